From an optimization exercise on the open Yosys and OpenROAD flow, aimed at small area; shortcuts taken in it are not production practice.
Where RTL was checked, it was by simulation tests only, not by an equivalence proof against the original.
Runs are listed by start time; runs that overlapped did not see each other's results, and the first one shown may already differ from the original design.
Not every run is shown, and edits may drop behaviour that the tests do not exercise.
The RTL of runs 1, 3 and 4 was laid out without a check of its function.
No activity file was given, so power comes from the tool's default toggle rates.

[flow/run.sh]
#!/bin/bash
# synth_recipe.tcl (not shown) runs the flow's synth.tcl, then flattens the netlist and writes it again
# the make line also repeats each setting of config.mk as NAME=value (left out here)
make -C /OpenROAD-flow-scripts/flow DESIGN_CONFIG=/design/flow/config.mk WORK_HOME=/design/flow/orfs CLKGATE_MAP_FILE= SYNTH_SCRIPT=/design/flow/synth_recipe.tcl finish
[flow/config.mk]
export PLATFORM = sky130hd
export DESIGN_NAME = ptpc
export DESIGN_NICKNAME = ptpc
export VERILOG_FILES = /design/flow/design.v
export SDC_FILE = /design/flow/constraint.sdc
export NUM_CORES = 4
export LEC_CHECK = 0
export CAP_MARGIN = 20
export CORE_MARGIN = 2
export CORE_UTILIZATION = 40
export SLEW_MARGIN = 20
export SYNTH_MEMORY_MAX_BITS = 8192
[flow/constraint.sdc]
create_clock -name core_clock -period 20.0 [get_ports {clk}]
set_input_delay 4.0000 -clock core_clock [delete_from_list [all_inputs] [get_ports {clk}]]
set_output_delay 4.0000 -clock core_clock [all_outputs]
set_load 0.01 [all_outputs]
[flow/design.v]
module ptpc (
    input  wire        clk,
    input  wire        rst,           
    input  wire        tick,          
    input  wire        rx_in,         
    input  wire        tx_fault,      
    input  wire        bus_valid,
    input  wire        bus_write,
    input  wire [5:0]  bus_addr,      
    input  wire [1:0]  bus_size,      
    input  wire [31:0] bus_wdata,
    output reg  [31:0] bus_rdata,
    output wire        bus_err,
    output wire        ready,
    output wire        tx_out
);
    localparam [3:0] E_BUSY    = 4'd1;
    localparam [3:0] E_LEN     = 4'd2;
    localparam [3:0] E_SYMBOL  = 4'd3;
    localparam [3:0] E_OPCODE  = 4'd4;
    localparam [3:0] E_TXFAULT = 4'd5;
    localparam [7:0] CAP = 8'd67;
    reg         tx_proto;
    reg  [1:0]  rx_proto_mask;
    reg  [7:0]  tol_pct;
    reg  [15:0] tx_repeat;
    reg  [31:0] tx_pulse;
    reg  [7:0]  tx_len;
    reg         tx_mode;
    reg  [127:0] txd;
    reg         rx_en;
    reg         tx_err;
    reg         cmd_err;
    reg  [3:0]  err_code;
    reg  [63:0] time_r;
    reg         tx_busy;
    reg         abort_pending;
    reg         tx_out_r;
    reg  [127:0] t_bits;
    reg  [7:0]  t_n;
    reg  [31:0] t_unit;
    reg         t_proto;
    reg  [15:0] t_repeat;
    reg  [15:0] t_rep;
    reg  [7:0]  t_pos;
    reg         t_phase;      
    reg  [63:0] t_remain;
    reg         ts_armed;
    reg         ts_level;
    reg         ts_edge;
    reg  [63:0] ts_last;
    reg  [63:0] buf0;
    reg  [12:0] buf_mem [1:67];
    reg  [7:0]  cc;
    reg  [1:0]  rc;
    reg         slot_valid;
    reg  [63:0] slot_value;
    reg  [7:0]  slot_bitlen;
    reg  [31:0] slot_pulse;
    reg  [7:0]  slot_proto;
    reg         rxo_valid;
    reg  [63:0] rxo_value;
    reg  [7:0]  rxo_bitlen;
    reg  [31:0] rxo_pulse;
    reg  [7:0]  rxo_proto;
    localparam [2:0] D_IDLE  = 3'd0;
    localparam [2:0] D_PSEL  = 3'd1;
    localparam [2:0] D_DIV1  = 3'd2;
    localparam [2:0] D_DIV2  = 3'd3;
    localparam [2:0] D_PAIRA = 3'd4;
    localparam [2:0] D_PAIRB = 3'd5;
    localparam [2:0] D_CHECK = 3'd6;
    reg  [2:0]  d_state;
    reg         d_p;           
    reg  [7:0]  d_cc;          
    reg  [63:0] d_s;           
    reg  [63:0] d_unit;
    reg  [63:0] d_tol;
    reg  [5:0]  d_k;           
    reg  [63:0] d_a;           
    reg  [63:0] d_code;
    reg  [71:0] dv_q;
    reg  [6:0]  dv_r;
    reg  [6:0]  dv_div;
    reg  [6:0]  dv_cnt;
    assign ready  = (d_state == D_IDLE);
    assign tx_out = tx_out_r;
    wire        acc      = bus_valid & ready;
    wire        legal    = (bus_size == 2'd2) && (bus_addr[1:0] == 2'b00);
    wire [3:0]  ridx     = bus_addr[5:2];
    wire        wr       = acc & legal & bus_write;
    wire        is_cmd   = wr && (ridx == 4'd0);
    wire        do_tick  = tick & ready;
    assign bus_err = acc & ~legal;
    wire rx_active = rx_en & ~tx_busy;
    always @(*) begin
        bus_rdata = 32'd0;
        if (acc && legal && !bus_write) begin
            case (ridx)
                4'd1:  bus_rdata = {16'd0, err_code, 2'b00, cmd_err, tx_err, 2'b00,
                                    tx_out_r, abort_pending, slot_valid, rx_active,
                                    rx_en, tx_busy};
                4'd2:  bus_rdata = {tx_repeat, tol_pct, 5'd0, rx_proto_mask, tx_proto};
                4'd3:  bus_rdata = tx_pulse;
                4'd4:  bus_rdata = {23'd0, tx_mode, tx_len};
                4'd5:  bus_rdata = txd[31:0];
                4'd6:  bus_rdata = txd[63:32];
                4'd7:  bus_rdata = txd[95:64];
                4'd8:  bus_rdata = txd[127:96];
                4'd9:  bus_rdata = {8'd0, rxo_proto, rxo_bitlen, 7'd0, rxo_valid};
                4'd10: bus_rdata = rxo_value[31:0];
                4'd11: bus_rdata = rxo_value[63:32];
                4'd12: bus_rdata = rxo_pulse;
                4'd13: bus_rdata = {19'd0, ts_edge, ts_level, ts_armed, rc, cc};
                4'd14: bus_rdata = buf0[31:0];
                4'd15: bus_rdata = buf0[63:32];
                default: bus_rdata = 32'd0;
            endcase
        end
    end
    reg sym_bad;
    integer j;
    always @(*) begin
        sym_bad = 1'b0;
        for (j = 0; j < 64; j = j + 1)
            if ((j < tx_len) && (txd[2*j+1 -: 2] == 2'b10))
                sym_bad = 1'b1;
    end
    wire        len_bad  = tx_mode ? ((tx_len == 8'd0) || (tx_len > 8'd64))
                                   : ((tx_len == 8'd0) || (tx_len > 8'd128));
    wire [7:0]  start_n    = tx_mode ? {tx_len[6:0], 1'b0} : tx_len;
    wire [31:0] start_unit = (tx_pulse != 32'd0) ? tx_pulse
                                                 : (tx_proto ? 32'd650 : 32'd350);
    wire [7:0]  start_idx  = start_n - 8'd1;
    wire        start_bit  = txd[start_idx[6:0]];
    wire [63:0] start_high = start_bit ? (tx_proto ? {31'd0, start_unit, 1'b0}
                                                   : {32'd0, start_unit} * 64'd3)
                                       : {32'd0, start_unit};
    wire [63:0] u64    = {32'd0, t_unit};
    wire [63:0] wide_u = t_proto ? (u64 << 1) : (u64 * 64'd3);
    wire [63:0] sync_l = t_proto ? (u64 * 64'd10) : (u64 * 64'd31);
    wire [7:0]  cur_idx  = t_n - 8'd1 - t_pos;
    wire        cur_bit  = t_bits[cur_idx[6:0]];
    wire        cur_sync = (t_pos == t_n);
    wire [63:0] low_dur  = cur_sync ? sync_l : (cur_bit ? u64 : wide_u);
    wire [7:0]  nxt_pos  = cur_sync ? 8'd0 : (t_pos + 8'd1);
    wire [7:0]  nxt_idx  = t_n - 8'd1 - nxt_pos;
    wire        nxt_bit  = t_bits[nxt_idx[6:0]];
    wire        nxt_sync = (nxt_pos == t_n);
    wire [63:0] nxt_high = nxt_sync ? u64 : (nxt_bit ? wide_u : u64);
    wire [63:0] rem_dec  = t_remain - 64'd1;
    wire        tx_last  = cur_sync && (t_rep == t_repeat - 16'd1);
    reg tx_busy_after;
    always @(*) begin
        tx_busy_after = tx_busy;
        if (tx_busy) begin
            if (tx_fault)
                tx_busy_after = 1'b0;
            else if (rem_dec == 64'd0 && t_phase && (abort_pending || tx_last))
                tx_busy_after = 1'b0;
        end
    end
    wire [63:0] time_next = time_r + 64'd1;
    wire        rx_act_after = rx_en & ~tx_busy_after;
    wire        is_edge  = rx_act_after && ts_armed && (rx_in != ts_level);
    wire        is_event = is_edge && ts_edge;
    wire [63:0] dur      = time_next - ts_last;
    wire        d_long   = (dur > 64'd5000);
    wire        d_match  = d_long && ({1'b0, dur} + 65'd200 > {1'b0, buf0})
                                  && ({1'b0, dur} < {1'b0, buf0} + 65'd200);
    wire [1:0]  rc_inc   = rc + 2'd1;
    wire [7:0]  cc_dec   = (cc == 8'd0) ? 8'd0 : (cc - 8'd1);
    wire [7:0]  cc_ord   = (cc >= CAP) ? 8'd1 : (cc + 8'd1);
    wire        start_decode = do_tick && is_event && d_match && (rc_inc == 2'd2);
    wire [6:0]  idx_a   = {d_k, 1'b0} + 7'd1;
    wire [6:0]  idx_b   = {d_k, 1'b0} + 7'd2;
    wire [6:0]  rd_idx  = (d_state == D_PAIRA) ? idx_a : idx_b;
    wire [63:0] rd_val  = {51'd0, buf_mem[rd_idx]};
    wire [67:0] unit_x  = {4'd0, d_unit};
    wire [67:0] tol_x   = {4'd0, d_tol};
    wire [67:0] wide_x  = d_p ? (unit_x << 1) : (unit_x * 68'd3);
    wire [67:0] a_x     = {4'd0, d_a};
    wire [67:0] b_x     = {4'd0, rd_val};
    wire a_short = (a_x + tol_x >= unit_x) && (a_x <= unit_x + tol_x);
    wire a_wide  = (a_x + tol_x >= wide_x) && (a_x <= wide_x + tol_x);
    wire b_short = (b_x + tol_x >= unit_x) && (b_x <= unit_x + tol_x);
    wire b_wide  = (b_x + tol_x >= wide_x) && (b_x <= wide_x + tol_x);
    wire pair_zero = a_short && b_wide;
    wire pair_one  = a_wide && b_short;
    wire [7:0]  d_pairs = {1'b0, d_cc[7:1]};
    wire        d_ok    = (d_cc > 8'd6) && (d_code != 64'd0);
    wire [7:0]  dv_sh   = {dv_r, dv_q[71]};
    wire        dv_ge   = (dv_sh >= {1'b0, dv_div});
    wire [7:0]  dv_sub  = dv_sh - {1'b0, dv_div};
    wire [71:0] tol_prod = {8'd0, d_unit} * {64'd0, tol_pct};
    integer i;
    always @(posedge clk) begin
        if (rst) begin
            tx_proto      <= 1'b0;
            rx_proto_mask <= 2'b11;
            tol_pct       <= 8'd60;
            tx_repeat     <= 16'd10;
            tx_pulse      <= 32'd0;
            tx_len        <= 8'd0;
            tx_mode       <= 1'b0;
            txd           <= 128'd0;
            rx_en         <= 1'b0;
            tx_err        <= 1'b0;
            cmd_err       <= 1'b0;
            err_code      <= 4'd0;
            time_r        <= 64'd0;
            tx_busy       <= 1'b0;
            abort_pending <= 1'b0;
            tx_out_r      <= 1'b0;
            t_bits        <= 128'd0;
            t_n           <= 8'd0;
            t_unit        <= 32'd0;
            t_proto       <= 1'b0;
            t_repeat      <= 16'd0;
            t_rep         <= 16'd0;
            t_pos         <= 8'd0;
            t_phase       <= 1'b0;
            t_remain      <= 64'd0;
            ts_armed      <= 1'b0;
            ts_level      <= 1'b0;
            ts_edge       <= 1'b0;
            ts_last       <= 64'd0;
            buf0          <= 64'd0;
            cc            <= 8'd0;
            rc            <= 2'd0;
            slot_valid    <= 1'b0;
            slot_value    <= 64'd0;
            slot_bitlen   <= 8'd0;
            slot_pulse    <= 32'd0;
            slot_proto    <= 8'd0;
            rxo_valid     <= 1'b0;
            rxo_value     <= 64'd0;
            rxo_bitlen    <= 8'd0;
            rxo_pulse     <= 32'd0;
            rxo_proto     <= 8'd0;
            d_state       <= D_IDLE;
            d_p           <= 1'b0;
            d_cc          <= 8'd0;
            d_s           <= 64'd0;
            d_unit        <= 64'd0;
            d_tol         <= 64'd0;
            d_k           <= 6'd0;
            d_a           <= 64'd0;
            d_code        <= 64'd0;
            dv_q          <= 72'd0;
            dv_r          <= 7'd0;
            dv_div        <= 7'd0;
            dv_cnt        <= 7'd0;
        end else begin
            if (wr) begin
                case (ridx)
                    4'd0: begin
                        case (bus_wdata)
                            32'd0: ;                                    
                            32'd1: begin                                
                                if (tx_busy) begin
                                    cmd_err <= 1'b1; err_code <= E_BUSY;
                                end else if (len_bad) begin
                                    cmd_err <= 1'b1; err_code <= E_LEN;
                                end else if (tx_mode && sym_bad) begin
                                    cmd_err <= 1'b1; err_code <= E_SYMBOL;
                                end else begin
                                    t_bits   <= txd;
                                    t_n      <= start_n;
                                    t_proto  <= tx_proto;
                                    t_repeat <= tx_repeat;
                                    t_unit   <= start_unit;
                                    if (tx_repeat != 16'd0) begin
                                        tx_busy       <= 1'b1;
                                        abort_pending <= 1'b0;
                                        ts_armed      <= 1'b0;
                                        ts_edge       <= 1'b0;
                                        t_rep         <= 16'd0;
                                        t_pos         <= 8'd0;
                                        t_phase       <= 1'b0;
                                        t_remain      <= start_high;
                                        tx_out_r      <= 1'b1;
                                    end
                                end
                            end
                            32'd2: begin                                
                                if (tx_busy) abort_pending <= 1'b1;
                            end
                            32'd3: rx_en <= 1'b1;                       
                            32'd4: begin                                
                                rx_en    <= 1'b0;
                                ts_armed <= 1'b0;
                                ts_edge  <= 1'b0;
                            end
                            32'd5: begin                                
                                rxo_valid <= slot_valid;
                                if (slot_valid) begin
                                    rxo_value  <= slot_value;
                                    rxo_bitlen <= slot_bitlen;
                                    rxo_pulse  <= slot_pulse;
                                    rxo_proto  <= slot_proto;
                                end else begin
                                    rxo_value  <= 64'd0;
                                    rxo_bitlen <= 8'd0;
                                    rxo_pulse  <= 32'd0;
                                    rxo_proto  <= 8'd0;
                                end
                                slot_valid  <= 1'b0;
                                slot_value  <= 64'd0;
                                slot_bitlen <= 8'd0;
                                slot_pulse  <= 32'd0;
                                slot_proto  <= 8'd0;
                            end
                            default: begin                              
                                cmd_err  <= 1'b1;
                                err_code <= E_OPCODE;
                            end
                        endcase
                    end
                    4'd1: begin                                         
                        if (bus_wdata[8]) tx_err  <= 1'b0;
                        if (bus_wdata[9]) cmd_err <= 1'b0;
                        if ((bus_wdata[8] || !tx_err) && (bus_wdata[9] || !cmd_err))
                            err_code <= 4'd0;
                    end
                    4'd2: begin                                         
                        tx_proto      <= bus_wdata[0];
                        rx_proto_mask <= bus_wdata[2:1];
                        tol_pct       <= (bus_wdata[15:8] > 8'd100) ? 8'd100 : bus_wdata[15:8];
                        tx_repeat     <= bus_wdata[31:16];
                    end
                    4'd3: tx_pulse <= bus_wdata;
                    4'd4: begin
                        tx_len  <= bus_wdata[7:0];
                        tx_mode <= bus_wdata[8];
                    end
                    4'd5: txd[31:0]   <= bus_wdata;
                    4'd6: txd[63:32]  <= bus_wdata;
                    4'd7: txd[95:64]  <= bus_wdata;
                    4'd8: txd[127:96] <= bus_wdata;
                    default: ;                                          
                endcase
            end
            if (do_tick) begin
                if (tx_busy) begin
                    if (tx_fault) begin
                        tx_busy       <= 1'b0;
                        tx_out_r      <= 1'b0;
                        abort_pending <= 1'b0;
                        tx_err        <= 1'b1;
                        err_code      <= E_TXFAULT;
                    end else if (rem_dec != 64'd0) begin
                        t_remain <= rem_dec;
                    end else if (!t_phase) begin
                        t_phase  <= 1'b1;
                        t_remain <= low_dur;
                        tx_out_r <= 1'b0;
                    end else if (abort_pending || tx_last) begin
                        tx_busy       <= 1'b0;
                        tx_out_r      <= 1'b0;
                        abort_pending <= 1'b0;
                        t_remain      <= rem_dec;
                    end else begin
                        if (cur_sync) t_rep <= t_rep + 16'd1;
                        t_pos    <= nxt_pos;
                        t_phase  <= 1'b0;
                        t_remain <= nxt_high;
                        tx_out_r <= 1'b1;
                    end
                end
                time_r <= time_next;
                if (!rx_act_after) begin
                    ts_armed <= 1'b0;
                    ts_edge  <= 1'b0;
                end else if (!ts_armed) begin
                    ts_armed <= 1'b1;
                    ts_level <= rx_in;
                end else if (rx_in != ts_level) begin
                    ts_level <= rx_in;
                    ts_last  <= time_next;
                    if (!ts_edge) begin
                        ts_edge <= 1'b1;
                    end else begin
                        if (d_match) begin
                            if (rc_inc == 2'd2) begin
                                rc      <= 2'd0;
                                d_cc    <= cc_dec;
                                d_s     <= buf0;
                                d_p     <= 1'b0;
                                d_state <= D_PSEL;
                            end else begin
                                rc <= rc_inc;
                            end
                            cc   <= 8'd0;
                            buf0 <= dur;
                        end else if (d_long) begin
                            cc   <= 8'd0;
                            buf0 <= dur;
                        end else begin
                            if (cc >= CAP) rc <= 2'd0;
                            cc <= cc_ord;
                            buf_mem[cc_ord[6:0]] <= dur[12:0];
                        end
                    end
                end
            end
            case (d_state)
                D_PSEL: begin
                    if (rx_proto_mask[d_p]) begin
                        dv_q    <= {8'd0, d_s};
                        dv_r    <= 7'd0;
                        dv_div  <= d_p ? 7'd10 : 7'd31;
                        dv_cnt  <= 7'd72;
                        d_state <= D_DIV1;
                    end else if (!d_p) begin
                        d_p <= 1'b1;
                    end else begin
                        d_state <= D_IDLE;
                    end
                end
                D_DIV1, D_DIV2: begin
                    if (dv_cnt != 7'd0) begin
                        dv_q   <= {dv_q[70:0], dv_ge};
                        dv_r   <= dv_ge ? dv_sub[6:0] : dv_sh[6:0];
                        dv_cnt <= dv_cnt - 7'd1;
                    end else if (d_state == D_DIV1) begin
                        d_unit  <= dv_q[63:0];
                        dv_q    <= {8'd0, dv_q[63:0]} * {64'd0, tol_pct};
                        dv_r    <= 7'd0;
                        dv_div  <= 7'd100;
                        dv_cnt  <= 7'd72;
                        d_state <= D_DIV2;
                    end else begin
                        d_tol   <= dv_q[63:0];
                        d_k     <= 6'd0;
                        d_code  <= 64'd0;
                        d_state <= (d_pairs == 8'd0) ? D_CHECK : D_PAIRA;
                    end
                end
                D_PAIRA: begin
                    d_a     <= rd_val;
                    d_state <= D_PAIRB;
                end
                D_PAIRB: begin
                    if (pair_zero || pair_one) begin
                        d_code <= {d_code[62:0], ~pair_zero};
                        d_k    <= d_k + 6'd1;
                        d_state <= ({2'b00, d_k} + 8'd1 == d_pairs) ? D_CHECK : D_PAIRA;
                    end else begin
                        if (!d_p) begin
                            d_p     <= 1'b1;
                            d_state <= D_PSEL;
                        end else begin
                            d_state <= D_IDLE;
                        end
                    end
                end
                D_CHECK: begin
                    if (d_ok) begin
                        slot_valid  <= 1'b1;
                        slot_value  <= d_code;
                        slot_bitlen <= d_pairs;
                        slot_pulse  <= d_unit[31:0];
                        slot_proto  <= d_p ? 8'd2 : 8'd1;
                        d_state     <= D_IDLE;
                    end else if (!d_p) begin
                        d_p     <= 1'b1;
                        d_state <= D_PSEL;
                    end else begin
                        d_state <= D_IDLE;
                    end
                end
                default: ;
            endcase
        end
    end
endmodule
==> flow_metrics.tcl, run 1 <==
set metrics [dict create \
    reg2reg_slack_ns 6.80 \
    syn_to_final_growth_pct 9.44 \
    hp-class "register to register" \
    worst_path_most_repeated_cell "a21oi_1" \
    tns_ns 0 \
    drive_gt1_share_pct 8.18 \
    synth_edf_count 871 \
    fin_worst_skew_ns 0.0919 \
    gp_congestion 0.981 \
    fmax_mhz 75.8 \
    dieArea_sq_mm 0.384 \
    power_leakage_nw 64.4 \
    post_cts_buffers 0 \
    yosys_warnings 1 \
    syn_inst 16641 \
    cp_slowest_cell "a2111oi_0" \
    crit_type "register to register" \
    max-cap-violations 0 \
    antenna_found_initial 26 \
    nets 17738 \
    h-tree-depth 4 \
    ys.flop_type "dfxtp_1" \
    numPortBuffers 81 \
    synth-async-reset-ratio_pct 0 \
    firstDrtPassIters 6 \
    cts_hold_buf 0 \
    clk_pin_slew_worst_paths_ns 0.06 \
    layout_commonest_cell "nand2_1" \
    syn_avg_cell_area_sq_um 9.11 \
    ys_seq_area_share_pct 34.3 \
    setup_viol 0 \
    die_h_um 620 \
    cts_root_buffer "clkbuf_16" \
    path_buf_inv 5 \
    synth_fp_nets 18169 \
    num_rows 226 \
    hpwlAfterDp_um 410000 \
    cts_tree "built" \
    routed_wl_um 550000 \
    cp_top_family "compound AO/OA/AOI/OAI gates" \
    drv_slew 0 \
    worstPathMaxFanout 70 \
    drtAntennaViolNets 0 \
    track_usage_pct 27.9 \
    clk_latency_ns 0.98 \
    cp_data_required_time_ns 20.85 \
    cts_made_buffers 237 \
    vias 127661 \
    start_util_pct 40.1 \
    relSlewSlack_pct 15.6 \
    drtIter0Drc 12710 \
    rsz0062_at_grt "false" \
    grt_start_max_net_pins 182 \
    mappedNetlistArea_sq_mm 0.152 \
    drc 0 \
    synth.distinct_cells 101 \
    grt_pass1_wl_um 814000 \
    wl_per_cell_um 25.7 \
    outcome "no timing/DRC/antenna violations" \
    fin_crit_sh_pct 66.0 \
    critPathArrivalTime_ns 14.05 \
    io_pins 82 \
    power_density_mw_per_mm2 90.1 \
    end_kind "register" \
    gr-total-overflow 0 \
    ys_ff_latch 2159 \
    whs_ns 0.460 \
    fillers 36404 \
    core_area_sq_mm 0.378 \
    period_needed_ns 13.20 \
    ir_drop_mv 0.117 \
    vias_per_cell 5.95 \
    layout_common_cells "nand2_1, a21oi_1, dfxtp_1, nor2_1, ha_1" \
    worstMarginPinSlew_ns 1.25 \
    cts_buffer_depth 4 \
    final_hold_viol_count 0 \
    cts.repair.resized 0 \
    max_stage_delay_ns 0.94 \
    die_w_um 620 \
    crit_path_start_kind "register" \
    grt_pass1_vias 121577 \
    cts.sinks 2159 \
]
-- per-layer routing --
metal,vias up,wire length [um],global-route usage (%)
li1,59102,-,-
met1,63001,237000,38.3
met2,4638,246000,43.8
met3,912,38100,3.42
met4,8,29100,12.9
met5,-,55,0
-- per-stage QoR --
step / instances / util (%) / power [mW] / area [sq um] / worst slack, ns
4_1_cts: 21431 / 43.8 / 15.0 / 166000 / 6.69
2_1_floorplan: 16641 / - / 8.68 / 152000 / 8.88
5_1_grt: 21434 / 43.9 / 15.7 / 166000 / 5.85
6_report: 21441 / 43.9 / 14.9 / 166000 / 6.80
3_3_place_gp: 20986 / 41.7 / 10.3 / 158000 / 6.86
3_5_place_dp: 20986 / 41.7 / 10.3 / 158000 / 6.73
-- final cells by class --
type	instances	area [sq um]	share of cell area [%]
repair buffers	352	2910	1.75
clock buffers	313	6590	3.97
diodes	9	22.5	0.0136
clock inverters	132	1660	1.00
multi-input cells	12638	93300	56.3
flip-flops and latches	2159	52000	31.3
well taps	5016	6280	3.78
inverters	822	3090	1.86
-- synth_stat cells (all sizes together), types with 29 or more instances --
library cell | number | area, sq um
or2 | 44 | 275
o211ai | 146 | 1100
inv | 817 | 3070
buf | 110 | 467
a31oi | 134 | 838
fa | 473 | 9470
a211oi | 182 | 1370
o31ai | 47 | 353
xor2 | 320 | 2800
a211o | 33 | 289
or3 | 116 | 726
a21o | 386 | 2900
nand3 | 489 | 2460
and4 | 29 | 254
edfxtp | 871 | 26200
a22o | 72 | 631
o21bai | 92 | 691
nor3b | 29 | 218
o21a | 101 | 758
xnor2 | 465 | 4070
and3 | 126 | 788
ha | 1008 | 12600
nand2 | 2220 | 8340
a311oi | 31 | 272
and2 | 292 | 1830
a21oi | 1575 | 7880
o21ai | 599 | 3000
nand4 | 320 | 2110
a2111oi | 35 | 307
mux2 | 56 | 631
or4 | 43 | 330
dfxtp | 1288 | 25800
nor2 | 1167 | 4390
a22oi | 57 | 428
clkbuf | 912 | 3430
nor4 | 141 | 948
mux4 | 367 | 8270
nor3 | 281 | 1410
mux2i | 360 | 3600
a221oi | 113 | 990
nor2b | 131 | 820
nand2b | 169 | 1060
-- power by group --
| group | internal [mW] | switching, mW |
|---|---|---|
| logic | 1.89 | 3.27 |
| clock network | 2.69 | 1.96 |
| registers | 4.91 | 0.222 |
-- worst register-to-register path, delay by kind of cell, from the launching register on --
family,cells,cell delay [ns]
buffers and inverters,5,3.16
AO/OA/AOI/OAI,23,5.55
AND/OR/NAND/NOR,6,1.30
adder cells (fa/ha/maj),2,0.65
multiplexers,3,1.61
XOR/XNOR,1,0.24
flip-flops,1,0.64
-- path summary, 6_finish.rpt --
kind            startpoint             to  cells past startpoint
max                 d_k[0]     d_code[31]                     40
min          rxo_value[49]  rxo_value[49]                      2
max reg2reg         d_k[0]     d_code[31]                     40
min reg2reg  rxo_value[49]  rxo_value[49]                      2
-- sequential cells by signal, summed over array words and instances (netlist names), 32 cells and up --
name        count
ts_last        64
slot_value     64
t_unit         32
buf_mem       871
tx_pulse       32
buf0           64
d_unit         64
t_remain       64
time_r         64
dv_q           72
d_code         64
slot_pulse     32
rxo_value      64
rxo_pulse      32
d_tol          64
txd           128
d_s            64
t_bits        128
-- cells by family after synthesis --
group	share of synthesized area, %
XOR/XNOR	4.54
multiplexers	8.25
buffers and inverters	4.61
AND/OR/NAND/NOR	17.6
AO/OA/AOI/OAI	16.1
adder cells (fa/ha/maj)	14.6
flip-flops	34.3
==> run 2, diff against run 1 <==
==> flow/design.v (replaced) <==
module ptpc (
    input  wire        clk,
    input  wire        rst,           
    input  wire        tick,          
    input  wire        rx_in,         
    input  wire        tx_fault,      
    input  wire        bus_valid,
    input  wire        bus_write,
    input  wire [5:0]  bus_addr,      
    input  wire [1:0]  bus_size,      
    input  wire [31:0] bus_wdata,
    output reg  [31:0] bus_rdata,
    output wire        bus_err,
    output wire        ready,
    output wire        tx_out
);
    localparam [3:0] E_BUSY    = 4'd1;
    localparam [3:0] E_LEN     = 4'd2;
    localparam [3:0] E_SYMBOL  = 4'd3;
    localparam [3:0] E_OPCODE  = 4'd4;
    localparam [3:0] E_TXFAULT = 4'd5;
    reg         tx_proto;
    reg  [1:0]  rx_proto_mask;
    reg  [7:0]  tol_pct;
    reg  [15:0] tx_repeat;
    reg  [31:0] tx_pulse;
    reg  [7:0]  tx_len;
    reg         tx_mode;
    reg  [127:0] txd;
    reg         rx_en;
    reg         tx_err;
    reg         cmd_err;
    reg  [3:0]  err_code;
    reg  [63:0] cnt;
    reg         tx_busy;
    reg         abort_pending;
    reg         t_phase;      
    reg  [127:0] t_bits;
    reg  [6:0]  t_nm1;        
    reg  [7:0]  t_idx;        
    reg  [31:0] t_unit;
    reg         t_proto;
    reg  [15:0] t_rep;        
    reg  [4:0]  t_mc;         
    reg         ts_armed;
    reg         ts_level;
    reg         ts_edge;
    reg  [63:0] buf0;
    reg  [67*13-1:0] sr;      
    reg  [6:0]  cc;
    reg         rc;
    reg         slot_valid;
    reg  [32:0] slot_value;
    reg  [5:0]  slot_bitlen;
    reg  [12:0] slot_pulse;
    reg         slot_p2;
    reg         rxo_valid;
    reg  [32:0] rxo_value;
    reg  [5:0]  rxo_bitlen;
    reg  [12:0] rxo_pulse;
    reg         rxo_p2;
    localparam [3:0] D_IDLE  = 4'd0;
    localparam [3:0] D_PSEL  = 4'd1;
    localparam [3:0] D_DIV1  = 4'd2;
    localparam [3:0] D_UNIT  = 4'd3;
    localparam [3:0] D_MUL   = 4'd4;
    localparam [3:0] D_DIV2  = 4'd5;
    localparam [3:0] D_ROT   = 4'd6;
    localparam [3:0] D_PAIRA = 4'd7;
    localparam [3:0] D_PAIRB = 4'd8;
    localparam [3:0] D_CHECK = 4'd9;
    localparam [3:0] D_NEXTP = 4'd10;
    localparam [3:0] D_END   = 4'd11;
    reg  [3:0]  d_state;
    reg         d_p;          
    reg         d_pass;       
    reg         d_any1;
    reg  [19:0] d_w;          
    reg  [6:0]  d_r;          
    reg  [12:0] d_unit;
    reg  [4:0]  d_it;
    reg  [6:0]  d_ptr;        
    reg         d_as, d_aw;   
    assign ready  = (d_state == D_IDLE);
    assign tx_out = tx_busy & ~t_phase;
    wire        acc      = bus_valid & ready;
    wire        legal    = (bus_size == 2'd2) && (bus_addr[1:0] == 2'b00);
    wire [3:0]  ridx     = bus_addr[5:2];
    wire        wr       = acc & legal & bus_write;
    wire        do_tick  = tick & ready;
    assign bus_err = acc & ~legal;
    wire rx_active = rx_en & ~tx_busy;
    always @(*) begin
        bus_rdata = 32'd0;
        if (acc && legal && !bus_write) begin
            case (ridx)
                4'd1:  bus_rdata = {16'd0, err_code, 2'b00, cmd_err, tx_err, 2'b00,
                                    tx_out, abort_pending, slot_valid, rx_active,
                                    rx_en, tx_busy};
                4'd2:  bus_rdata = {tx_repeat, tol_pct, 5'd0, rx_proto_mask, tx_proto};
                4'd3:  bus_rdata = tx_pulse;
                4'd4:  bus_rdata = {23'd0, tx_mode, tx_len};
                4'd5:  bus_rdata = txd[31:0];
                4'd6:  bus_rdata = txd[63:32];
                4'd7:  bus_rdata = txd[95:64];
                4'd8:  bus_rdata = txd[127:96];
                4'd9:  bus_rdata = {8'd0, 6'd0, rxo_p2, rxo_valid & ~rxo_p2,
                                    2'd0, rxo_bitlen, 7'd0, rxo_valid};
                4'd10: bus_rdata = rxo_value[31:0];
                4'd11: bus_rdata = {31'd0, rxo_value[32]};
                4'd12: bus_rdata = {19'd0, rxo_pulse};
                4'd13: bus_rdata = {19'd0, ts_edge, ts_level, ts_armed, 1'b0, rc, 1'b0, cc};
                4'd14: bus_rdata = buf0[31:0];
                4'd15: bus_rdata = buf0[63:32];
                default: bus_rdata = 32'd0;
            endcase
        end
    end
    reg sym_bad;
    integer j;
    always @(*) begin
        sym_bad = 1'b0;
        for (j = 0; j < 64; j = j + 1)
            if ((j < tx_len) && txd[2*j+1] && !txd[2*j])
                sym_bad = 1'b1;
    end
    wire        len_bad  = (tx_len == 8'd0) || (tx_mode ? (tx_len > 8'd64) : (tx_len > 8'd128));
    wire [6:0]  lm1      = tx_len[6:0] - 7'd1;
    wire [6:0]  start_nm1 = tx_mode ? {lm1[5:0], 1'b1} : lm1;
    wire [31:0] start_unit = (tx_pulse != 32'd0) ? tx_pulse
                                                 : (tx_proto ? 32'd650 : 32'd350);
    wire [63:0] cnt_inc   = cnt + 64'd1;
    wire        unit_done = (cnt_inc[31:0] == t_unit);
    wire        cur_sync  = t_idx[7];
    wire        cur_bit   = t_bits[t_idx[6:0]];
    reg  [4:0]  m1;
    always @(*) begin
        if (!t_phase)
            m1 = (!cur_sync && cur_bit) ? (t_proto ? 5'd1 : 5'd2) : 5'd0;
        else if (cur_sync)
            m1 = t_proto ? 5'd9 : 5'd30;
        else
            m1 = cur_bit ? 5'd0 : (t_proto ? 5'd1 : 5'd2);
    end
    wire        part_end = unit_done && (t_mc == m1);
    wire        tx_last  = cur_sync && (t_rep == 16'd1);
    wire        tx_stop  = tx_fault || (part_end && t_phase && (abort_pending || tx_last));
    wire        tx_busy_after = tx_busy & ~tx_stop;
    wire        rx_act_after = rx_en & ~tx_busy_after;
    wire [63:0] dur      = cnt_inc;
    wire        d_long   = (dur > 64'd5000);
    wire [64:0] dd       = {1'b0, dur} - {1'b0, buf0};
    wire        d_near   = dd[64] ? ((&dd[63:8]) && (dd[7:0] >= 8'd57))
                                  : ((~|dd[63:8]) && (dd[7:0] < 8'd200));
    wire        d_match  = d_long && d_near;
    wire        can_dec  = (cc >= 7'd8) && (~|buf0[63:17]);
    wire [12:0] rd_x   = sr[13*66 +: 13];
    wire [15:0] x16    = {3'd0, rd_x};
    wire [15:0] u16    = {3'd0, d_unit};
    wire [15:0] t16    = {3'd0, d_w[12:0]};
    wire [15:0] wide16 = d_p ? {2'd0, d_unit, 1'b0} : ({2'd0, d_unit, 1'b0} + u16);
    wire        x_s    = (x16 + t16 >= u16)    && (x16 <= u16 + t16);
    wire        x_w    = (x16 + t16 >= wide16) && (x16 <= wide16 + t16);
    wire        pair_zero = d_as & x_w;
    wire        pair_one  = d_aw & x_s;
    wire [6:0]  ccm1      = cc - 7'd1;
    wire [6:0]  last_idx  = {ccm1[6:1], 1'b0};    
    wire [6:0]  dv_d   = (d_state == D_DIV1) ? (d_p ? 7'd10 : 7'd31) : 7'd100;
    wire        dv_in  = (d_state == D_DIV1) ? buf0[d_it] : d_w[19];
    wire [7:0]  dv_sh  = {d_r, dv_in};
    wire        dv_ge  = (dv_sh >= {1'b0, dv_d});
    wire [7:0]  dv_sub = dv_sh - {1'b0, dv_d};
    wire        rot    = (d_state == D_ROT && d_ptr != 7'd1) ||
                         d_state == D_PAIRA ||
                         (d_state == D_PAIRB && (pair_zero || pair_one));
    wire [6:0]  ptr_inc = (d_ptr == 7'd66) ? 7'd0 : d_ptr + 7'd1;
    wire        push   = do_tick && rx_act_after && ts_armed && (rx_in != ts_level) &&
                         ts_edge && !d_long;
    always @(posedge clk) begin
        if (push || rot)
            sr <= {sr[66*13-1:0], rot ? rd_x : dur[12:0]};
    end
    always @(posedge clk) begin
        if (rst) begin
            tx_proto      <= 1'b0;
            rx_proto_mask <= 2'b11;
            tol_pct       <= 8'd60;
            tx_repeat     <= 16'd10;
            tx_pulse      <= 32'd0;
            tx_len        <= 8'd0;
            tx_mode       <= 1'b0;
            txd           <= 128'd0;
            rx_en         <= 1'b0;
            tx_err        <= 1'b0;
            cmd_err       <= 1'b0;
            err_code      <= 4'd0;
            tx_busy       <= 1'b0;
            abort_pending <= 1'b0;
            ts_armed      <= 1'b0;
            ts_level      <= 1'b0;
            ts_edge       <= 1'b0;
            buf0          <= 64'd0;
            cc            <= 7'd0;
            rc            <= 1'b0;
            slot_valid    <= 1'b0;
            slot_value    <= 33'd0;
            slot_bitlen   <= 6'd0;
            slot_pulse    <= 13'd0;
            slot_p2       <= 1'b0;
            rxo_valid     <= 1'b0;
            rxo_value     <= 33'd0;
            rxo_bitlen    <= 6'd0;
            rxo_pulse     <= 13'd0;
            rxo_p2        <= 1'b0;
            d_state       <= D_IDLE;
        end else begin
            if (wr) begin
                case (ridx)
                    4'd0: begin
                        case (bus_wdata)
                            32'd0: ;                                    
                            32'd1: begin                                
                                if (tx_busy) begin
                                    cmd_err <= 1'b1; err_code <= E_BUSY;
                                end else if (len_bad) begin
                                    cmd_err <= 1'b1; err_code <= E_LEN;
                                end else if (tx_mode && sym_bad) begin
                                    cmd_err <= 1'b1; err_code <= E_SYMBOL;
                                end else if (tx_repeat != 16'd0) begin
                                    t_bits        <= txd;
                                    t_nm1         <= start_nm1;
                                    t_idx         <= {1'b0, start_nm1};
                                    t_proto       <= tx_proto;
                                    t_rep         <= tx_repeat;
                                    t_unit        <= start_unit;
                                    t_mc          <= 5'd0;
                                    cnt           <= 64'd0;
                                    tx_busy       <= 1'b1;
                                    abort_pending <= 1'b0;
                                    ts_armed      <= 1'b0;
                                    ts_edge       <= 1'b0;
                                    t_phase       <= 1'b0;
                                end
                            end
                            32'd2: begin                                
                                if (tx_busy) abort_pending <= 1'b1;
                            end
                            32'd3: rx_en <= 1'b1;                       
                            32'd4: begin                                
                                rx_en    <= 1'b0;
                                ts_armed <= 1'b0;
                                ts_edge  <= 1'b0;
                            end
                            32'd5: begin                                
                                rxo_valid   <= slot_valid;
                                rxo_value   <= slot_value;
                                rxo_bitlen  <= slot_bitlen;
                                rxo_pulse   <= slot_pulse;
                                rxo_p2      <= slot_p2;
                                slot_valid  <= 1'b0;
                                slot_value  <= 33'd0;
                                slot_bitlen <= 6'd0;
                                slot_pulse  <= 13'd0;
                                slot_p2     <= 1'b0;
                            end
                            default: begin                              
                                cmd_err  <= 1'b1;
                                err_code <= E_OPCODE;
                            end
                        endcase
                    end
                    4'd1: begin                                         
                        if (bus_wdata[8]) tx_err  <= 1'b0;
                        if (bus_wdata[9]) cmd_err <= 1'b0;
                        if ((bus_wdata[8] || !tx_err) && (bus_wdata[9] || !cmd_err))
                            err_code <= 4'd0;
                    end
                    4'd2: begin                                         
                        tx_proto      <= bus_wdata[0];
                        rx_proto_mask <= bus_wdata[2:1];
                        tol_pct       <= (bus_wdata[15:8] > 8'd100) ? 8'd100 : bus_wdata[15:8];
                        tx_repeat     <= bus_wdata[31:16];
                    end
                    4'd3: tx_pulse <= bus_wdata;
                    4'd4: begin
                        tx_len  <= bus_wdata[7:0];
                        tx_mode <= bus_wdata[8];
                    end
                    4'd5: txd[31:0]   <= bus_wdata;
                    4'd6: txd[63:32]  <= bus_wdata;
                    4'd7: txd[95:64]  <= bus_wdata;
                    4'd8: txd[127:96] <= bus_wdata;
                    default: ;                                          
                endcase
            end
            if (do_tick) begin
                if (tx_busy) begin
                    cnt <= unit_done ? 64'd0 : cnt_inc;
                    if (tx_fault) begin
                        tx_busy       <= 1'b0;
                        abort_pending <= 1'b0;
                        tx_err        <= 1'b1;
                        err_code      <= E_TXFAULT;
                    end else if (!part_end) begin
                        if (unit_done) t_mc <= t_mc + 5'd1;
                    end else begin
                        t_mc <= 5'd0;
                        if (!t_phase) begin
                            t_phase <= 1'b1;
                        end else if (abort_pending || tx_last) begin
                            tx_busy       <= 1'b0;
                            abort_pending <= 1'b0;
                        end else begin
                            t_phase <= 1'b0;
                            if (cur_sync) begin
                                t_idx <= {1'b0, t_nm1};
                                t_rep <= t_rep - 16'd1;
                            end else begin
                                t_idx <= t_idx - 8'd1;
                            end
                        end
                    end
                end else begin
                    cnt <= cnt_inc;
                end
                if (!rx_act_after) begin
                    ts_armed <= 1'b0;
                    ts_edge  <= 1'b0;
                end else if (!ts_armed) begin
                    ts_armed <= 1'b1;
                    ts_level <= rx_in;
                end else if (rx_in != ts_level) begin
                    ts_level <= rx_in;
                    cnt      <= 64'd0;
                    if (!ts_edge) begin
                        ts_edge <= 1'b1;
                    end else begin
                        if (d_match) begin
                            if (rc) begin
                                rc <= 1'b0;
                                if (can_dec) begin
                                    cnt     <= cnt;
                                    d_state <= D_PSEL;
                                    d_p     <= 1'b0;
                                    d_pass  <= 1'b0;
                                    d_any1  <= 1'b0;
                                    d_ptr   <= (cc == 7'd66) ? 7'd0 :
                                               (cc == 7'd67) ? 7'd1 : cc + 7'd1;
                                end else begin
                                    cc   <= 7'd0;
                                    buf0 <= dur;
                                end
                            end else begin
                                rc   <= 1'b1;
                                cc   <= 7'd0;
                                buf0 <= dur;
                            end
                        end else if (d_long) begin
                            cc   <= 7'd0;
                            buf0 <= dur;
                        end else begin
                            if (cc == 7'd67) begin
                                rc <= 1'b0;
                                cc <= 7'd1;
                            end else begin
                                cc <= cc + 7'd1;
                            end
                        end
                    end
                end
            end
            case (d_state)
                D_PSEL: begin
                    if (rx_proto_mask[d_p]) begin
                        d_r     <= 7'd0;
                        d_it    <= 5'd16;
                        d_state <= D_DIV1;
                    end else begin
                        d_state <= D_NEXTP;
                    end
                end
                D_DIV1, D_DIV2: begin
                    d_w  <= {d_w[18:0], dv_ge};
                    d_r  <= dv_ge ? dv_sub[6:0] : dv_sh[6:0];
                    d_it <= d_it - 5'd1;
                    if (d_it == 5'd0)
                        d_state <= (d_state == D_DIV1) ? D_UNIT : D_ROT;
                end
                D_UNIT: begin
                    d_unit  <= d_w[12:0];
                    d_w     <= 20'd0;
                    d_it    <= 5'd6;
                    d_state <= (|d_w[16:13]) ? D_NEXTP : D_MUL;
                end
                D_MUL: begin
                    d_w  <= {d_w[18:0], 1'b0} + (tol_pct[d_it] ? {7'd0, d_unit} : 20'd0);
                    d_it <= d_it - 5'd1;
                    if (d_it == 5'd0) begin
                        d_r     <= 7'd0;
                        d_it    <= 5'd19;
                        d_state <= D_DIV2;
                    end
                end
                D_ROT: begin
                    if (d_ptr == 7'd1) d_state <= D_PAIRA;
                    else               d_ptr   <= ptr_inc;
                end
                D_PAIRA: begin
                    d_as    <= x_s;
                    d_aw    <= x_w;
                    d_ptr   <= ptr_inc;
                    d_state <= D_PAIRB;
                end
                D_PAIRB: begin
                    if (pair_zero || pair_one) begin
                        if (d_pass) slot_value <= {slot_value[31:0], ~pair_zero};
                        if (!pair_zero) d_any1 <= 1'b1;
                        d_ptr <= ptr_inc;
                        d_state <= (d_ptr == last_idx) ? D_CHECK : D_PAIRA;
                    end else begin
                        d_state <= D_NEXTP;
                    end
                end
                D_CHECK: begin
                    if (!d_pass) begin
                        if (d_any1) begin
                            d_pass     <= 1'b1;
                            slot_value <= 33'd0;
                            d_state    <= D_ROT;
                        end else begin
                            d_state <= D_NEXTP;
                        end
                    end else begin
                        slot_valid  <= 1'b1;
                        slot_bitlen <= last_idx[6:1];
                        slot_pulse  <= d_unit;
                        slot_p2     <= d_p;
                        d_state     <= D_END;
                    end
                end
                D_NEXTP: begin
                    d_any1 <= 1'b0;
                    if (!d_p) begin
                        d_p     <= 1'b1;
                        d_state <= D_PSEL;
                    end else begin
                        d_state <= D_END;
                    end
                end
                D_END: begin
                    cc      <= 7'd0;
                    buf0    <= cnt_inc;
                    cnt     <= 64'd0;
                    d_state <= D_IDLE;
                end
                default: ;
            endcase
        end
    end
endmodule
--- a/flow/config.mk
+++ b/flow/config.mk
@@ -7,2 +7,3 @@
 export LEC_CHECK = 0
+export ABC_AREA = 1
 export CAP_MARGIN = 20
==> run 2 against run 1 <==
Final area shrank 50%. Sequential cell count down 577. Global-route usage decreased by 1.4 points. Routed wire length is 54% lower. Hold slack got worse by 0.061 ns. Via count shrank 57%. Worst setup slack better by 1.3 ns. Fmax grew 11%. Utilization up 1.5 points. Synthesized cell count is 54% lower. Combinational power decreased by 94%. Still clean. Largest cell class is now sequential cells.
==> flow_metrics.tcl, run 2 <==
set metrics [dict create \
    outcome "no timing/DRC/antenna violations" \
    h-tree-depth 4 \
    yosys_warnings 1 \
    drtAntennaViolNets 0 \
    max-cap-violations 0 \
    layout_common_cells "nand2_1, edfxtp_1, inv_1, nor2_1, o21ai_0" \
    track_usage_pct 26.5 \
    top_usage_layer "met2" \
    ys_seq_area_share_pct 59.7 \
    cts_tree "built" \
    path_buf_inv 6 \
    synth-async-reset-ratio_pct 0 \
    grt_pass1_vias 51275 \
    die_w_um 431 \
    drtIter0Drc 6207 \
    syn_to_final_growth_pct 12.6 \
    start_util_pct 40.3 \
    rsz0062_at_grt "false" \
    antenna_found_initial 11 \
    post-place-ws_ns 8.19 \
    grt_start_max_net_pins 210 \
    clk_latency_ns 0.85 \
    worstMarginPinSlew_ns 1.18 \
    end_kind "output port" \
    io_pins 82 \
    cts.sinks 1582 \
    netlist_top_cells_count "nand2_1, edfxtp_1, inv_1" \
    yosysMostFrequentCell "nand2_1" \
    vias 55503 \
    firstDrtPassIters 6 \
    final.setup.worst_slack_ns 8.07 \
    holdPathEnd "sr[234]" \
    synth.area.top_cells "edfxtp_1, dfxtp_1, nand2_1" \
    post_cts_buffers 0 \
    hold_depth 0 \
    ys_ff_latch 1582 \
    vias_per_cell 5.43 \
    reg2reg_to "sr[682]" \
    wl_per_cell_um 24.6 \
    max_stage_delay_ns 0.82 \
    critPathArrivalTime_ns 7.93 \
    period_needed_ns 11.93 \
    yosysTopAreaCell "edfxtp_1" \
    cp_top_family "buffers and inverters" \
    num_rows 156 \
    fillers 16997 \
    worstPathMaxFanout 25 \
    mappedNetlistArea_sq_mm 0.0730 \
    ys.flop_type "edfxtp_1" \
    yosysTopAreaCellShare_pct 49.0 \
    syn_avg_cell_area_sq_um 9.56 \
    layout_commonest_cell "nand2_1" \
    use_met2_pct 39.2 \
    crit_path_start_kind "primary input" \
    cts_made_buffers 167 \
    crit_type "primary input to output port" \
    grt_use_met3_pct 4.00 \
    cts_buffer_depth 3 \
    cts.repair.resized 0 \
    nets 7964 \
    gp_congestion 1.04 \
    reg2reg_slack_ns 10.45 \
    power_leakage_nw 30.3 \
    grt_pass1_wl_um 358000 \
    setup_viol 0 \
    synth_fp_nets 7894 \
    hp-class "register to register" \
    cp_data_required_time_ns 16.00 \
    cp_slowest_cell "clkinv_1" \
    r2r-start "d_unit[1]" \
    whs_ns 0.399 \
    gr-total-overflow 0 \
    cts_root_buffer "clkbuf_16" \
    dieArea_sq_mm 0.186 \
    die_h_um 431 \
    largest_reg_flops 871 \
    routed_wl_um 252000 \
    relSlewSlack_pct 21.0 \
    syn_inst 7635 \
    fin_worst_skew_ns 0.0464 \
    cts_hold_buf 0 \
    fin_crit_sh_pct 59.7 \
    grt_util_met1_pct 38.4 \
    hpwlAfterDp_um 189000 \
    hold_start "sr[221]" \
    tns_ns 0 \
    fmax_mhz 83.8 \
    synth.distinct_cells 73 \
    crit_chain "clkdlybuf4s50_1 -> inv_1 -> nor2_1 -> inv_1 -> nor2_2 -> buf_4 -> clkinv_1 -> o22ai_1 -> a2111oi_0 -> a31oi_1 -> clkdlybuf4s50_1" \
    numPortBuffers 81 \
    core_area_sq_mm 0.181 \
    power_density_mw_per_mm2 84.9 \
    final_hold_viol_count 0 \
    drc 0 \
    drive_gt1_share_pct 5.22 \
    ff2ff_path_depth 38 \
    synth_edf_count 1190 \
    clk_pin_slew_worst_paths_ns 0.06 \
    ir_drop_mv 0.0852 \
    drv_slew 0 \
]
[run 2: cell types whose count changed in the layout (fill, tap and decap cells not counted), moves of 382 or more]
cell | before | now
dfxtp_1 | 1275 | 392
fa_1 | 472 | 7
nand2_1 | 2216 | 1523
ha_1 | 1007 | 205
a21o_1 | 386 | 4
a21oi_1 | 1573 | 532
xnor2_1 | 457 | 35
[run 2: logic make-up after synthesis]
logic type      after synthesis  share of synthesized area [%]
buf+inv                    1321                           6.90
xor+xnor                    148                           1.83
simple gates               2890                           16.3
flops                      1582                           59.7
mux                           5                         0.0703
compound gates             1477                           11.4
fa+ha+maj                   212                           3.71
[run 2: final cells by class]
class | instances | area [sq um] | share of cell area, %
flip-flops and latches | 1582 | 43600 | 53.1
multi-input cells | 4732 | 24400 | 29.8
clock buffers | 212 | 4520 | 5.51
inverters | 1070 | 4030 | 4.90
well taps | 2370 | 2970 | 3.61
repair buffers | 152 | 1430 | 1.74
clock inverters | 100 | 1160 | 1.42
diodes | 2 | 5.00 | 0.00609
[run 2: report_power, final]
group / internal, mW / leakage [nW] / switching (mW) / total [mW]
logic: 0.0832 / 14.5 / 0.223 / 0.307
clock network: 1.80 / 2.75 / 1.36 / 3.15
registers: 3.50 / 13.1 / 0.0137 / 3.51
total: 5.38 / 30.3 / 1.59 / 6.97
[run 2: routing by layer]
layer  vias up  routed length (um)  share of wire [%]
met3       453               17500                7.0
li1      26101                   -                  -
met1     26736              114000                 45
met2      2209              108000                 43
met4         4               12700                5.0
met5         -                  27              0.011
[run 2: worst register-to-register path, delay by kind of cell, from the launching register on]
kind                     cells  cell delay, ns
buffers and inverters        9            3.48
adder cells (fa/ha/maj)      4            1.13
AO/OA/AOI/OAI                9            1.88
AND/OR/NAND/NOR             14            1.60
XOR/XNOR                     2            0.36
flip-flops                   1            0.55
[run 2: stage by stage]
stage,instance area (sq um),total power [mW],instances,util [%]
3_5_place_dp,76400,3.88,9906,42.2
2_1_floorplan,73000,3.76,7635,-
6_report,82100,6.97,10220,45.4
5_1_grt,82100,7.19,10219,45.4
4_1_cts,82100,7.04,10218,45.4
3_3_place_gp,76400,3.88,9905,42.2
[run 2: how the worst max path moves through the flow]
| stage | slack, ns | depth (start not counted) | startpoint | to |
|---|---|---|---|---|
| after floorplan | 0.79 | 7 | rx_in | sr[0] |
| after global placement | 8.07 | 13 | bus_addr[4] | bus_rdata[10] |
| after detailed placement | 8.19 | 10 | bus_addr[2] | bus_rdata[5] |
| after CTS | 8.18 | 10 | bus_addr[2] | bus_rdata[5] |
| after global routing | 8.06 | 11 | bus_addr[2] | bus_rdata[0] |
| final | 8.07 | 11 | bus_addr[4] | bus_rdata[0] |
==> run 3, diff against run 2 <==
--- a/flow/design.v
+++ b/flow/design.v
@@ -48,3 +48,3 @@
     reg  [63:0] buf0;
-    reg  [67*13-1:0] sr;      
+    reg  [66*13-1:0] sr;      
     reg  [6:0]  cc;
@@ -74,11 +74,48 @@
     reg  [3:0]  d_state;
-    reg         d_p;          
-    reg         d_pass;       
-    reg         d_any1;
-    reg  [19:0] d_w;          
-    reg  [6:0]  d_r;          
-    reg  [12:0] d_unit;
-    reg  [4:0]  d_it;
-    reg  [6:0]  d_ptr;        
-    reg         d_as, d_aw;   
+    wire        d_p    = t_proto;         
+    wire        d_pass = t_idx[7];        
+    wire [6:0]  d_ptr  = t_idx[6:0];      
+    wire [19:0] d_w    = t_unit[19:0];    
+    wire [6:0]  d_r    = t_unit[26:20];   
+    wire [4:0]  d_it   = t_unit[31:27];
+    wire [12:0] d_unit = t_rep[12:0];
+    wire        d_as   = t_rep[13];       
+    wire        d_aw   = t_rep[14];       
+    wire        d_any1 = t_rep[15];
+    function [64:0] add64;
+        input [63:0] a, b;
+        input        ci;
+        integer k;
+        reg c;
+        begin
+            c = ci;
+            for (k = 0; k < 64; k = k + 1) begin
+                add64[k] = a[k] ^ b[k] ^ c;
+                c = (a[k] & b[k]) | (c & (a[k] ^ b[k]));
+            end
+            add64[64] = c;
+        end
+    endfunction
+    function [20:0] add20;
+        input [19:0] a, b;
+        input        ci;
+        integer k;
+        reg c;
+        begin
+            c = ci;
+            for (k = 0; k < 20; k = k + 1) begin
+                add20[k] = a[k] ^ b[k] ^ c;
+                c = (a[k] & b[k]) | (c & (a[k] ^ b[k]));
+            end
+            add20[20] = c;
+        end
+    endfunction
+    function ge16;
+        input [15:0] a, b;
+        reg [20:0] t;
+        begin
+            t = add20({4'd0, a}, {4'd0, ~b}, 1'b1);
+            ge16 = t[16];
+        end
+    endfunction
     assign ready  = (d_state == D_IDLE);
@@ -118,12 +155,15 @@
     end
-    reg sym_bad;
+    reg  [64:0] sym_pre;
     integer j;
     always @(*) begin
-        sym_bad = 1'b0;
+        sym_pre[0] = 1'b0;
         for (j = 0; j < 64; j = j + 1)
-            if ((j < tx_len) && txd[2*j+1] && !txd[2*j])
-                sym_bad = 1'b1;
+            sym_pre[j+1] = sym_pre[j] | (txd[2*j+1] & ~txd[2*j]);
     end
-    wire        len_bad  = (tx_len == 8'd0) || (tx_mode ? (tx_len > 8'd64) : (tx_len > 8'd128));
-    wire [6:0]  lm1      = tx_len[6:0] - 7'd1;
+    wire        sym_bad  = tx_len[6] ? sym_pre[64] : sym_pre[tx_len[5:0]];
+    wire        len_zero = ~|tx_len;
+    wire        len_bad  = len_zero || (tx_mode ? (tx_len[7] | (tx_len[6] & |tx_len[5:0]))
+                                                : (tx_len[7] & |tx_len[6:0]));
+    wire [20:0] lm1_s    = add20({13'd0, tx_len[6:0]}, 20'hfffff, 1'b0);
+    wire [6:0]  lm1      = lm1_s[6:0];
     wire [6:0]  start_nm1 = tx_mode ? {lm1[5:0], 1'b1} : lm1;
@@ -131,3 +171,4 @@
                                                  : (tx_proto ? 32'd650 : 32'd350);
-    wire [63:0] cnt_inc   = cnt + 64'd1;
+    wire [64:0] cnt_inc_s = add64(cnt, 64'd0, 1'b1);
+    wire [63:0] cnt_inc   = cnt_inc_s[63:0];
     wire        unit_done = (cnt_inc[31:0] == t_unit);
@@ -146,2 +187,5 @@
     wire        tx_last  = cur_sync && (t_rep == 16'd1);
+    wire [20:0] mc_inc   = add20({15'd0, t_mc}, 20'd0, 1'b1);
+    wire [20:0] rep_dec  = add20({4'd0, t_rep}, 20'hfffff, 1'b0);
+    wire [20:0] idx_dec  = add20({12'd0, t_idx}, 20'hfffff, 1'b0);
     wire        tx_stop  = tx_fault || (part_end && t_phase && (abort_pending || tx_last));
@@ -150,9 +194,9 @@
     wire [63:0] dur      = cnt_inc;
-    wire        d_long   = (dur > 64'd5000);
-    wire [64:0] dd       = {1'b0, dur} - {1'b0, buf0};
-    wire        d_near   = dd[64] ? ((&dd[63:8]) && (dd[7:0] >= 8'd57))
-                                  : ((~|dd[63:8]) && (dd[7:0] < 8'd200));
+    wire        d_long   = (|cnt[63:13]) || ge16({3'd0, cnt[12:0]}, 16'd5000);
+    wire [64:0] dd       = add64(cnt, ~buf0, 1'b1);    
+    wire        d_near   = dd[64] ? ((~|dd[63:8]) && !ge16({8'd0, dd[7:0]}, 16'd199))
+                                  : ((&dd[63:8]) && ge16({8'd0, dd[7:0]}, 16'd56));
     wire        d_match  = d_long && d_near;
-    wire        can_dec  = (cc >= 7'd8) && (~|buf0[63:17]);
-    wire [12:0] rd_x   = sr[13*66 +: 13];
+    wire        can_dec  = (|cc[6:3]) && (~|buf0[63:17]);
+    wire [12:0] rd_x   = sr[13*65 +: 13];
     wire [15:0] x16    = {3'd0, rd_x};
@@ -160,8 +204,14 @@
     wire [15:0] t16    = {3'd0, d_w[12:0]};
-    wire [15:0] wide16 = d_p ? {2'd0, d_unit, 1'b0} : ({2'd0, d_unit, 1'b0} + u16);
-    wire        x_s    = (x16 + t16 >= u16)    && (x16 <= u16 + t16);
-    wire        x_w    = (x16 + t16 >= wide16) && (x16 <= wide16 + t16);
+    wire [20:0] w3     = add20({4'd0, u16[14:0], 1'b0}, {4'd0, u16}, 1'b0);
+    wire [15:0] wide16 = d_p ? {2'd0, d_unit, 1'b0} : w3[15:0];
+    wire [20:0] xt     = add20({4'd0, x16}, {4'd0, t16}, 1'b0);
+    wire [20:0] ut     = add20({4'd0, u16}, {4'd0, t16}, 1'b0);
+    wire [20:0] wt     = add20({4'd0, wide16}, {4'd0, t16}, 1'b0);
+    wire        x_s    = ge16(xt[15:0], u16)    && ge16(ut[15:0], x16);
+    wire        x_w    = ge16(xt[15:0], wide16) && ge16(wt[15:0], x16);
     wire        pair_zero = d_as & x_w;
     wire        pair_one  = d_aw & x_s;
-    wire [6:0]  ccm1      = cc - 7'd1;
+    wire [20:0] ccm1_s    = add20({13'd0, cc}, 20'hfffff, 1'b0);
+    wire [6:0]  ccm1      = ccm1_s[6:0];
+    wire [20:0] cc_inc    = add20({13'd0, cc}, 20'd0, 1'b1);
     wire [6:0]  last_idx  = {ccm1[6:1], 1'b0};    
@@ -170,4 +220,5 @@
     wire [7:0]  dv_sh  = {d_r, dv_in};
-    wire        dv_ge  = (dv_sh >= {1'b0, dv_d});
-    wire [7:0]  dv_sub = dv_sh - {1'b0, dv_d};
+    wire [20:0] dv_s   = add20({12'd0, dv_sh}, {12'd0, 1'b1, ~dv_d}, 1'b1);
+    wire        dv_ge  = dv_s[8];
+    wire [7:0]  dv_sub = dv_s[7:0];
     wire        rot    = (d_state == D_ROT && d_ptr != 7'd1) ||
@@ -175,8 +226,19 @@
                          (d_state == D_PAIRB && (pair_zero || pair_one));
-    wire [6:0]  ptr_inc = (d_ptr == 7'd66) ? 7'd0 : d_ptr + 7'd1;
+    wire [20:0] ptr_p1  = add20({13'd0, d_ptr}, 20'd0, 1'b1);
+    wire [6:0]  ptr_inc = (d_ptr == 7'd65) ? 7'd0 : ptr_p1[6:0];
+    wire [20:0] it_dec  = add20({15'd0, d_it}, 20'hfffff, 1'b0);
+    wire [20:0] mul_s   = add20({d_w[18:0], 1'b0}, tol_pct[d_it] ? {7'd0, d_unit} : 20'd0, 1'b0);
     wire        push   = do_tick && rx_act_after && ts_armed && (rx_in != ts_level) &&
-                         ts_edge && !d_long;
+                         ts_edge && !d_long && (cc != 7'd66);
     always @(posedge clk) begin
         if (push || rot)
-            sr <= {sr[66*13-1:0], rot ? rd_x : dur[12:0]};
+            sr <= {sr[65*13-1:0], rot ? rd_x : dur[12:0]};
+    end
+    wire [31:0] wd_g = bus_wdata & {32{~rst}};
+    always @(posedge clk) begin
+        if (rst || (wr && ridx == 4'd3)) tx_pulse    <= wd_g;
+        if (rst || (wr && ridx == 4'd5)) txd[31:0]   <= wd_g;
+        if (rst || (wr && ridx == 4'd6)) txd[63:32]  <= wd_g;
+        if (rst || (wr && ridx == 4'd7)) txd[95:64]  <= wd_g;
+        if (rst || (wr && ridx == 4'd8)) txd[127:96] <= wd_g;
     end
@@ -188,6 +250,4 @@
             tx_repeat     <= 16'd10;
-            tx_pulse      <= 32'd0;
             tx_len        <= 8'd0;
             tx_mode       <= 1'b0;
-            txd           <= 128'd0;
             rx_en         <= 1'b0;
@@ -280,6 +340,5 @@
                         rx_proto_mask <= bus_wdata[2:1];
-                        tol_pct       <= (bus_wdata[15:8] > 8'd100) ? 8'd100 : bus_wdata[15:8];
+                        tol_pct       <= ge16({8'd0, bus_wdata[15:8]}, 16'd101) ? 8'd100 : bus_wdata[15:8];
                         tx_repeat     <= bus_wdata[31:16];
                     end
-                    4'd3: tx_pulse <= bus_wdata;
                     4'd4: begin
@@ -288,6 +347,2 @@
                     end
-                    4'd5: txd[31:0]   <= bus_wdata;
-                    4'd6: txd[63:32]  <= bus_wdata;
-                    4'd7: txd[95:64]  <= bus_wdata;
-                    4'd8: txd[127:96] <= bus_wdata;
                     default: ;                                          
@@ -304,3 +359,3 @@
                     end else if (!part_end) begin
-                        if (unit_done) t_mc <= t_mc + 5'd1;
+                        if (unit_done) t_mc <= mc_inc[4:0];
                     end else begin
@@ -316,5 +371,5 @@
                                 t_idx <= {1'b0, t_nm1};
-                                t_rep <= t_rep - 16'd1;
+                                t_rep <= rep_dec[15:0];
                             end else begin
-                                t_idx <= t_idx - 8'd1;
+                                t_idx <= idx_dec[7:0];
                             end
@@ -343,7 +398,6 @@
                                     d_state <= D_PSEL;
-                                    d_p     <= 1'b0;
-                                    d_pass  <= 1'b0;
-                                    d_any1  <= 1'b0;
-                                    d_ptr   <= (cc == 7'd66) ? 7'd0 :
-                                               (cc == 7'd67) ? 7'd1 : cc + 7'd1;
+                                    t_proto <= 1'b0;                    
+                                    t_rep[15] <= 1'b0;                  
+                                    t_idx   <= (cc == 7'd65) ? 8'd0 :   
+                                               (cc[6:1] == 6'd33) ? 8'd1 : {1'b0, cc_inc[6:0]};
                                 end else begin
@@ -365,3 +419,3 @@
                             end else begin
-                                cc <= cc + 7'd1;
+                                cc <= cc_inc[6:0];
                             end
@@ -374,4 +428,4 @@
                     if (rx_proto_mask[d_p]) begin
-                        d_r     <= 7'd0;
-                        d_it    <= 5'd16;
+                        t_unit[26:20] <= 7'd0;
+                        t_unit[31:27] <= 5'd16;
                         d_state <= D_DIV1;
@@ -382,5 +436,5 @@
                 D_DIV1, D_DIV2: begin
-                    d_w  <= {d_w[18:0], dv_ge};
-                    d_r  <= dv_ge ? dv_sub[6:0] : dv_sh[6:0];
-                    d_it <= d_it - 5'd1;
+                    t_unit[19:0] <= {d_w[18:0], dv_ge};
+                    t_unit[26:20] <= dv_ge ? dv_sub[6:0] : dv_sh[6:0];
+                    t_unit[31:27] <= it_dec[4:0];
                     if (d_it == 5'd0)
@@ -389,5 +443,5 @@
                 D_UNIT: begin
-                    d_unit  <= d_w[12:0];
-                    d_w     <= 20'd0;
-                    d_it    <= 5'd6;
+                    t_rep[12:0] <= d_w[12:0];
+                    t_unit[19:0] <= 20'd0;
+                    t_unit[31:27] <= 5'd6;
                     d_state <= (|d_w[16:13]) ? D_NEXTP : D_MUL;
@@ -395,7 +449,7 @@
                 D_MUL: begin
-                    d_w  <= {d_w[18:0], 1'b0} + (tol_pct[d_it] ? {7'd0, d_unit} : 20'd0);
-                    d_it <= d_it - 5'd1;
+                    t_unit[19:0] <= mul_s[19:0];
+                    t_unit[31:27] <= it_dec[4:0];
                     if (d_it == 5'd0) begin
-                        d_r     <= 7'd0;
-                        d_it    <= 5'd19;
+                        t_unit[26:20] <= 7'd0;
+                        t_unit[31:27] <= 5'd19;
                         d_state <= D_DIV2;
@@ -405,8 +459,8 @@
                     if (d_ptr == 7'd1) d_state <= D_PAIRA;
-                    else               d_ptr   <= ptr_inc;
+                    else               t_idx[6:0] <= ptr_inc;
                 end
                 D_PAIRA: begin
-                    d_as    <= x_s;
-                    d_aw    <= x_w;
-                    d_ptr   <= ptr_inc;
+                    t_rep[13] <= x_s;
+                    t_rep[14] <= x_w;
+                    t_idx[6:0] <= ptr_inc;
                     d_state <= D_PAIRB;
@@ -416,5 +470,5 @@
                         if (d_pass) slot_value <= {slot_value[31:0], ~pair_zero};
-                        if (!pair_zero) d_any1 <= 1'b1;
-                        d_ptr <= ptr_inc;
-                        d_state <= (d_ptr == last_idx) ? D_CHECK : D_PAIRA;
+                        if (!pair_zero) t_rep[15] <= 1'b1;
+                        t_idx[6:0] <= ptr_inc;
+                        d_state <= (d_ptr == ((last_idx == 7'd66) ? 7'd0 : last_idx)) ? D_CHECK : D_PAIRA;
                     end else begin
@@ -426,3 +480,3 @@
                         if (d_any1) begin
-                            d_pass     <= 1'b1;
+                            t_idx[7]   <= 1'b1;
                             slot_value <= 33'd0;
@@ -441,5 +495,5 @@
                 D_NEXTP: begin
-                    d_any1 <= 1'b0;
+                    t_rep[15] <= 1'b0;
                     if (!d_p) begin
-                        d_p     <= 1'b1;
+                        t_proto <= 1'b1;
                         d_state <= D_PSEL;
--- a/flow/config.mk
+++ b/flow/config.mk
@@ -7,3 +7,3 @@
 export LEC_CHECK = 0
-export ABC_AREA = 1
+export ABC_AREA = 0
 export CAP_MARGIN = 20
@@ -11,2 +11,3 @@
 export CORE_UTILIZATION = 40
+export CTS_BUF_LIST = sky130_fd_sc_hd__clkbuf_4
 export SLEW_MARGIN = 20
==> run 3 against run 2 <==
The layout now fails its checks (setup timing). Fmax shrank 51%. Sequential cell count is 70 lower. Cell count decreased by 32%. Clock power is 16% lower. Synthesized cell count is 46% lower. Critical path type is now register to register. Largest cell class unchanged.
==> flow_metrics.tcl, run 3 <==
set metrics [dict create \
    outcome "failed layout checks" \
    violatedChecks "setup timing" \
    relSlewSlack_pct 20.0 \
    cts_root_buffer "clkbuf_4" \
    drc 0 \
    critPathArrivalTime_ns 25.58 \
    synth.area.top_cells "edfxtp_1, dfxtp_1, fa_1" \
    r2r-start "cnt[0]" \
    layout_commonest_cell "edfxtp_1" \
    worst_path_most_repeated_cell "fa_2" \
    die_w_um 398 \
    ys_seq_area_share_pct 69.2 \
    worstPathMaxFanout 7 \
    cp_data_required_time_ns 21.03 \
    worstMarginPinSlew_ns 1.20 \
    cts_tree "built" \
    cts_hold_buf 0 \
    yosysMostFrequentCell "edfxtp_1" \
    numPortBuffers 81 \
    start_util_pct 40.3 \
    power_mw 6.41 \
    antenna_found_initial 17 \
    netlist_top_cells_count "edfxtp_1, nand2_1, nor2_1" \
    hold_start "sr[716]" \
    ys.flop_type "edfxtp_1" \
    track_usage_pct 22.8 \
    rsz0062_at_grt "true" \
    max-cap-violations 0 \
    dieArea_sq_mm 0.159 \
    final_util_pct 46.5 \
    power_density_mw_per_mm2 89.3 \
    routed_wl_um 182000 \
    gp_congestion 0.992 \
    core_area_sq_mm 0.154 \
    crit_start "cnt[0]" \
    gr-total-overflow 0 \
    fmax_mhz 40.7 \
    drv_slew 0 \
    synth_fp_nets 4518 \
    fin_worst_skew_ns 0.190 \
    synth_edf_count 1280 \
    firstDrtPassIters 6 \
    cp_slowest_cell "fa_1" \
    synth.distinct_cells 80 \
    layout_common_cells "edfxtp_1, clkbuf_4, nand2_1, dfxtp_1, nor2_1" \
    whs_ns 0.337 \
    ys_ff_latch 1512 \
    crit_type "register to register" \
    syn_to_final_growth_pct 15.3 \
    mappedNetlistArea_sq_mm 0.0622 \
    final.setup.worst_slack_ns -4.55 \
    grt_pass1_vias 38066 \
    fin_crit_sh_pct 123 \
    clk_pin_slew_worst_paths_ns 0.08 \
    synth-async-reset-ratio_pct 0 \
    yosysTopAreaCellShare_pct 61.8 \
    post-place-ws_ns -4.57 \
    cts.sinks 1512 \
    syn_avg_cell_area_sq_um 15.0 \
    max_stage_delay_ns 0.42 \
    h-tree-depth 5 \
    end_kind "register" \
    die_h_um 398 \
    vias_per_cell 5.60 \
    cts_made_buffers 398 \
    syn_inst 4161 \
    num_rows 144 \
    crit_path_start_kind "register" \
    yosys_warnings 1 \
    wl_per_cell_um 26.2 \
    grt_start_max_net_pins 196 \
    io_pins 82 \
    drtIter0Drc 4720 \
    yosysTopAreaCell "edfxtp_1" \
    hp-class "register to register" \
    ir_drop_mv 0.0609 \
    final_hold_viol_count 0 \
    setup_viol 147 \
    nets 4959 \
    drive_gt1_share_pct 19.8 \
    period_needed_ns 24.55 \
    hpwlAfterDp_um 127000 \
    drtAntennaViolNets 0 \
    clk_latency_ns 1.35 \
    cts_buffer_depth 4 \
    largest_reg_flops 858 \
    grt_pass1_wl_um 263000 \
    power_leakage_nw 23.7 \
    vias 38993 \
]
==> run 3: cell count changes in the layout (fill, tap and decap cells not counted), moves of 90 or more <==
| cell | change |
|---|---|
| clkbuf_4 | +599 |
| inv_1 | -831 |
| nor2_1 | -530 |
| nand3_1 | -273 |
| nand2_1 | -1241 |
| mux2i_1 | +116 |
| edfxtp_1 | +90 |
| dfxtp_1 | -160 |
| o21ai_0 | -433 |
| clkbuf_16 | -169 |
| a21oi_1 | -361 |
==> run 3: worst paths after layout <==
check / end / slack, ns / cells after the start
max reg2reg: buf0[10] / -4.55 / 83
max: buf0[10] / -4.55 / 83
min: sr[729] / 0.34 / 0
min reg2reg: sr[729] / 0.34 / 0
==> run 3: through the flow <==
step | TNS, ns | cell area, sq um | std cells
final | -646.83 | 71700 | 6959
after floorplan | -506.76 | 62500 | 4161
after detailed placement | -627.10 | 66200 | 6225
after CTS | -627.05 | 71500 | 6939
after global placement | -614.22 | 66200 | 6224
after global routing | -723.54 | 71700 | 6954
==> run 3: worst max-delay path: cells and delay by family (launching register included) <==
kind / cells / cell delay, ns
AOI/OAI and AO/OA: 2 / 0.17
adders and majority gates: 64 / 21.65
buffers and inverters: 10 / 0.79
DFF: 1 / 0.40
muxes: 1 / 0.17
and+or+nand+nor: 6 / 1.13
==> run 3: logic make-up after synthesis <==
group	count (synthesis)	share of synthesized area, %
and+or+nand+nor	972	7.61
adders and majority gates	310	7.77
muxes	200	4.20
xor gates and xnor gates	46	0.647
AOI/OAI and AO/OA	711	7.93
buffers and inverters	410	2.60
DFF	1512	69.2
==> run 3: metal layers <==
layer	vias to the layer above	part of all wire (%)	track usage, %
met2	1974	43	32.3
met5	-	0.069	0
met4	14	4.8	11.2
li1	16964	-	-
met1	19566	42	31.8
met3	475	10	7.13
==> run 3: power by group <==
part	total, mW	internal [mW]	switching, mW
Combinational	0.270	0.0990	0.171
Clock	2.65	1.40	1.25
Sequential	3.49	3.43	0.0574
Total	6.41	4.93	1.48
==> run 3: what timing repair did <==
| action | in CTS | in global routing |
|---|---|---|
| resized for setup | 24 | 30 |
| setup endpoints to repair | 147 | 147 |
| setup buffers | 6 | 8 |
| pin swaps | 11 | 7 |
| gates cloned | 7 | 1 |
==> run 3: final cells by class <==
class / instances / area (sq um)
repair buffers: 219 / 2210
clock buffers: 599 / 4500
multi-input cells: 2239 / 18000
fillers: 13912 / 82500
well taps: 2044 / 2560
diodes: 12 / 30.0
clock inverters: 102 / 480
flip-flops and latches: 1512 / 43100
inverters: 232 / 871
==> run 4, diff against run 3 <==
--- a/flow/config.mk
+++ b/flow/config.mk
@@ -11,3 +11,3 @@
 export CORE_UTILIZATION = 40
-export CTS_BUF_LIST = sky130_fd_sc_hd__clkbuf_4
+export CTS_BUF_LIST = sky130_fd_sc_hd__clkbuf_8
 export SLEW_MARGIN = 20
==> run 4 against run 3 <==
The layout still fails its checks (setup timing). Synthesized cell count did not move. First-iteration DRC count rose by 0.74%. Total power fell by 1.8%. Critical path depth fell by 1. Via count fell by 2.6%. Hold slack improved by 0.0045 ns. Sequential power barely moved. Cell count fell by 3.9%. Worst setup slack improved by 0.043 ns. Utilization fell by 0.31 points. Clock skew fell by 0.11 ns. Largest power group unchanged. Highest routed layer unchanged.
==> flow_metrics.tcl, run 4 <==
set metrics [dict create \
    nets 4797 \
    stdcell_count 6687 \
    mappedNetlistArea_sq_mm 0.0622 \
    ir_drop_mv 0.0732 \
    synthAdderAreaFrac_pct 7.77 \
    numPortBuffers 81 \
    worstPathMaxFanout 13 \
    yosysTopAreaCellShare_pct 61.8 \
    grt_pass1_wl_um 260000 \
    grt_pass1_vias 36546 \
    power_density_mw_per_mm2 88.3 \
    fin_worst_skew_ns 0.0845 \
    synth_edf_count 1280 \
    gp_congestion 0.992 \
    cts_buffer_depth 3 \
    die_w_um 398 \
    max_stage_delay_ns 0.43 \
    h-tree-depth 4 \
    hpwlAfterDp_um 127000 \
    layout_commonest_cell "edfxtp_1" \
    firstDrtPassIters 6 \
    hp-class "register to register" \
    cts.sinks 1512 \
    grt_start_max_net_pins 196 \
    ys_seq_area_share_pct 69.2 \
    synth_compound_area_share_pct 7.93 \
    clk_pin_slew_worst_paths_ns 0.06 \
    relSlewSlack_pct 20.7 \
    muxShareOfSynthArea_pct 4.20 \
    vias 37990 \
    setup_viol 147 \
    drtAntennaViolNets 0 \
    num_rows 144 \
    dieArea_sq_mm 0.159 \
    placed_cells 6225 \
    period_needed_ns 24.51 \
    grt_util_met1_pct 32.1 \
    gr-total-overflow 0 \
    top_usage_layer "met1" \
    crit_type "register to register" \
    synth-simple-area-share_pct 7.61 \
    largest_reg_flops 858 \
    track_usage_pct 22.6 \
    vias_per_cell 5.68 \
    rsz0062_at_grt "true" \
    syn_avg_cell_area_sq_um 15.0 \
    synth.distinct_cells 80 \
    use_met2_pct 32.1 \
    cts_hold_buf 0 \
    synth_xor_area_share_pct 0.647 \
    drc 0 \
    io_pins 82 \
    netlist_top_cells_count "edfxtp_1, nand2_1, nor2_1" \
    synth_comb_area_leader "compound AO/OA/AOI/OAI gates" \
    drive_gt1_share_pct 14.4 \
    yosys_warnings 1 \
    die_h_um 398 \
    grt_use_met3_pct 6.60 \
    end_kind "register" \
    cp_slowest_cell "fa_1" \
    routed_wl_um 181000 \
    drv_slew 0 \
    violatedChecks "setup timing" \
    cts_root_buffer "clkbuf_8" \
    start_util_pct 40.3 \
    syn_to_final_growth_pct 14.5 \
    whs_ns 0.341 \
    crit_path_start_kind "register" \
    synth.area.top_cells "edfxtp_1, dfxtp_1, fa_1" \
    ys.flop_type "edfxtp_1" \
    fin_crit_sh_pct 123 \
    cp_data_required_time_ns 20.79 \
    outcome "failed layout checks" \
    yosysMostFrequentCell "edfxtp_1" \
    clk_latency_ns 0.97 \
    cts_tree "built" \
    layout_common_cells "edfxtp_1, inv_1, nand2_1, clkbuf_8, dfxtp_1" \
    synth_fp_nets 4518 \
    power_leakage_nw 23.3 \
    final_util_pct 46.2 \
    worst_path_most_repeated_cell "fa_2" \
    critPathArrivalTime_ns 25.30 \
    final.setup.worst_slack_ns -4.51 \
    yosysTopAreaCell "edfxtp_1" \
    wl_per_cell_um 27.0 \
    dpl_cell_area_sq_mm 0.0662 \
    antenna_found_initial 18 \
    drtIter0Drc 4755 \
    final_hold_viol_count 0 \
    final_area_sq_mm 0.0713 \
    fmax_mhz 40.8 \
    synth-async-reset-ratio_pct 0 \
    worstMarginPinSlew_ns 1.19 \
    max-cap-violations 0 \
    power_mw 6.29 \
    syn_inst 4161 \
    cts_made_buffers 240 \
    ys_ff_latch 1512 \
    core_area_sq_mm 0.154 \
]
[run 4: through the flow]
stage / worst slack, ns / TNS, ns
floorplan: -3.57 / -506.76
global placement: -4.46 / -614.22
detailed placement: -4.57 / -627.10
CTS: -4.44 / -627.59
global route: -5.05 / -719.79
finish: -4.51 / -645.90
[run 4: path summary, 6_finish.rpt]
kind            from       end  slack (ns)  depth (start not counted)
max           cnt[0]  buf0[33]       -4.51                         82
max reg2reg   cnt[0]  buf0[33]       -4.51                         82
min          sr[794]   sr[807]        0.34                          0
min reg2reg  sr[794]   sr[807]        0.34                          0
[run 4: routing by layer]
metal,wire (um),up-vias
li1,-,16388
met4,8420,16
met1,77400,19248
met2,76700,1918
met3,18200,420
met5,87,-
[run 4: power by group]
part | total (mW) | switching (mW) | internal (mW)
sequential | 3.49 | 0.0578 | 3.43
combinational | 0.269 | 0.171 | 0.0987
clock | 2.53 | 1.25 | 1.29
total | 6.29 | 1.48 | 4.82
[run 4: cells by family (layout without fill, tap and decap cells)]
group	count (synthesis)	count (layout)
compound gates	711	711
xor+xnor	46	46
fa+ha+maj	310	310
buf+inv	410	889
flops	1512	1512
mux	200	200
other cells	0	3
simple gates	972	972
[run 4: repair_timing]
item / 4_1_cts / 5_1_grt
setup buffers: 5 / 6
resized for setup: 19 / 30
pin swaps: 8 / 6
cloned: 5 / 1
setup endpoints to repair: 147 / 147
[run 4: area by class of cell]
cell class	instances	area, sq um
inverter	232	871
clock buffer	250	3440
clock inverter	192	1160
multi-input combinational	2239	18000
tap	2044	2560
antenna	3	7.51
sequential	1512	43100
timing repair buffer	215	2130
fill	13789	83000
[run 4: worst max-delay path: cells and delay by family, from the launching register on]
kind	cells	cell delay (ns)
DFF	1	0.40
and+or+nand+nor	5	0.80
adders and majority gates	64	21.63
muxes	1	0.19
AOI/OAI and AO/OA	2	0.43
buffers and inverters	10	0.83
==> run 5, diff against run 4 <==
--- a/flow/design.v
+++ b/flow/design.v
@@ -84,2 +84,5 @@
     wire        d_any1 = t_rep[15];
+    wire [1:0]  d_k    = t_mc[1:0];       
+    wire        d_f0   = t_mc[2];         
+    wire        d_xs   = t_mc[3];         
     function [64:0] add64;
@@ -195,5 +198,12 @@
     wire        d_long   = (|cnt[63:13]) || ge16({3'd0, cnt[12:0]}, 16'd5000);
-    wire [64:0] dd       = add64(cnt, ~buf0, 1'b1);    
-    wire        d_near   = dd[64] ? ((~|dd[63:8]) && !ge16({8'd0, dd[7:0]}, 16'd199))
-                                  : ((&dd[63:8]) && ge16({8'd0, dd[7:0]}, 16'd56));
+    wire [64:0] dl       = add64({32'd0, cnt[31:0]}, {32'd0, ~buf0[31:0]}, 1'b1);
+    wire        bl       = ~dl[32];
+    wire [64:0] hs       = add64({32'd0, cnt[63:32]}, {32'd0, ~buf0[63:32]}, 1'b0);
+    wire        h_eq     = ~hs[32] & (&hs[31:0]);               
+    wire        h_ep     =  hs[32] & (~|hs[31:0]);              
+    wire        h_em     = ~hs[32] & (&hs[31:1]) & ~hs[0];      
+    wire        hi_zero  = bl ? h_ep : h_eq;
+    wire        hi_ones  = bl ? h_eq : h_em;
+    wire        d_near   = (hi_zero && (~|dl[31:8]) && !ge16({8'd0, dl[7:0]}, 16'd199)) ||
+                           (hi_ones && (&dl[31:8]) && ge16({8'd0, dl[7:0]}, 16'd56));
     wire        d_match  = d_long && d_near;
@@ -206,9 +216,10 @@
     wire [15:0] wide16 = d_p ? {2'd0, d_unit, 1'b0} : w3[15:0];
-    wire [20:0] xt     = add20({4'd0, x16}, {4'd0, t16}, 1'b0);
-    wire [20:0] ut     = add20({4'd0, u16}, {4'd0, t16}, 1'b0);
-    wire [20:0] wt     = add20({4'd0, wide16}, {4'd0, t16}, 1'b0);
-    wire        x_s    = ge16(xt[15:0], u16)    && ge16(ut[15:0], x16);
-    wire        x_w    = ge16(xt[15:0], wide16) && ge16(wt[15:0], x16);
+    wire [15:0] nom16  = d_k[1] ? wide16 : u16;
+    wire [15:0] opa    = d_k[0] ? nom16 : x16;
+    wire [15:0] opb    = d_k[0] ? x16 : nom16;
+    wire [20:0] at     = add20({4'd0, opa}, {4'd0, t16}, 1'b0);
+    wire        cmp_ge = ge16(at[15:0], opb);
+    wire        x_w    = d_f0 & cmp_ge;           
     wire        pair_zero = d_as & x_w;
-    wire        pair_one  = d_aw & x_s;
+    wire        pair_one  = d_aw & d_xs;
     wire [20:0] ccm1_s    = add20({13'd0, cc}, 20'hfffff, 1'b0);
@@ -224,4 +235,4 @@
     wire        rot    = (d_state == D_ROT && d_ptr != 7'd1) ||
-                         d_state == D_PAIRA ||
-                         (d_state == D_PAIRB && (pair_zero || pair_one));
+                         (d_state == D_PAIRA && d_k == 2'd3) ||
+                         (d_state == D_PAIRB && d_k == 2'd3 && (pair_zero || pair_one));
     wire [20:0] ptr_p1  = add20({13'd0, d_ptr}, 20'd0, 1'b1);
@@ -458,2 +469,3 @@
                 D_ROT: begin
+                    t_mc[1:0] <= 2'd0;
                     if (d_ptr == 7'd1) d_state <= D_PAIRA;
@@ -461,10 +473,16 @@
                 end
-                D_PAIRA: begin
-                    t_rep[13] <= x_s;
-                    t_rep[14] <= x_w;
-                    t_idx[6:0] <= ptr_inc;
-                    d_state <= D_PAIRB;
-                end
-                D_PAIRB: begin
-                    if (pair_zero || pair_one) begin
+                D_PAIRA, D_PAIRB: begin
+                    t_mc[1:0] <= d_k + 2'd1;
+                    case (d_k)
+                        2'd0, 2'd2: t_mc[2] <= cmp_ge;
+                        2'd1:       t_mc[3] <= d_f0 & cmp_ge;
+                        default: ;
+                    endcase
+                    if (d_k == 2'd3) begin
+                        if (d_state == D_PAIRA) begin
+                            t_rep[13] <= d_xs;
+                            t_rep[14] <= x_w;
+                            t_idx[6:0] <= ptr_inc;
+                            d_state <= D_PAIRB;
+                        end else if (pair_zero || pair_one) begin
                         if (d_pass) slot_value <= {slot_value[31:0], ~pair_zero};
@@ -473,4 +491,5 @@
                         d_state <= (d_ptr == ((last_idx == 7'd66) ? 7'd0 : last_idx)) ? D_CHECK : D_PAIRA;
-                    end else begin
-                        d_state <= D_NEXTP;
+                        end else begin
+                            d_state <= D_NEXTP;
+                        end
                     end
==> run 5 against run 4 <==
Now clean on timing, DRC and antenna. Critical endpoint is now buf0[54]. Register-to-register slack improved by 8.4 ns. Final area is 2.2% lower. Clock-buffer cell count grew 18. Sequential power barely moved. Utilization decreased by 0.42 points. Combinational power fell by 8.2%.
==> flow_metrics.tcl, run 5 <==
set metrics [dict create \
    placed_cells 6069 \
    outcome "no timing/DRC/antenna violations" \
    power_leakage_nw 23.0 \
    ys_seq_area_share_pct 70.1 \
    grt_pass1_vias 36241 \
    cts_buffer_depth 3 \
    end_kind "register" \
    setup_viol 0 \
    crit_type "register to register" \
    die_h_um 396 \
    post-place-ws_ns 4.02 \
    holdPathEnd "sr[844]" \
    crit_path_start_kind "register" \
    vias_per_cell 5.76 \
    yosys_warnings 1 \
    r2r-start "buf0[32]" \
    period_needed_ns 16.12 \
    mappedNetlistArea_sq_mm 0.0615 \
    cts_root_buffer "clkbuf_8" \
    io_pins 82 \
    power_density_mw_per_mm2 92.4 \
    synth.area.top_cells "edfxtp_1, dfxtp_1, fa_1" \
    netlist_top_cells_count "edfxtp_1, nand2_1, dfxtp_1" \
    cts_tree "built" \
    worstMarginPinSlew_ns 1.14 \
    drv_slew 0 \
    tns_ns 0 \
    final.setup.worst_slack_ns 3.88 \
    ir_drop_mv 0.0637 \
    syn_inst 4074 \
    largest_reg_flops 858 \
    critPathArrivalTime_ns 16.98 \
    gp_congestion 1.01 \
    drtAntennaViolNets 0 \
    dpl_cell_area_sq_mm 0.0647 \
    ys_ff_latch 1512 \
    cts.repair.resized 0 \
    worst_path_most_repeated_cell "fa_1" \
    fillers 13384 \
    grt_start_max_net_pins 198 \
    synth.distinct_cells 89 \
    syn_to_final_growth_pct 13.4 \
    ys.flop_type "edfxtp_1" \
    fin_worst_skew_ns 0.0775 \
    yosysTopAreaCellShare_pct 62.5 \
    post_cts_buffers 0 \
    vias 37566 \
    regArea_sq_mm 0.0431 \
    power_mw 6.44 \
    cts.sinks 1512 \
    syn_avg_cell_area_sq_um 15.1 \
    final_area_sq_mm 0.0697 \
    clk_pin_slew_worst_paths_ns 0.07 \
    ff2ff_path_depth 44 \
    routed_wl_um 179000 \
    start_util_pct 40.4 \
    track_usage_pct 22.5 \
    numPortBuffers 81 \
    fin_crit_sh_pct 80.6 \
    grt_pass1_wl_um 256000 \
    num_rows 143 \
    fmax_mhz 62.1 \
    synth_fp_nets 4373 \
    hold_depth 0 \
    synth_edf_count 1280 \
    firstDrtPassIters 6 \
    reg2reg_slack_ns 3.88 \
    layout_common_cells "edfxtp_1, nand2_1, clkbuf_8, inv_1, dfxtp_1" \
    max-cap-violations 0 \
    stdcell_count 6522 \
    final_hold_viol_count 0 \
    dieArea_sq_mm 0.157 \
    cp_data_required_time_ns 20.86 \
    layout_commonest_cell "edfxtp_1" \
    multiInputGateArea_sq_mm 0.0170 \
    wl_per_cell_um 27.4 \
    cts_hold_buf 0 \
    core_area_sq_mm 0.152 \
    cp_slowest_cell "fa_1" \
    yosysTopAreaCell "edfxtp_1" \
    relSlewSlack_pct 23.6 \
    die_w_um 396 \
    clk_latency_ns 1.00 \
    drtIter0Drc 4987 \
    reg2reg_to "buf0[54]" \
    nets 4580 \
    hpwlAfterDp_um 124000 \
    cts_made_buffers 240 \
    hold_start "sr[831]" \
    h-tree-depth 4 \
    worstPathMaxFanout 35 \
    drc 0 \
    antenna_found_initial 8 \
    synth-async-reset-ratio_pct 0 \
    hp-class "register to register" \
    gr-total-overflow 0 \
    max_stage_delay_ns 0.52 \
    yosysMostFrequentCell "edfxtp_1" \
    drive_gt1_share_pct 11.5 \
    rsz0062_at_grt "false" \
]
run 5: changes by cell type in the layout (fill, tap and decap cells not counted), sizes merged, moves of 19 or more:
cell | before | now
inv | 310 | 276
xnor2 | 5 | 36
a2111oi | 9 | 30
ha | 183 | 150
a211oi | 12 | 31
a22oi | 71 | 44
a22o | 54 | 84
clkinv | 98 | 72
nor2 | 236 | 207
xor2 | 41 | 10
fa | 127 | 102
buf | 130 | 69
mux2i | 123 | 142
run 5: cell type report:
class	count	share of cell area (%)
clock buffers	268	5.29
clock inverters	181	1.86
inverters	190	1.02
multi-input cells	2188	24.4
diodes	4	0.0144
well taps	2030	3.64
repair buffers	149	1.95
flip-flops and latches	1512	61.8
run 5: logic make-up after synthesis:
logic type / count (synthesis) / share of synthesized area [%]
compound gates: 720 / 8.36
xor+xnor: 46 / 0.655
fa+ha+maj: 252 / 6.38
buf+inv: 374 / 2.44
flops: 1512 / 70.1
mux: 209 / 4.26
simple gates: 961 / 7.82
run 5: worst max path at each step:
stage               startpoint  endpoint  slack, ns
floorplan              t_mc[0]     sr[0]       0.05
global placement      buf0[32]  buf0[44]       4.34
detailed placement    buf0[32]  buf0[54]       4.02
CTS                   buf0[32]  buf0[31]       4.00
global route          buf0[32]  buf0[47]       3.43
finish                buf0[32]  buf0[54]       3.88
run 5: where the power goes:
part	leakage [nW]	internal (mW)	total [mW]	switching (mW)
logic	6.68	0.0879	0.247	0.159
clock network	2.82	1.42	2.70	1.27
registers	13.5	3.43	3.50	0.0642
run 5: through the flow:
step / hold WS, ns / utilization [%]
4_1_cts: 0.392 / 45.8
3_3_place_gp: 0.400 / 42.5
2_1_floorplan: 0.400 / -
5_1_grt: 0.385 / 45.8
6_report: 0.386 / 45.8
3_5_place_dp: 0.405 / 42.5
run 5: critical path, delay by kind of cell (launching register included):
kind / cells / cell delay [ns]
fa+ha+maj: 32 / 12.75
compound gates: 2 / 0.48
simple gates: 6 / 1.23
buf+inv: 3 / 0.78
flops: 1 / 0.44
mux: 1 / 0.23
run 5: per-layer routing:
metal	share of wire, %	GRT usage, %
met4	4.4	9.45
met3	11	6.83
met2	42	31.2
met1	43	32.5
met5	0.023	0
==> run 6, diff against run 5 <==
--- a/flow/config.mk
+++ b/flow/config.mk
@@ -10,4 +10,6 @@
 export CORE_MARGIN = 2
-export CORE_UTILIZATION = 40
-export CTS_BUF_LIST = sky130_fd_sc_hd__clkbuf_8
+export CORE_UTILIZATION = 65
+export CTS_BUF_LIST = sky130_fd_sc_hd__clkbuf_16
+export CTS_CLUSTER_DIAMETER = 80
+export CTS_CLUSTER_SIZE = 24
 export SLEW_MARGIN = 20
==> run 6 against run 5 <==
Global-route usage increased by 18 points. Synthesized area stayed put. Via count grew 4.6%. Clock power decreased by 34%. Largest cell class unchanged. Synthesized cell count is the same. Utilization increased by 25 points. Critical path type unchanged. Hold slack improved by 0.025 ns. Critical endpoint is now cnt[26].
==> flow_metrics.tcl, run 6 <==
set metrics [dict create \
    fin_crit_sh_pct 84.6 \
    cts_root_buffer "clkbuf_16" \
    antenna_found_initial 6 \
    syn_inst 4074 \
    cts_made_buffers 76 \
    vias 39301 \
    routed_wl_um 195000 \
    critPathArrivalTime_ns 17.25 \
    grt_pass1_vias 38249 \
    die_h_um 312 \
    p_switching_mw 1.28 \
    ys.flop_type "edfxtp_1" \
    synth-async-reset-ratio_pct 0 \
    cts.sinks 1512 \
    post_cts_buffers 0 \
    final_hold_viol_count 0 \
    drv_slew 0 \
    cp_data_required_time_ns 20.32 \
    yosysTopAreaCellShare_pct 62.5 \
    nets 4430 \
    clk_latency_ns 0.72 \
    drive_gt1_share_pct 7.06 \
    gr-total-overflow 0 \
    synth_fp_nets 4373 \
    relSlewSlack_pct 6.28 \
    grt_pass1_wl_um 276000 \
    yosysMostFrequentCell "edfxtp_1" \
    synth.area.top_cells "edfxtp_1, dfxtp_1, fa_1" \
    internal_power_mw 4.27 \
    dieArea_sq_mm 0.0970 \
    clkPwrFrac_pct 32.2 \
    layout_commonest_cell "edfxtp_1" \
    crit_path_start_kind "register" \
    combPwrFrac_pct 4.9 \
    ys_ff_latch 1512 \
    layout_common_cells "edfxtp_1, nand2_1, inv_1, dfxtp_1, nor2_1" \
    largest_reg_flops 858 \
    start_util_pct 65.8 \
    rsz0062_at_grt "false" \
    worstMarginPinSlew_ns 1.41 \
    fmax_mhz 59.1 \
    core_area_sq_mm 0.0935 \
    cp_top_family "adder cells" \
    mappedNetlistArea_sq_mm 0.0615 \
    wl_per_cell_um 35.8 \
    cts_tree "built" \
    max-cap-violations 0 \
    crit_type "register to register" \
    final_area_sq_mm 0.0663 \
    synth_edf_count 1280 \
    clk_pin_slew_worst_paths_ns 0.10 \
    gp_congestion 1.06 \
    numPortBuffers 81 \
    cp_slowest_cell "fa_1" \
    synth.distinct_cells 89 \
    power_leakage_nw 21.6 \
    outcome "no timing/DRC/antenna violations" \
    netlist_top_cells_count "edfxtp_1, nand2_1, dfxtp_1" \
    drc 0 \
    cts_hold_buf 0 \
    drtAntennaViolNets 0 \
    grt_start_max_net_pins 198 \
    h-tree-depth 3 \
    tns_ns 0 \
    firstDrtPassIters 13 \
    swShare_pct 23.1 \
    dpl_cell_area_sq_mm 0.0639 \
    power_density_mw_per_mm2 83.7 \
    cts.repair.resized 0 \
    io_pins 82 \
    cts_buffer_depth 3 \
    syn_to_final_growth_pct 7.86 \
    die_w_um 312 \
    end_kind "register" \
    syn_avg_cell_area_sq_um 15.1 \
    yosysTopAreaCell "edfxtp_1" \
    ys_seq_area_share_pct 70.1 \
    track_usage_pct 40.1 \
    vias_per_cell 7.21 \
    worst_path_most_repeated_cell "fa_1" \
    hpwlAfterDp_um 134000 \
    fin_worst_skew_ns 0.0498 \
    num_rows 112 \
    pwr-share-seq_pct 62.9 \
    ir_drop_mv 0.0850 \
    hp-class "register to register" \
    worstPathMaxFanout 64 \
    yosys_warnings 1 \
    setup_viol 0 \
    period_needed_ns 16.93 \
    drtIter0Drc 7239 \
    path_buf_inv 2 \
    max_stage_delay_ns 0.57 \
]
run 6: cell types whose count changed in the layout (fill, tap and decap cells not counted), moves of 13 or more:
cell,delta
clkbuf_8,-268
clkinv_1,-36
bufinv_16,-13
clkinv_2,-29
clkbuf_16,+77
inv_1,-33
run 6: cells by family (layout without fill, tap and decap cells):
logic type	count (synthesis)	after routing	share of synthesized area [%]
mux	209	209	4.26
compound gates	720	720	8.36
fa+ha+maj	252	252	6.38
other cells	0	4	0
buf+inv	374	495	2.44
flops	1512	1512	70.1
simple gates	961	961	7.82
xor+xnor	46	46	0.655
run 6: area by class of cell:
| type | count | area [sq um] |
|---|---|---|
| Inverter | 190 | 713 |
| Fill cell | 5866 | 27200 |
| Timing Repair Buffer | 163 | 1480 |
| Sequential cell | 1512 | 43100 |
| Clock buffer | 77 | 1930 |
| Multi-Input combinational cell | 2188 | 17100 |
| Clock inverter | 65 | 432 |
| Tap cell | 1254 | 1570 |
| Antenna cell | 4 | 10.0 |
run 6: final timing paths:
check / start / end / slack (ns) / depth (start not counted)
setup / recovery: buf0[32] / cnt[26] / 3.07 / 42
hold / removal: sr[306] / sr[319] / 0.41 / 0
setup reg to reg: buf0[32] / cnt[26] / 3.07 / 42
hold reg to reg: sr[306] / sr[319] / 0.41 / 0
run 6: metrics by stage:
stage / power (mW) / util [%] / hold WS [ns] / setup WS (ns) / cells
detailed placement: 3.81 / 68.3 / 0.405 / 3.97 / 5305
CTS: 5.53 / 70.8 / 0.407 / 3.36 / 5447
floorplan: 3.67 / - / 0.400 / 0.0462 / 4074
finish: 5.55 / 70.9 / 0.411 / 3.07 / 5453
global placement: 3.80 / 68.3 / 0.401 / 4.49 / 5303
global route: 5.66 / 70.9 / 0.416 / 2.89 / 5449
run 6: power groups by stage:
stage	combinational (mW)	clock (mW)	sequential, mW
2_1_floorplan	0.152	0	3.52
3_3_place_gp	0.243	0	3.55
3_5_place_dp	0.254	0	3.56
4_1_cts	0.259	1.78	3.48
5_1_grt	0.282	1.89	3.49
6_report	0.272	1.78	3.49
run 6: worst reg2reg max path, delay by kind of cell, from the launching register on:
family / cells / cell delay, ns
DFF: 1 / 0.43
adders and majority gates: 32 / 13.23
and+or+nand+nor: 6 / 1.66
AOI/OAI and AO/OA: 2 / 0.63
buffers and inverters: 2 / 0.51
run 6: metal layers:
layer,up-vias,track usage (%),wire length (um),share of wire (%)
met5,-,0,13,0.0067
met4,2,19.4,12000,6.2
met3,741,14.2,28300,15
met2,3446,59.1,85100,44
met1,19469,53.7,69500,36
li1,15643,-,-,-
==> run 7, diff against run 6 <==
--- a/flow/design.v
+++ b/flow/design.v
@@ -276,6 +276,2 @@
             slot_valid    <= 1'b0;
-            slot_value    <= 33'd0;
-            slot_bitlen   <= 6'd0;
-            slot_pulse    <= 13'd0;
-            slot_p2       <= 1'b0;
             rxo_valid     <= 1'b0;
@@ -326,11 +322,7 @@
                                 rxo_valid   <= slot_valid;
-                                rxo_value   <= slot_value;
-                                rxo_bitlen  <= slot_bitlen;
-                                rxo_pulse   <= slot_pulse;
-                                rxo_p2      <= slot_p2;
+                                rxo_value   <= slot_valid ? slot_value  : 33'd0;
+                                rxo_bitlen  <= slot_valid ? slot_bitlen : 6'd0;
+                                rxo_pulse   <= slot_valid ? slot_pulse  : 13'd0;
+                                rxo_p2      <= slot_valid & slot_p2;
                                 slot_valid  <= 1'b0;
-                                slot_value  <= 33'd0;
-                                slot_bitlen <= 6'd0;
-                                slot_pulse  <= 13'd0;
-                                slot_p2     <= 1'b0;
                             end
==> run 7 against run 6 <==
First-iteration DRC count up 9.6%. Global-route usage rose by 1.4 points. Sequential share of layout area up 0.88 points. Critical endpoint is now buf0[21]. Largest power group unchanged.
==> flow_metrics.tcl, run 7 <==
set metrics [dict create \
    outcome "no timing/DRC/antenna violations" \
    start_util_pct 65.7 \
    synth_edf_count 1333 \
    worstMarginPinSlew_ns 1.29 \
    track_usage_pct 41.5 \
    die_w_um 311 \
    synth.area.top_cells "edfxtp_1, dfxtp_1, fa_1" \
    post_cts_buffers 0 \
    drc 0 \
    regArea_sq_mm 0.0436 \
    crit_type "register to register" \
    post-place-ws_ns 3.77 \
    end_kind "register" \
    ys.flop_type "edfxtp_1" \
    fillers 5781 \
    layout_commonest_cell "edfxtp_1" \
    ir_drop_mv 0.0767 \
    clk_latency_ns 0.71 \
    num_rows 112 \
    cts.sinks 1512 \
    drv_slew 0 \
    tns_ns 0 \
    drive_gt1_share_pct 7.17 \
    max-cap-violations 0 \
    core_area_sq_mm 0.0933 \
    relSlewSlack_pct 13.9 \
    layout_common_cells "edfxtp_1, nand2_1, inv_1, dfxtp_1, nor2_1" \
    ys_seq_area_share_pct 71.1 \
    dpl_cell_area_sq_mm 0.0637 \
    dieArea_sq_mm 0.0968 \
    synth-async-reset-ratio_pct 0 \
    synth.distinct_cells 80 \
    grt_start_max_net_pins 231 \
    synth_fp_nets 4263 \
    antenna_found_initial 14 \
    final_area_sq_mm 0.0662 \
    fin_crit_sh_pct 83.0 \
    fin_worst_skew_ns 0.0422 \
    mappedNetlistArea_sq_mm 0.0613 \
    yosysTopAreaCell "edfxtp_1" \
    ys_ff_latch 1512 \
    drtIter0Drc 7934 \
    hpwlAfterDp_um 136000 \
    grt_pass1_wl_um 282000 \
    vias_per_cell 7.34 \
    wl_met2_um 86300 \
    grt_pass1_vias 37904 \
    gr-total-overflow 0 \
    clk_pin_slew_worst_paths_ns 0.10 \
    io_pins 82 \
    cts_root_buffer "clkbuf_16" \
    hp-class "register to register" \
    cp_slowest_cell "o211ai_1" \
    cts_buffer_depth 3 \
    cts.repair.resized 0 \
    final.setup.worst_slack_ns 3.40 \
    crit_path_start_kind "register" \
    cts_tree "built" \
    fmax_mhz 60.2 \
    met1_length_um 70300 \
    syn_to_final_growth_pct 8.03 \
    placed_cells 5195 \
    syn_inst 3964 \
    max_stage_delay_ns 0.76 \
    cts_made_buffers 76 \
    firstDrtPassIters 17 \
    drtAntennaViolNets 0 \
    largest_reg_flops 858 \
    period_needed_ns 16.60 \
    cp_data_required_time_ns 20.55 \
    top_layer_used "met5" \
    gp_congestion 1.03 \
    worstPathMaxFanout 65 \
    final_hold_viol_count 0 \
    critPathArrivalTime_ns 17.15 \
    h-tree-depth 3 \
    wl_per_cell_um 37.7 \
    yosys_warnings 1 \
    whs_ns 0.403 \
    power_density_mw_per_mm2 84.1 \
    numPortBuffers 81 \
    nets 4322 \
    yosysMostFrequentCell "edfxtp_1" \
    setup_viol 0 \
    stdcell_count 5340 \
    yosysTopAreaCellShare_pct 65.3 \
    routed_wl_um 201000 \
    syn_avg_cell_area_sq_um 15.5 \
    vias 39176 \
    rsz0062_at_grt "false" \
    worst_path_most_repeated_cell "fa_1" \
    die_h_um 311 \
    cts_hold_buf 0 \
    netlist_top_cells_count "edfxtp_1, nand2_1, nor2_1" \
    multiInputGateArea_sq_mm 0.0165 \
    wl_met3_um 29700 \
    power_leakage_nw 21.0 \
]
[run 7: changes by cell type after synthesis, moves of 18 or more]
cell,before,now
a22o_1,84,52
a21o_1,27,9
nor2b_1,80,118
nand2_1,271,237
nand3_1,66,104
nor2_1,207,180
dfxtp_1,232,179
a211oi_1,30,8
edfxtp_1,1280,1333
[run 7: cells by family after synthesis]
group                      Yosys count  synth area share [%]
and+or+nand+nor                    956                  7.92
buffers and inverters              358                  2.32
DFF                               1512                  71.1
AOI/OAI and AO/OA                  620                  7.13
adders and majority gates          252                  6.39
xor gates and xnor gates            47                 0.672
muxes                              219                  4.41
[run 7: worst paths after layout]
kind                start       end  slack, ns  cells past startpoint
setup / recovery   cnt[0]  buf0[21]       3.40                     47
hold / removal    sr[511]   sr[524]       0.40                      0
setup reg to reg   cnt[0]  buf0[21]       3.40                     47
hold reg to reg   sr[511]   sr[524]       0.40                      0
[run 7: area by class of cell]
cell class | count | share of cell area [%]
Antenna cell | 2 | 0.00756
Clock buffer | 79 | 2.99
Clock inverter | 60 | 0.622
Inverter | 179 | 1.01
Multi-Input combinational cell | 2094 | 24.9
Sequential cell | 1512 | 65.9
Tap cell | 1254 | 2.37
Timing Repair Buffer | 160 | 2.27
[run 7: worst max-delay path: cells and delay by family, from the launching register on]
kind            cells  cell delay, ns
fa+ha+maj          32           12.62
compound gates      4            1.21
buf+inv             6            1.04
simple gates        4            0.61
flops               1            0.52
mux                 1            0.38
[run 7: routing by layer]
layer	up-vias	global-route usage (%)
li1	15229	-
met1	19302	56.2
met2	3712	60.2
met3	921	13.1
met4	12	23.5
met5	-	0
[run 7: through the flow]
| step | utilization, % | power, mW |
|---|---|---|
| after floorplan | - | 3.68 |
| after global placement | 68.3 | 3.81 |
| after CTS | 70.9 | 5.56 |
| after global routing | 70.9 | 5.69 |
| final | 71.0 | 5.57 |
| after detailed placement | 68.3 | 3.82 |
[run 7: where the power goes]
group	total (mW)	internal (mW)	switching (mW)
Clock	1.79	0.755	1.03
Sequential	3.51	3.44	0.0652
Combinational	0.277	0.0900	0.186

-- re-timing with driven ports --
How much do the figures lean on ideal ports? The routed layouts below were timed once more, with nothing changed but the port constraints.
Step 1 (the two cells are an assumption about what drives the block):
set clk [get_ports {clk}]
set_driving_cell -lib_cell sky130_fd_sc_hd__clkbuf_16 $clk
set_driving_cell -lib_cell sky130_fd_sc_hd__buf_2 [delete_from_list [all_inputs] $clk]
Step 2 moves the port delays by t, midway between the first and last clock arrival at a register: inputs arrive t later, outputs are due t later. That takes back most of the time a late clock gives input paths.
a / b / c = no drivers / after step 1 / after step 2; a / b = the first two.
run | t, ns | setup WS [ns] | worst hold slack (ns) | clock arrival spread, ns | worst register clock-pin slew, ns
run 1 | 1.044 | 6.804 / 6.804 / 6.804 | 0.460 / 0.460 / 0.460 | 0.093 / 0.093 | 0.08 / 0.08
run 2 | 0.903 | 8.068 / 8.014 / 8.014 | 0.399 / 0.399 / 0.399 | 0.048 / 0.048 | 0.07 / 0.07
run 3 | 1.341 | -4.554 / -4.554 / -4.554 | 0.337 / 0.337 / 0.337 | 0.192 / 0.192 | 0.08 / 0.08
run 4 | 1.008 | -4.511 / -4.511 / -4.511 | 0.341 / 0.341 / 0.341 | 0.084 / 0.085 | 0.07 / 0.07
run 5 | 1.037 | 3.885 / 3.885 / 3.885 | 0.386 / 0.386 / 0.386 | 0.079 / 0.080 | 0.07 / 0.07
run 6 | 0.770 | 3.073 / 3.073 / 3.073 | 0.411 / 0.411 / 0.411 | 0.049 / 0.050 | 0.11 / 0.11
run 7 | 0.772 | 3.400 / 3.400 / 3.400 | 0.403 / 0.403 / 0.403 | 0.048 / 0.047 | 0.11 / 0.11
The setup slack of run 2, which loses most, moves by -0.054 ns with the drivers and by -0.054 ns with both steps.
